Background: an optimization exercise with open tools, aiming at small area, a short achievable clock period and few clock cycles per item. Do not read the settings as production practice. The RTL was checked by simulation tests, not by an equivalence proof against the original design. Runs are listed by start time; runs that overlapped did not see each other's results, and the first one shown may already differ from the original design. Not every run is shown, and edits may drop behaviour that the tests do not exercise. Power and IR drop assume default switching activity.

<file path="design/flow/config.mk">
export PLATFORM = sky130hd
export DESIGN_NAME = bfm
export DESIGN_NICKNAME = bfm
export VERILOG_FILES = /design/flow/design.v
export SDC_FILE = /design/flow/constraint.sdc
export NUM_CORES = 4
export LEC_CHECK = 0
export CAP_MARGIN = 20
export CORE_MARGIN = 2
export CORE_UTILIZATION = 30
export SETUP_SLACK_MARGIN = 1.0
export SLEW_MARGIN = 20
</file>
<file path="design/flow/constraint.sdc">
create_clock -name core_clock -period 20.0 [get_ports {clk}]
set_input_delay 4.0000 -clock core_clock [delete_from_list [all_inputs] [get_ports {clk}]]
set_output_delay 4.0000 -clock core_clock [all_outputs]
set_load 0.01 [all_outputs]
</file>
<file path="design/flow/design.v">
module bfm (
    input  wire        clk,
    input  wire        rst,
    input  wire [6:0]  dev_addr,
    input  wire        cmd_valid,
    output wire        cmd_ready,
    input  wire [7:0]  cmd_op,
    input  wire [3:0]  cmd_reg,
    input  wire [3:0]  cmd_seg,
    input  wire [7:0]  cmd_n0,
    input  wire [7:0]  cmd_n1,
    input  wire [32:0] cmd_ival,
    input  wire [7:0]  cmd_raddr,
    input  wire [1:0]  cmd_mode,
    input  wire [7:0]  cmd_vlen,
    input  wire [63:0] cmd_vec,
    input  wire [7:0]  cmd_blen,
    input  wire [31:0] cmd_bytes,
    output wire        rsp_valid,
    input  wire        rsp_ready,
    output reg  [7:0]  rsp_status,
    output reg  [31:0] rsp_uval,
    output reg  [32:0] rsp_sval,
    output reg  [7:0]  rsp_n0,
    output reg  [7:0]  rsp_n1,
    output reg  [7:0]  rsp_raddr,
    output reg  [1:0]  rsp_mode,
    output reg  [5:0]  rsp_vlen,
    output reg  [31:0] rsp_vec,
    output reg  [2:0]  rsp_blen,
    output reg  [31:0] rsp_bytes,
    output reg  [1:0]  rsp_which,
    output reg  [3:0]  rsp_name,
    output reg  [7:0]  rsp_a,
    output reg  [7:0]  rsp_b,
    output reg  [31:0] rsp_mask,
    output wire        tr_req_valid,
    input  wire        tr_req_ready,
    output reg         tr_req_kind,
    output wire [6:0]  tr_req_dev,
    output reg  [7:0]  tr_req_ra,
    output reg  [2:0]  tr_req_count,
    output reg  [2:0]  tr_req_wlen,
    output reg  [31:0] tr_req_wbytes,
    input  wire        tr_rsp_valid,
    output wire        tr_rsp_ready,
    input  wire [7:0]  tr_rsp_status,
    input  wire [7:0]  tr_rsp_rlen,
    input  wire [31:0] tr_rsp_rbytes
);
    localparam MAX_REGS = 4;
    localparam MAX_SEGS = 4;
    localparam NSLOT    = MAX_REGS * MAX_SEGS;
    localparam OP_TOBITS   = 8'h01, OP_TOINT   = 8'h02, OP_TOTC   = 8'h03,
               OP_NBYTES   = 8'h04, OP_PADBYTES = 8'h05,
               OP_REGADD   = 8'h10, OP_SEGADD  = 8'h11, OP_REGGET = 8'h12,
               OP_SEGGET   = 8'h13, OP_TOTBITS = 8'h14, OP_TOTBYTES = 8'h15,
               OP_SETBITS  = 8'h20, OP_SEGUPD  = 8'h21, OP_SEGINT = 8'h22,
               OP_SEGTC    = 8'h23, OP_READ    = 8'h30, OP_WRITE  = 8'h31;
    localparam ST_OK = 8'h00, ST_CONFIG = 8'h01, ST_LENGTH = 8'h02,
               ST_INVBIT = 8'h03, ST_RANGE = 8'h04, ST_NOTFOUND = 8'h05,
               ST_DUP = 8'h06, ST_ACCESS = 8'h07, ST_INSUFF = 8'h08,
               ST_CONT = 8'h09, ST_OVERLAP = 8'h0A, ST_TRANSPORT = 8'h0B,
               ST_CAPACITY = 8'h0C, ST_EMPTY = 8'h0D, ST_ILLEGAL = 8'h0E;
    localparam S_IDLE = 3'd0, S_EXEC = 3'd1, S_TREQ = 3'd2, S_TWAIT = 3'd3,
               S_UNPACK = 3'd4, S_RESP = 3'd5;
    reg [2:0] state;
    reg [2:0]  nregs;
    reg [3:0]  reg_name  [0:MAX_REGS-1];
    reg [7:0]  reg_raddr [0:MAX_REGS-1];
    reg [1:0]  reg_mode  [0:MAX_REGS-1];
    reg [3:0]  reg_nsegs [0:MAX_REGS-1];
    reg [3:0]  seg_name [0:NSLOT-1];
    reg [4:0]  seg_lsb  [0:NSLOT-1];
    reg [4:0]  seg_msb  [0:NSLOT-1];
    reg [31:0] seg_bits [0:NSLOT-1];    
    reg [7:0]  c_op;
    reg [3:0]  c_reg, c_seg;
    reg [7:0]  c_n0, c_n1;
    reg [32:0] c_ival;
    reg [7:0]  c_raddr;
    reg [1:0]  c_mode;
    reg [7:0]  c_vlen;
    reg [63:0] c_vec;
    reg [7:0]  c_blen;
    reg [31:0] c_bytes;
    reg [7:0]  t_rlen;
    reg [31:0] t_rbytes;
    assign cmd_ready    = (state == S_IDLE) && !rst;
    assign rsp_valid    = (state == S_RESP);
    assign tr_req_valid = (state == S_TREQ);
    assign tr_rsp_ready = (state == S_TWAIT);
    assign tr_req_dev   = dev_addr;
    function [31:0] low_mask;
        input [5:0] w;
        begin
            low_mask = (w >= 6'd32) ? 32'hFFFF_FFFF : ((32'd1 << w) - 32'd1);
        end
    endfunction
    reg        reg_hit;
    reg [1:0]  ridx;
    reg        seg_hit;
    reg [2:0]  sidx;
    reg [3:0]  nsegs_r;
    reg [4:0]  sel_lsb, sel_msb;
    reg [31:0] sel_bits;
    reg [5:0]  sel_width;
    integer    i, r, s, g;
    always @* begin
        reg_hit = 1'b0;
        ridx    = 2'd0;
        for (r = 0; r < MAX_REGS; r = r + 1)
            if (!reg_hit && (r < nregs) && (reg_name[r] == c_reg)) begin
                reg_hit = 1'b1;
                ridx    = r[1:0];
            end
        nsegs_r = reg_nsegs[ridx];
        seg_hit = 1'b0;
        sidx    = 3'd0;
        for (s = 0; s < MAX_SEGS; s = s + 1)
            if (!seg_hit && (s < nsegs_r) && (seg_name[ridx*MAX_SEGS+s] == c_seg)) begin
                seg_hit = 1'b1;
                sidx    = s[2:0];
            end
        sel_lsb   = seg_lsb[ridx*MAX_SEGS+sidx];
        sel_msb   = seg_msb[ridx*MAX_SEGS+sidx];
        sel_bits  = seg_bits[ridx*MAX_SEGS+sidx];
        sel_width = {1'b0, sel_msb} - {1'b0, sel_lsb} + 6'd1;
    end
    reg [31:0] vbits;
    reg        vbad;
    reg [4:0]  vbad_idx;
    always @* begin
        vbad     = 1'b0;
        vbad_idx = 5'd0;
        for (i = 0; i < 32; i = i + 1) begin
            vbits[i] = c_vec[2*i] & (i < c_vlen);
            if (!vbad && (i < c_vlen) && c_vec[2*i+1]) begin
                vbad     = 1'b1;
                vbad_idx = i[4:0];
            end
        end
    end
    reg [8:0] tot_bits;
    reg [5:0] tot_bytes;
    reg [8:0] tot_bits_pad;
    always @* begin
        tot_bits = 9'd0;
        for (s = 0; s < MAX_SEGS; s = s + 1)
            if (s < nsegs_r)
                tot_bits = tot_bits + ({4'd0, seg_msb[ridx*MAX_SEGS+s]} -
                                       {4'd0, seg_lsb[ridx*MAX_SEGS+s]} + 9'd1);
        tot_bits_pad = tot_bits + 9'd7;
        tot_bytes = tot_bits_pad[8:3];
    end
    reg [4:0]  max_bit;
    reg [31:0] own1, own2;         
    reg [31:0] gaps, conflicts;
    reg [31:0] pack_bits;
    reg        in_win;
    always @* begin
        max_bit = 5'd0;
        own1    = 32'd0;
        own2    = 32'd0;
        pack_bits = 32'd0;
        in_win    = 1'b0;
        gaps      = 32'd0;
        conflicts = 32'd0;
        for (s = 0; s < MAX_SEGS; s = s + 1)
            if (s < nsegs_r) begin
                if (seg_msb[ridx*MAX_SEGS+s] > max_bit)
                    max_bit = seg_msb[ridx*MAX_SEGS+s];
                for (g = 0; g < 32; g = g + 1) begin
                    in_win = (g >= seg_lsb[ridx*MAX_SEGS+s]) && (g <= seg_msb[ridx*MAX_SEGS+s]);
                    own2[g] = own2[g] | (own1[g] & in_win);
                    own1[g] = own1[g] | in_win;
                end
                pack_bits = pack_bits | (seg_bits[ridx*MAX_SEGS+s] << seg_lsb[ridx*MAX_SEGS+s]);
            end
        for (g = 0; g < 32; g = g + 1) begin
            gaps[g]      = (g <= max_bit) && !own1[g];
            conflicts[g] = (g <= max_bit) && own2[g];
        end
    end
    reg        rd_fail;
    reg [2:0]  rd_fail_idx;
    reg [3:0]  rd_need;
    always @* begin
        rd_fail     = 1'b0;
        rd_fail_idx = 3'd0;
        rd_need     = 4'd0;
        for (s = 0; s < MAX_SEGS; s = s + 1)
            if (!rd_fail && (s < nsegs_r) &&
                ({2'd0, t_rlen} < ({8'd0, seg_msb[ridx*MAX_SEGS+s][4:3]} + 10'd1))) begin
                rd_fail     = 1'b1;
                rd_fail_idx = s[2:0];
                rd_need     = {2'd0, seg_msb[ridx*MAX_SEGS+s][4:3]} + 4'd1;
            end
    end
    wire [3:0] upd_need = {2'd0, sel_msb[4:3]} + 4'd1;
    wire tobits_range_bad = c_ival[32] ||
                            ((c_n0 < 8'd32) && ((c_ival[31:0] >> c_n0[4:0]) != 32'd0));
    wire [5:0] vlen_pad = c_vlen[5:0] + 6'd7;
    wire        vtop = (c_vlen != 8'd0) && vbits[c_vlen[4:0] - 5'd1];
    wire [32:0] vtc  = {1'b0, vbits} - (vtop ? ({1'b0, 32'd1} << c_vlen[5:0]) : 33'd0);
    wire        stop_bit = sel_bits[sel_width[4:0] - 5'd1];
    wire [32:0] stc      = {1'b0, sel_bits} - (stop_bit ? ({1'b0, 32'd1} << sel_width) : 33'd0);
    task clear_rsp;
        begin
            rsp_status <= ST_OK;
            rsp_uval   <= 32'd0;
            rsp_sval   <= 33'd0;
            rsp_n0     <= 8'd0;
            rsp_n1     <= 8'd0;
            rsp_raddr  <= 8'd0;
            rsp_mode   <= 2'd0;
            rsp_vlen   <= 6'd0;
            rsp_vec    <= 32'd0;
            rsp_blen   <= 3'd0;
            rsp_bytes  <= 32'd0;
            rsp_which  <= 2'd0;
            rsp_name   <= 4'd0;
            rsp_a      <= 8'd0;
            rsp_b      <= 8'd0;
            rsp_mask   <= 32'd0;
        end
    endtask
    always @(posedge clk) begin
        if (rst) begin
            state <= S_IDLE;
            nregs <= 3'd0;
            for (r = 0; r < MAX_REGS; r = r + 1)
                reg_nsegs[r] <= 4'd0;
        end else begin
            case (state)
            S_IDLE: if (cmd_valid) begin
                c_op    <= cmd_op;
                c_reg   <= cmd_reg;
                c_seg   <= cmd_seg;
                c_n0    <= cmd_n0;
                c_n1    <= cmd_n1;
                c_ival  <= cmd_ival;
                c_raddr <= cmd_raddr;
                c_mode  <= cmd_mode;
                c_vlen  <= cmd_vlen;
                c_vec   <= cmd_vec;
                c_blen  <= cmd_blen;
                c_bytes <= cmd_bytes;
                state   <= S_EXEC;
            end
            S_EXEC: begin
                clear_rsp;
                state <= S_RESP;
                case (c_op)
                OP_TOBITS:
                    if (c_n0 > 8'd32) begin
                        rsp_status <= ST_CAPACITY; rsp_which <= 2'd2;
                    end else if (tobits_range_bad) begin
                        rsp_status <= ST_RANGE;
                    end else begin
                        rsp_vlen <= c_n0[5:0];
                        rsp_vec  <= c_ival[31:0];
                    end
                OP_TOINT, OP_TOTC, OP_PADBYTES:
                    if (c_vlen > 8'd32) begin
                        rsp_status <= ST_CAPACITY; rsp_which <= 2'd2;
                    end else if (vbad) begin
                        rsp_status <= ST_INVBIT; rsp_a <= {3'd0, vbad_idx};
                    end else begin
                        rsp_uval  <= vbits;
                        rsp_sval  <= vtc;
                        rsp_blen  <= vlen_pad[5:3];
                        rsp_bytes <= vbits;
                    end
                OP_NBYTES:
                    rsp_uval <= ({24'd0, c_n0} + 32'd7) >> 3;
                OP_REGADD:
                    if (reg_hit) begin
                        rsp_status <= ST_DUP; rsp_which <= 2'd0; rsp_name <= c_reg;
                    end else if (nregs == MAX_REGS) begin
                        rsp_status <= ST_CAPACITY; rsp_which <= 2'd0;
                    end else begin
                        reg_name[nregs[1:0]]  <= c_reg;
                        reg_raddr[nregs[1:0]] <= c_raddr;
                        reg_mode[nregs[1:0]]  <= c_mode;
                        reg_nsegs[nregs[1:0]] <= 4'd0;
                        nregs                 <= nregs + 3'd1;
                        rsp_n0                <= {6'd0, nregs[1:0]};
                    end
                OP_SEGADD:
                    if (!reg_hit) begin
                        rsp_status <= ST_NOTFOUND; rsp_which <= 2'd0; rsp_name <= c_reg;
                    end else if (c_n0 > c_n1) begin
                        rsp_status <= ST_CONFIG; rsp_a <= c_n0; rsp_b <= c_n1;
                    end else if (seg_hit) begin
                        rsp_status <= ST_DUP; rsp_which <= 2'd1; rsp_name <= c_seg;
                    end else if (c_n1 >= 8'd32) begin
                        rsp_status <= ST_CAPACITY; rsp_which <= 2'd2;
                    end else if (nsegs_r == MAX_SEGS) begin
                        rsp_status <= ST_CAPACITY; rsp_which <= 2'd1;
                    end else begin
                        seg_name[ridx*MAX_SEGS+nsegs_r[2:0]] <= c_seg;
                        seg_lsb[ridx*MAX_SEGS+nsegs_r[2:0]]  <= c_n0[4:0];
                        seg_msb[ridx*MAX_SEGS+nsegs_r[2:0]]  <= c_n1[4:0];
                        seg_bits[ridx*MAX_SEGS+nsegs_r[2:0]] <= 32'd0;
                        reg_nsegs[ridx]                      <= nsegs_r + 4'd1;
                        rsp_n0                               <= {4'd0, nsegs_r};
                    end
                OP_REGGET, OP_TOTBITS, OP_TOTBYTES:
                    if (!reg_hit) begin
                        rsp_status <= ST_NOTFOUND; rsp_which <= 2'd0; rsp_name <= c_reg;
                    end else begin
                        rsp_raddr <= reg_raddr[ridx];
                        rsp_mode  <= reg_mode[ridx];
                        rsp_n0    <= {6'd0, ridx};
                        if (c_op == OP_REGGET)
                            rsp_uval <= {28'd0, nsegs_r};
                        else if (c_op == OP_TOTBITS)
                            rsp_uval <= {23'd0, tot_bits};
                        else
                            rsp_uval <= {26'd0, tot_bytes};
                    end
                OP_SEGGET, OP_SETBITS, OP_SEGUPD, OP_SEGINT, OP_SEGTC:
                    if (!reg_hit) begin
                        rsp_status <= ST_NOTFOUND; rsp_which <= 2'd0; rsp_name <= c_reg;
                    end else if (!seg_hit) begin
                        rsp_status <= ST_NOTFOUND; rsp_which <= 2'd1; rsp_name <= c_seg;
                    end else case (c_op)
                        OP_SEGGET: begin
                            rsp_n0   <= {3'd0, sel_lsb};
                            rsp_n1   <= {3'd0, sel_msb};
                            rsp_vlen <= sel_width;
                            rsp_vec  <= sel_bits;
                            rsp_uval <= {29'd0, sidx};
                        end
                        OP_SETBITS:
                            if (c_vlen != {2'd0, sel_width}) begin
                                rsp_status <= ST_LENGTH;
                                rsp_a <= {2'd0, sel_width}; rsp_b <= c_vlen;
                            end else if (vbad) begin
                                rsp_status <= ST_INVBIT; rsp_a <= {3'd0, vbad_idx};
                            end else begin
                                seg_bits[ridx*MAX_SEGS+sidx] <= vbits;
                            end
                        OP_SEGUPD:
                            if (c_blen > 8'd4) begin
                                rsp_status <= ST_CAPACITY; rsp_which <= 2'd3;
                            end else if (c_blen < {4'd0, upd_need}) begin
                                rsp_status <= ST_INSUFF; rsp_name <= c_seg;
                                rsp_a <= {4'd0, upd_need}; rsp_b <= c_blen;
                            end else begin
                                seg_bits[ridx*MAX_SEGS+sidx] <=
                                    (c_bytes >> sel_lsb) & low_mask(sel_width);
                            end
                        OP_SEGINT:
                            rsp_uval <= sel_bits;
                        default:  
                            rsp_sval <= stc;
                    endcase
                OP_READ:
                    if (!reg_hit) begin
                        rsp_status <= ST_NOTFOUND; rsp_which <= 2'd0; rsp_name <= c_reg;
                    end else if (!reg_mode[ridx][0]) begin
                        rsp_status <= ST_ACCESS;
                    end else if (tot_bytes > 6'd4) begin
                        rsp_status <= ST_CAPACITY; rsp_which <= 2'd3;
                    end else begin
                        tr_req_kind  <= 1'b0;
                        tr_req_ra    <= reg_raddr[ridx];
                        tr_req_count <= tot_bytes[2:0];
                        tr_req_wlen  <= 3'd0;
                        state        <= S_TREQ;
                    end
                OP_WRITE:
                    if (!reg_hit) begin
                        rsp_status <= ST_NOTFOUND; rsp_which <= 2'd0; rsp_name <= c_reg;
                    end else if (!reg_mode[ridx][1]) begin
                        rsp_status <= ST_ACCESS;
                    end else if (nsegs_r == 4'd0) begin
                        rsp_status <= ST_EMPTY;
                    end else if (gaps != 32'd0) begin
                        rsp_status <= ST_CONT; rsp_mask <= gaps;
                    end else if (conflicts != 32'd0) begin
                        rsp_status <= ST_OVERLAP; rsp_mask <= conflicts;
                    end else begin
                        tr_req_kind   <= 1'b1;
                        tr_req_ra     <= reg_raddr[ridx];
                        tr_req_count  <= 3'd0;
                        tr_req_wlen   <= {1'b0, max_bit[4:3]} + 3'd1;
                        tr_req_wbytes <= pack_bits;
                        state         <= S_TREQ;
                    end
                default: begin
                    rsp_status <= ST_ILLEGAL; rsp_a <= c_op;
                end
                endcase
            end
            S_TREQ: if (tr_req_ready) state <= S_TWAIT;
            S_TWAIT: if (tr_rsp_valid) begin
                t_rlen   <= tr_rsp_rlen;
                t_rbytes <= tr_rsp_rbytes;
                if (tr_rsp_status != 8'd0) begin
                    rsp_status <= ST_TRANSPORT;
                    rsp_a      <= tr_rsp_status;
                    state      <= S_RESP;
                end else if (tr_req_kind) begin
                    state <= S_RESP;
                end else begin
                    state <= S_UNPACK;
                end
            end
            S_UNPACK: begin
                for (s = 0; s < MAX_SEGS; s = s + 1)
                    if ((s < nsegs_r) && (!rd_fail || (s < rd_fail_idx)))
                        seg_bits[ridx*MAX_SEGS+s] <=
                            (t_rbytes >> seg_lsb[ridx*MAX_SEGS+s]) &
                            low_mask({1'b0, seg_msb[ridx*MAX_SEGS+s]} -
                                     {1'b0, seg_lsb[ridx*MAX_SEGS+s]} + 6'd1);
                if (rd_fail) begin
                    rsp_status <= ST_INSUFF;
                    rsp_name   <= seg_name[ridx*MAX_SEGS+rd_fail_idx];
                    rsp_a      <= {4'd0, rd_need};
                    rsp_b      <= t_rlen;
                end
                state <= S_RESP;
            end
            S_RESP: if (rsp_ready) state <= S_IDLE;
            default: state <= S_IDLE;
            endcase
        end
    end
endmodule
</file>
<file path="design/flow/run.sh">
#!/bin/bash
# synth_recipe.tcl (not shown) runs the flow's synth.tcl, then flattens the netlist and writes it again
# the make line also repeats each setting of config.mk as NAME=value (left out here)
make -C /OpenROAD-flow-scripts/flow DESIGN_CONFIG=/design/flow/config.mk WORK_HOME=/design/flow/orfs CLKGATE_MAP_FILE= SYNTH_SCRIPT=/design/flow/synth_recipe.tcl finish
</file>
==> results.txt, run 1 <==
total power 6800 µW; final setup fails 0; Seq/Total Area, Yosys 0.427; max reg flops 512; Required @ worst endpoint 20,610 ps; Via Count 92,593; area grow syn2layout 18.0%; Syn Inst Count 10,016; vias in the first global route 83,849; buffers added on ports 507; count leader, synth nand2_1; PostCTS Resize Cnt 0; Worst-path clk slew 60 ps; minimum clock period 16,790 ps; top_reg_cell synth edfxtp_1; Comb power frac 0.124; Final Max Slew Viols 0; Remaining Overflow, GRT 0; Die ar. 310,000 µm²; Clock Skews 93.0 ps; slowest CP cell fa_1; Synth top area share 0.426; drt wl/cell 38.0 µm; IO Pins 532; Post-Syn Area 91,600 µm²; GR Util All Layers 0.339; ANT nets after route 0; H-tree depth 4; initial antenna violation count 53; Worst-Margin Slew 1350 ps; DR vias/cell 6.41; max cap viols 0; # nets final 10,836; CP peak stage delay 1180 ps; placed cell area 103,000 µm²; WS Path Type flop to flop; Pleak 0.0400 µW; Fin. Hold Viols 0; site row count 202; Worst Setup End Kind flop; CTS tree done; Post-CTS Setup Inserts 0; Worst slew margin 0.0929; Synth area leader edfxtp_1; switching fraction of total power 0.271; critical path arrival 17,400 ps; Mean Syn Cell Area 9.14 µm²; Post-synth top cells nand2_1, edfxtp_1, nor2_1, mux2i_1, a21oi_1; Yosys cell types 111; Post-CTS Hold Fix Bufs 0; outcome no timing/DRC/antenna violations; share of cells above drive strength 1 0.0941; post-route cell area 108,000 µm²; Internal Pwr Total 4950 µW; EDFF count, synth 1,298; Core Box Area 303,000 µm²; Startpoint Class flop; Clock Sinks 1,304; RSZ-0062 raised after global routing no; clock share of power 0.420; DP HPWL 417 mm; global-route wire length before repair 727 mm; TritonCTS Buffers 156; final wirelength 549 mm; Biggest register seg_bits; fmax 59.6 MHz; Max VDD drop 59.6 µV; Seq cells post-synth 1,304; PwrDens 62.9 nW/µm²; gp weighted congestion 1.10; drt first pass iters 8; setup TNS 0 ps; Die X 556 µm; largest net degree at the start of global routing 144; filler instances 30,941; 1st-iter DRT viols 17,043; root buf cell clkbuf_16; sequential power share 0.455; Synth area leaders edfxtp_1, mux2i_1, nand2_1; Post-synth ARST share 0; reported net switching power 1840 µW; worst skew pair latency 900 ps; DR DRC count 0; DIE HEIGHT 556 µm; CTS Buffer Depth 4; Initial Util 0.302; period utilisation layout 0.839; Critical Path Most Common Cell buf_4; Max FO, Critical Path 34; hold crit path type flop to flop; number of synthesis warnings 1
path summary, 6_finish.rpt:
path / start / cells past startpoint / end / slack (ps)
worst max-delay path: c_reg[1] / 51 / rsp_sval[31] / 3210
worst min-delay path: c_raddr[2] / 0 / reg_raddr[2][2] / 500
worst max register to register: c_reg[1] / 51 / rsp_sval[31] / 3210
worst min register to register: c_raddr[2] / 0 / reg_raddr[2][2] / 500
power groups by stage:
stage / logic (µW) / registers, µW / clock network [µW]
after floorplan: 402 / 3160 / 0
after global placement: 807 / 3150 / 0
after detailed placement: 802 / 3150 / 0
after CTS: 806 / 3090 / 2860
after global routing: 871 / 3100 / 2970
final: 845 / 3090 / 2860
layer usage:
layer	GRT usage	routed length (µm)
met4	0.241	47300
met1	0.437	208000
met3	0.125	77300
met2	0.463	215000
met5	0	186
metrics by stage:
| step | utilization | std cells | setup slack (ps) | hold slack [ps] |
|---|---|---|---|---|
| 2_1_floorplan | - | 10025 | 6290 | 459 |
| 3_5_place_dp | 0.340 | 14155 | 3900 | 490 |
| 6_report | 0.356 | 14450 | 3210 | 499 |
| 3_3_place_gp | 0.340 | 14153 | 4010 | 485 |
| 5_1_grt | 0.356 | 14428 | 2630 | 518 |
| 4_1_cts | 0.356 | 14419 | 3890 | 505 |
area by class of cell:
cell class | instances | area, µm² | share of cell area
clock buffer | 176 | 3980 | 0.0368
clock inverter | 88 | 897 | 0.00830
multi-input combinational | 7596 | 49400 | 0.457
tap | 3978 | 4980 | 0.0461
antenna | 28 | 70.1 | 0.000648
inverter | 343 | 1310 | 0.0121
timing repair buffer | 937 | 8390 | 0.0777
sequential | 1304 | 39100 | 0.362
cells in the final DEF (no fill, tap or decap), types with 53 or more instances in the layout:
| cell type | Yosys | layout |
|---|---|---|
| xnor2_1 | 105 | 101 |
| o22ai_1 | 271 | 269 |
| nor4_1 | 99 | 80 |
| xor2_1 | 89 | 85 |
| o21ai_0 | 592 | 574 |
| nand2_1 | 1393 | 1378 |
| nand4_1 | 55 | 55 |
| nand3_1 | 347 | 343 |
| clkbuf_16 | 0 | 156 |
| nand2b_1 | 53 | 53 |
| inv_1 | 318 | 306 |
| o221ai_1 | 58 | 58 |
| and3_1 | 93 | 93 |
| o211ai_1 | 89 | 89 |
| a221oi_1 | 88 | 61 |
| a211oi_1 | 117 | 116 |
| edfxtp_1 | 1298 | 1298 |
| ha_1 | 228 | 228 |
| buf_4 | 35 | 421 |
| a222oi_1 | 55 | 55 |
| clkdlybuf4s50_1 | 0 | 507 |
| and2_1 | 57 | 54 |
| a31oi_1 | 127 | 125 |
| a21oi_1 | 614 | 606 |
| nor2_1 | 957 | 939 |
| nor3_1 | 278 | 256 |
| mux2i_1 | 849 | 849 |
critical path, delay by kind of cell, from the launching register on:
| kind | cells | cell delay [ps] |
|---|---|---|
| DFF | 1 | 560 |
| adders and majority gates | 5 | 2650 |
| muxes | 1 | 520 |
| AOI/OAI and AO/OA | 19 | 5530 |
| and+or+nand+nor | 13 | 2970 |
| buffers and inverters | 11 | 3750 |
| xor gates and xnor gates | 2 | 440 |
kinds of logic (layout without fill, tap and decap cells):
| family | count (synthesis) | after routing | share of synthesized area |
|---|---|---|---|
| other | 1 | 38 | 0.0000410 |
| AOI/OAI and AO/OA | 2683 | 2683 | 0.194 |
| muxes | 911 | 911 | 0.102 |
| and+or+nand+nor | 3521 | 3521 | 0.170 |
| adders and majority gates | 277 | 277 | 0.0389 |
| buffers and inverters | 1125 | 1544 | 0.0490 |
| DFF | 1304 | 1304 | 0.427 |
| xor gates and xnor gates | 194 | 194 | 0.0186 |
Testbench counts, summed over its fixed seeds: cycles 11,333, items 3,200.
==> run 2, diff against run 1 <==
==> design/flow/design.v (replaced) <==
module bfm (
    input  wire        clk,
    input  wire        rst,
    input  wire [6:0]  dev_addr,
    input  wire        cmd_valid,
    output wire        cmd_ready,
    input  wire [7:0]  cmd_op,
    input  wire [3:0]  cmd_reg,
    input  wire [3:0]  cmd_seg,
    input  wire [7:0]  cmd_n0,
    input  wire [7:0]  cmd_n1,
    input  wire [32:0] cmd_ival,
    input  wire [7:0]  cmd_raddr,
    input  wire [1:0]  cmd_mode,
    input  wire [7:0]  cmd_vlen,
    input  wire [63:0] cmd_vec,
    input  wire [7:0]  cmd_blen,
    input  wire [31:0] cmd_bytes,
    output wire        rsp_valid,
    input  wire        rsp_ready,
    output reg  [7:0]  rsp_status,
    output reg  [31:0] rsp_uval,
    output reg  [32:0] rsp_sval,
    output reg  [7:0]  rsp_n0,
    output reg  [7:0]  rsp_n1,
    output reg  [7:0]  rsp_raddr,
    output reg  [1:0]  rsp_mode,
    output reg  [5:0]  rsp_vlen,
    output reg  [31:0] rsp_vec,
    output reg  [2:0]  rsp_blen,
    output reg  [31:0] rsp_bytes,
    output reg  [1:0]  rsp_which,
    output reg  [3:0]  rsp_name,
    output reg  [7:0]  rsp_a,
    output reg  [7:0]  rsp_b,
    output reg  [31:0] rsp_mask,
    output wire        tr_req_valid,
    input  wire        tr_req_ready,
    output wire        tr_req_kind,
    output wire [6:0]  tr_req_dev,
    output reg  [7:0]  tr_req_ra,
    output reg  [2:0]  tr_req_count,
    output reg  [2:0]  tr_req_wlen,
    output reg  [31:0] tr_req_wbytes,
    input  wire        tr_rsp_valid,
    output wire        tr_rsp_ready,
    input  wire [7:0]  tr_rsp_status,
    input  wire [7:0]  tr_rsp_rlen,
    input  wire [31:0] tr_rsp_rbytes
);
    localparam OP_TOBITS   = 8'h01, OP_TOINT   = 8'h02, OP_TOTC   = 8'h03,
               OP_NBYTES   = 8'h04, OP_PADBYTES = 8'h05,
               OP_REGADD   = 8'h10, OP_SEGADD  = 8'h11, OP_REGGET = 8'h12,
               OP_SEGGET   = 8'h13, OP_TOTBITS = 8'h14, OP_TOTBYTES = 8'h15,
               OP_SETBITS  = 8'h20, OP_SEGUPD  = 8'h21, OP_SEGINT = 8'h22,
               OP_SEGTC    = 8'h23, OP_READ    = 8'h30, OP_WRITE  = 8'h31;
    localparam ST_OK = 8'h00, ST_CONFIG = 8'h01, ST_LENGTH = 8'h02,
               ST_INVBIT = 8'h03, ST_RANGE = 8'h04, ST_NOTFOUND = 8'h05,
               ST_DUP = 8'h06, ST_ACCESS = 8'h07, ST_INSUFF = 8'h08,
               ST_CONT = 8'h09, ST_OVERLAP = 8'h0A, ST_TRANSPORT = 8'h0B,
               ST_CAPACITY = 8'h0C, ST_EMPTY = 8'h0D, ST_ILLEGAL = 8'h0E;
    integer i, r, s, t, g;
    reg st_idle;    
    reg st_x;       
    reg st_tw;      
    reg st_tr;      
    reg st_sr;      
    reg [2:0]  nregs;
    reg [3:0]  reg_name  [0:3];
    reg [7:0]  reg_raddr [0:3];
    reg [1:0]  reg_mode  [0:3];
    reg [2:0]  reg_nsegs [0:3];
    reg [7:0]  reg_tot   [0:3];    
    reg        reg_wok   [0:3];    
    reg [1:0]  reg_wl    [0:3];    
    reg [3:0]  seg_name [0:15];    
    reg [4:0]  seg_lsb  [0:15];
    reg [4:0]  seg_msb  [0:15];
    reg [31:0] seg_bits [0:15];    
    reg o_tobits, o_toint, o_totc, o_nbytes, o_pad, o_regadd, o_segadd,
        o_regget, o_segget, o_totbits, o_totbytes, o_setbits, o_segupd,
        o_segint, o_segtc, o_read, o_write, o_ill;
    reg [3:0]  c_reg, c_seg;
    reg [7:0]  c_a;         
    reg [7:0]  c_b;         
    reg [1:0]  c_mode;
    reg        c_big;       
    reg        c_f2;        
    reg [31:0] dq;          
    reg        vbad;
    reg [4:0]  vbidx;
    reg        vsgn;
    reg [3:0]  rhit;
    reg        rany;
    reg [3:0]  shit;
    reg        sany;
    reg [31:0] sel_bits;
    reg [4:0]  sel_lsb, sel_msb;
    reg        t_nz;
    reg [7:0]  t_stat, t_rlen;
    reg        t_fail;
    reg [1:0]  t_fidx;
    reg [1:0]  w_code;
    reg        pend;        
    reg [6:0]  dev_q;
    wire i_tobits = cmd_op == OP_TOBITS;
    wire i_toint  = cmd_op == OP_TOINT;
    wire i_totc   = cmd_op == OP_TOTC;
    wire i_nbytes = cmd_op == OP_NBYTES;
    wire i_pad    = cmd_op == OP_PADBYTES;
    wire i_regadd = cmd_op == OP_REGADD;
    wire i_segadd = cmd_op == OP_SEGADD;
    wire i_regget = cmd_op == OP_REGGET;
    wire i_segget = cmd_op == OP_SEGGET;
    wire i_totbits = cmd_op == OP_TOTBITS;
    wire i_totbytes = cmd_op == OP_TOTBYTES;
    wire i_setbits = cmd_op == OP_SETBITS;
    wire i_segupd = cmd_op == OP_SEGUPD;
    wire i_segint = cmd_op == OP_SEGINT;
    wire i_segtc  = cmd_op == OP_SEGTC;
    wire i_read   = cmd_op == OP_READ;
    wire i_write  = cmd_op == OP_WRITE;
    wire i_ill = !(i_tobits | i_toint | i_totc | i_nbytes | i_pad | i_regadd |
                   i_segadd | i_regget | i_segget | i_totbits | i_totbytes |
                   i_setbits | i_segupd | i_segint | i_segtc | i_read | i_write);
    reg [31:0] i_vmask, i_vbits;
    reg        i_vbad, i_vsgn;
    reg [4:0]  i_vbidx;
    reg [31:0] i_n0mask;
    reg        i_range;
    reg [3:0]  i_rhit, i_shit;
    reg [15:0] i_slot;
    reg [31:0] i_sbits;
    reg [4:0]  i_slsb, i_smsb;
    always @* begin
        for (i = 0; i < 32; i = i + 1) begin
            i_vmask[i] = (cmd_vlen > i);
            i_vbits[i] = cmd_vec[2*i] & i_vmask[i];
        end
        i_vbad  = 1'b0;
        i_vbidx = 5'd0;
        for (i = 31; i >= 0; i = i - 1)
            if (cmd_vec[2*i+1] & i_vmask[i]) begin
                i_vbad  = 1'b1;
                i_vbidx = i[4:0];
            end
        i_vsgn = 1'b0;
        for (i = 0; i < 32; i = i + 1)
            if (cmd_vlen == i + 1) i_vsgn = cmd_vec[2*i];
        for (i = 0; i < 32; i = i + 1)
            i_n0mask[i] = (cmd_n0 <= i);
        i_range = cmd_ival[32] | (|(cmd_ival[31:0] & i_n0mask));
        for (r = 0; r < 4; r = r + 1)
            i_rhit[r] = (r < nregs) && (reg_name[r] == cmd_reg);
        for (r = 0; r < 4; r = r + 1)
            for (s = 0; s < 4; s = s + 1)
                i_slot[r*4+s] = i_rhit[r] && (s < reg_nsegs[r]) &&
                                (seg_name[r*4+s] == cmd_seg);
        for (s = 0; s < 4; s = s + 1)
            i_shit[s] = i_slot[s] | i_slot[4+s] | i_slot[8+s] | i_slot[12+s];
        i_sbits = 32'd0;
        i_slsb  = 5'd0;
        i_smsb  = 5'd0;
        for (t = 0; t < 16; t = t + 1) begin
            i_sbits = i_sbits | ({32{i_slot[t]}} & seg_bits[t]);
            i_slsb  = i_slsb  | ({5{i_slot[t]}} & seg_lsb[t]);
            i_smsb  = i_smsb  | ({5{i_slot[t]}} & seg_msb[t]);
        end
    end
    wire [1:0] ridx = {rhit[3] | rhit[2], rhit[3] | rhit[1]};
    wire [1:0] sidx = {shit[3] | shit[2], shit[3] | shit[1]};
    reg [2:0]  nsegs_sel;
    reg [7:0]  raddr_sel;
    reg [1:0]  mode_sel;
    reg [7:0]  tot_sel;
    reg        wok_sel;
    reg [1:0]  wl_sel;
    reg [4:0]  lsb_s [0:3];
    reg [4:0]  msb_s [0:3];
    reg [3:0]  name_s [0:3];
    reg [3:0]  val_s;
    reg [31:0] win_s [0:3];
    reg [31:0] le_s  [0:3];
    reg [31:0] own1, own2, le_all, gaps;
    reg [31:0] pack;
    always @* begin
        nsegs_sel = 3'd0; raddr_sel = 8'd0; mode_sel = 2'd0; tot_sel = 8'd0;
        wok_sel = 1'b0; wl_sel = 2'd0;
        for (r = 0; r < 4; r = r + 1) begin
            nsegs_sel = nsegs_sel | ({3{rhit[r]}} & reg_nsegs[r]);
            raddr_sel = raddr_sel | ({8{rhit[r]}} & reg_raddr[r]);
            mode_sel  = mode_sel  | ({2{rhit[r]}} & reg_mode[r]);
            tot_sel   = tot_sel   | ({8{rhit[r]}} & reg_tot[r]);
            wok_sel   = wok_sel   | (rhit[r] & reg_wok[r]);
            wl_sel    = wl_sel    | ({2{rhit[r]}} & reg_wl[r]);
        end
        for (s = 0; s < 4; s = s + 1) begin
            lsb_s[s] = 5'd0; msb_s[s] = 5'd0; name_s[s] = 4'd0;
            for (r = 0; r < 4; r = r + 1) begin
                lsb_s[s]  = lsb_s[s]  | ({5{rhit[r]}} & seg_lsb[r*4+s]);
                msb_s[s]  = msb_s[s]  | ({5{rhit[r]}} & seg_msb[r*4+s]);
                name_s[s] = name_s[s] | ({4{rhit[r]}} & seg_name[r*4+s]);
            end
            val_s[s] = (s < nsegs_sel);
            for (g = 0; g < 32; g = g + 1) begin
                le_s[s][g]  = (g <= msb_s[s]);
                win_s[s][g] = (g >= lsb_s[s]) && (g <= msb_s[s]);
            end
        end
        own1 = 32'd0; own2 = 32'd0; le_all = 32'd0;
        for (s = 0; s < 4; s = s + 1) begin
            own2   = own2 | (own1 & win_s[s] & {32{val_s[s]}});
            own1   = own1 | (win_s[s] & {32{val_s[s]}});
            le_all = le_all | (le_s[s] & {32{val_s[s]}});
        end
        gaps = le_all & ~own1;
        pack = 32'd0;
        for (r = 0; r < 4; r = r + 1)
            for (s = 0; s < 4; s = s + 1)
                pack = pack | ({32{rhit[r] && (s < reg_nsegs[r])}} & seg_bits[r*4+s]);
    end
    wire       chk_ok = (nsegs_sel != 3'd0) && (gaps == 32'd0) && (own2 == 32'd0);
    wire [1:0] chk_wl = le_all[24] ? 2'd3 : le_all[16] ? 2'd2 : le_all[8] ? 2'd1 : 2'd0;
    wire [5:0]  width    = {1'b0, sel_msb} - {1'b0, sel_lsb} + 6'd1;
    wire [2:0]  need_sel = {1'b0, sel_msb[4:3]} + 3'd1;
    wire [31:0] shr      = sel_bits >> sel_lsb;
    wire [31:0] shl      = dq << sel_lsb;
    wire        ssgn     = sel_bits[sel_msb];
    reg  [31:0] ext_s, ext_v;
    always @* begin
        for (g = 0; g < 32; g = g + 1) begin
            ext_s[g] = (g >= width);
            ext_v[g] = (g >= c_a);
        end
    end
    wire [7:0]  tot_pad  = tot_sel + 8'd7;
    wire [8:0]  a_pad    = {1'b0, c_a} + 9'd7;
    wire        rcap_ok  = (tot_sel <= 8'd32);
    wire go_tr   = (o_read  & rany & mode_sel[0] & rcap_ok) |
                   (o_write & rany & mode_sel[1] & wok_sel);
    wire go_slow = o_write & rany & mode_sel[1] & !wok_sel;
    reg [7:0] f_status;
    reg [1:0] f_which;
    reg       f_ok;
    reg [7:0] f_a, f_b;
    always @* begin
        f_status = ST_OK; f_which = 2'd0; f_a = c_a; f_b = c_b;
        if (o_ill) begin
            f_status = ST_ILLEGAL;
        end else if (o_tobits) begin
            if (c_big) begin f_status = ST_CAPACITY; f_which = 2'd2; end
            else if (c_f2) f_status = ST_RANGE;
        end else if (o_toint | o_totc | o_pad) begin
            if (c_big) begin f_status = ST_CAPACITY; f_which = 2'd2; end
            else if (vbad) begin f_status = ST_INVBIT; f_a = {3'd0, vbidx}; end
        end else if (o_nbytes) begin
            f_status = ST_OK;
        end else if (o_regadd) begin
            if (rany) f_status = ST_DUP;
            else if (nregs[2]) f_status = ST_CAPACITY;
        end else if (!rany) begin
            f_status = ST_NOTFOUND;
        end else if (o_segadd) begin
            if (c_f2) f_status = ST_CONFIG;
            else if (sany) begin f_status = ST_DUP; f_which = 2'd1; end
            else if (c_big) begin f_status = ST_CAPACITY; f_which = 2'd2; end
            else if (nsegs_sel[2]) begin f_status = ST_CAPACITY; f_which = 2'd1; end
        end else if (o_read) begin
            if (!mode_sel[0]) f_status = ST_ACCESS;
            else if (!rcap_ok) begin f_status = ST_CAPACITY; f_which = 2'd3; end
        end else if (o_write) begin
            if (!mode_sel[1]) f_status = ST_ACCESS;
        end else if (o_regget | o_totbits | o_totbytes) begin
            f_status = ST_OK;
        end else if (!sany) begin
            f_status = ST_NOTFOUND; f_which = 2'd1;
        end else if (o_setbits) begin
            if (c_a != {2'd0, width}) begin
                f_status = ST_LENGTH; f_a = {2'd0, width}; f_b = c_a;
            end else if (vbad) begin
                f_status = ST_INVBIT; f_a = {3'd0, vbidx};
            end
        end else if (o_segupd) begin
            if (c_big) begin f_status = ST_CAPACITY; f_which = 2'd3; end
            else if (c_a < {5'd0, need_sel}) begin
                f_status = ST_INSUFF; f_a = {5'd0, need_sel}; f_b = c_a;
            end
        end
        f_ok = (f_status == ST_OK);
    end
    wire [2:0] need_f = {1'b0, msb_s[t_fidx][4:3]} + 3'd1;
    always @* begin
        rsp_status = f_status;
        rsp_which  = f_which;
        rsp_name   = (o_regadd | !rany) ? c_reg : c_seg;
        rsp_a      = f_a;
        rsp_b      = f_b;
        if (st_tr) begin
            rsp_status = t_nz ? ST_TRANSPORT : (o_read & t_fail) ? ST_INSUFF : ST_OK;
            rsp_name   = name_s[t_fidx];
            rsp_a      = t_nz ? t_stat : {5'd0, need_f};
            rsp_b      = t_rlen;
        end
        if (st_sr)
            rsp_status = (w_code == 2'd0) ? ST_EMPTY : (w_code == 2'd1) ? ST_CONT : ST_OVERLAP;
        rsp_mask  = dq;
        rsp_bytes = dq;
        rsp_blen  = a_pad[5:3];
        rsp_vec   = o_segget ? shr : dq;
        rsp_vlen  = o_segget ? width : c_a[5:0];
        rsp_sval  = o_segtc ? {ssgn, shr | ({32{ssgn}} & ext_s)}
                            : {vsgn, dq  | ({32{vsgn}} & ext_v)};
        rsp_uval  = o_segint ? shr : o_toint ? dq :
                    o_segget ? {30'd0, sidx} :
                    o_regget ? {29'd0, nsegs_sel} :
                    o_totbits ? {24'd0, tot_sel} :
                    o_totbytes ? {27'd0, tot_pad[7:3]} :
                    {26'd0, a_pad[8:3]};
        rsp_n0    = o_regadd ? {5'd0, nregs} : o_segadd ? {5'd0, nsegs_sel} :
                    o_regget ? {6'd0, ridx} : {3'd0, sel_lsb};
        rsp_n1    = {3'd0, sel_msb};
        rsp_raddr = raddr_sel;
        rsp_mode  = mode_sel;
        tr_req_ra     = raddr_sel;
        tr_req_count  = tot_pad[5:3];
        tr_req_wlen   = {1'b0, wl_sel} + 3'd1;
        tr_req_wbytes = pack;
    end
    assign cmd_ready    = st_idle;
    assign rsp_valid    = (st_x & !go_tr & !go_slow) | st_tr | st_sr;
    assign tr_req_valid = st_x & go_tr;
    assign tr_req_kind  = o_write;
    assign tr_req_dev   = dev_q;
    assign tr_rsp_ready = st_tw;
    wire x_done   = st_x & !go_tr & !go_slow & rsp_ready;
    wire do_regadd = x_done & o_regadd & f_ok;
    wire do_segadd = x_done & o_segadd & f_ok;
    wire do_set    = x_done & (o_setbits | o_segupd) & f_ok;
    wire do_read   = st_tr & rsp_ready & o_read & !t_nz;
    reg [31:0] wdata [0:3];
    reg [15:0] wen;
    always @* begin
        for (s = 0; s < 4; s = s + 1)
            wdata[s] = (o_setbits ? shl : dq) & win_s[s] & {32{!o_segadd}};
        for (r = 0; r < 4; r = r + 1)
            for (s = 0; s < 4; s = s + 1)
                wen[r*4+s] = rhit[r] & (
                    (do_set & shit[s]) |
                    (do_segadd & (nsegs_sel == s)) |
                    (do_read & (s < nsegs_sel) & (!t_fail | (s < t_fidx))));
    end
    always @(posedge clk) begin
        for (t = 0; t < 16; t = t + 1)
            if (wen[t]) seg_bits[t] <= wdata[t % 4];
        for (r = 0; r < 4; r = r + 1)
            for (s = 0; s < 4; s = s + 1)
                if (do_segadd & rhit[r] & (nsegs_sel == s)) begin
                    seg_name[r*4+s] <= c_seg;
                    seg_lsb[r*4+s]  <= c_a[4:0];
                    seg_msb[r*4+s]  <= c_b[4:0];
                end
        for (r = 0; r < 4; r = r + 1) begin
            if (do_regadd & (nregs[1:0] == r)) begin
                reg_name[r]  <= c_reg;
                reg_raddr[r] <= c_b;
                reg_mode[r]  <= c_mode;
                reg_nsegs[r] <= 3'd0;
                reg_tot[r]   <= 8'd0;
                reg_wok[r]   <= 1'b0;
                reg_wl[r]    <= 2'd0;
            end
            if (do_segadd & rhit[r]) begin
                reg_nsegs[r] <= nsegs_sel + 3'd1;
                reg_tot[r]   <= tot_sel + {3'd0, c_b[4:0]} - {3'd0, c_a[4:0]} + 8'd1;
            end
            if (pend & rhit[r]) begin
                reg_wok[r] <= chk_ok;
                reg_wl[r]  <= chk_wl;
            end
        end
    end
    always @(posedge clk) begin
        dev_q <= dev_addr;
        pend  <= do_segadd & !rst;
        if (rst) begin
            st_idle <= 1'b1; st_x <= 1'b0; st_tw <= 1'b0; st_tr <= 1'b0; st_sr <= 1'b0;
            nregs   <= 3'd0;
        end else begin
            if (do_regadd) nregs <= nregs + 3'd1;
            if (st_idle & cmd_valid) begin
                st_idle <= 1'b0; st_x <= 1'b1;
            end
            if (st_x) begin
                if (go_tr) begin
                    if (tr_req_ready) begin st_x <= 1'b0; st_tw <= 1'b1; end
                end else if (go_slow) begin
                    st_x <= 1'b0; st_sr <= 1'b1;
                end else if (rsp_ready) begin
                    st_x <= 1'b0; st_idle <= 1'b1;
                end
            end
            if (st_tw & tr_rsp_valid) begin st_tw <= 1'b0; st_tr <= 1'b1; end
            if ((st_tr | st_sr) & rsp_ready) begin
                st_tr <= 1'b0; st_sr <= 1'b0; st_idle <= 1'b1;
            end
        end
    end
    always @(posedge clk) begin
        if (st_idle) begin
            o_tobits <= i_tobits; o_toint <= i_toint; o_totc <= i_totc;
            o_nbytes <= i_nbytes; o_pad <= i_pad; o_regadd <= i_regadd;
            o_segadd <= i_segadd; o_regget <= i_regget; o_segget <= i_segget;
            o_totbits <= i_totbits; o_totbytes <= i_totbytes;
            o_setbits <= i_setbits; o_segupd <= i_segupd; o_segint <= i_segint;
            o_segtc <= i_segtc; o_read <= i_read; o_write <= i_write; o_ill <= i_ill;
            c_reg  <= cmd_reg;
            c_seg  <= cmd_seg;
            c_mode <= cmd_mode;
            c_a    <= (i_tobits | i_nbytes | i_segadd) ? cmd_n0 :
                      i_segupd ? cmd_blen : i_ill ? cmd_op : cmd_vlen;
            c_b    <= i_segadd ? cmd_n1 : cmd_raddr;
            c_big  <= i_tobits ? (cmd_n0 > 8'd32) :
                      i_segupd ? (cmd_blen > 8'd4) :
                      i_segadd ? (cmd_n1 >= 8'd32) : (cmd_vlen > 8'd32);
            c_f2   <= i_tobits ? i_range : (cmd_n0 > cmd_n1);
            dq     <= i_tobits ? cmd_ival[31:0] : i_segupd ? cmd_bytes : i_vbits;
            vbad   <= i_vbad;
            vbidx  <= i_vbidx;
            vsgn   <= i_vsgn;
            rhit   <= i_rhit;
            rany   <= |i_rhit;
            shit   <= i_shit;
            sany   <= |i_slot;
            sel_bits <= i_sbits;
            sel_lsb  <= i_slsb;
            sel_msb  <= i_smsb;
        end
        if (st_x & go_slow) begin
            dq     <= gaps != 32'd0 ? gaps : own2;
            w_code <= (nsegs_sel == 3'd0) ? 2'd0 : (gaps != 32'd0) ? 2'd1 : 2'd2;
        end
        if (st_tw & tr_rsp_valid) begin
            t_nz   <= tr_rsp_status != 8'd0;
            t_stat <= tr_rsp_status;
            t_rlen <= tr_rsp_rlen;
            dq     <= tr_rsp_rbytes;
            t_fail <= 1'b0;
            t_fidx <= 2'd0;
            for (s = 3; s >= 0; s = s - 1)
                if (val_s[s] && (tr_rsp_rlen < {6'd0, msb_s[s][4:3]} + 8'd1)) begin
                    t_fail <= 1'b1;
                    t_fidx <= s[1:0];
                end
        end
    end
endmodule
==> results.txt, run 2 <==
CP peak stage delay 730 ps (-450 ps); drt wl/cell 40.3 µm (+6.1%); EDFF count, synth 1,007 (-22%); Worst-path clk slew 60 ps (about the same); Core Box Area 199,000 µm² (-34%); RSZ-0062 raised after global routing no; global-route wire length before repair 476 mm (-35%); Pleak 0.0244 µW (-39%); Via Count 59,332 (-36%); Clock Sinks 1,023 (-22%); reported net switching power 2000 µW (+8.5%); Max FO, Critical Path 11 (-68%); ANT nets after route 0 (unchanged); Max VDD drop 77.7 µV (+30%); worst skew pair latency 820 ps (-80 ps); clock share of power 0.343 (-0.077); CTS tree done; initial antenna violation count 39 (-26%); Startpoint Class flop; site row count 164 (-19%); commonest non-fill, non-tap cell in the layout edfxtp_1; DR vias/cell 6.67 (+4.1%); Remaining Overflow, GRT 0 (unchanged); share of cells above drive strength 1 0.101 (+0.00686); Die ar. 203,000 µm² (-34%); TritonCTS Buffers 109 (-30%); cells along the critical path inv_1, ha_1, inv_1, ha_1, fa_1, xnor2_1, buf_4, xnor2_1, nor4_1, nand3_1, nor4_1, o21ai_0, a31oi_1, mux2_2, o21a_1, clkdlybuf4s50_1; Syn Inst Count 5,715 (-43%); Comb power frac 0.247 (+0.123); number of synthesis warnings 18 (+17); Clock Skews 60.3 ps (-32.6 ps); CTS Buffer Depth 3 (-1); Seq cells post-synth 1,023 (-22%); Worst slew margin 0.0918 (-0.00111); final wirelength 358 mm (-35%); Post-CTS Hold Fix Bufs 0 (unchanged); drt first pass iters 11 (+3); Biggest register seg_bits; critical path arrival 6080 ps (-11,320 ps); Fin. Hold Viols 0 (unchanged); top_reg_cell synth edfxtp_1; Required @ worst endpoint 16,000 ps (-4610 ps); DP HPWL 260 mm (-38%); count leader, synth edfxtp_1; setup TNS 0 ps (unchanged); largest net degree at the start of global routing 70 (-51%); hold crit path type flop to flop; Post-CTS Setup Inserts 0 (unchanged); gp weighted congestion 1.09 (-1.7%); # nets final 6,440 (-41%); switching fraction of total power 0.334 (+0.0627); sequential power share 0.410 (-0.045); root buf cell clkbuf_16; DR DRC count 0 (unchanged); IO Pins 532 (unchanged); vias in the first global route 54,472 (-35%); area grow syn2layout 20.7%; minimum clock period 10,080 ps (-6700 ps); Post-synth ARST share 0 (unchanged); Worst-Margin Slew 1360 ps (+8.63 ps); Synth top area share 0.505 (+0.0791); Post-Syn Area 59,900 µm² (-35%); outcome no timing/DRC/antenna violations; Seq/Total Area, Yosys 0.510 (+0.0832); DIE HEIGHT 451 µm (-19%); Worst Setup End Kind output pin; Internal Pwr Total 3990 µW (-19%); Die X 451 µm (-19%); GR Util All Layers 0.337 (-0.00255); period utilisation layout 0.504 (-0.335); final setup fails 0 (unchanged); 1st-iter DRT viols 11,965 (-30%); PostCTS Resize Cnt 0 (unchanged); WS Path Type flop to output pin; Buf+Inv Stages, Crit Path 4 (-7); Post-synth top cells edfxtp_1, nand2_1, nor2_1, a22oi_1, clkbuf_1; Synth area leaders edfxtp_1, a22oi_1, nand2_1; buffers added on ports 521 (+2.8%); Initial Util 0.301 (-0.000950); fmax 99.2 MHz (+66%); max reg flops 512 (unchanged); Yosys cell types 99 (-11%); max cap viols 0 (unchanged); final worst hold slack 510 ps (+11.0 ps); slowest CP cell xnor2_1; Synth area leader edfxtp_1; Mean Syn Cell Area 10.5 µm² (+15%); Crit path max-delay family buffers and inverters; Final Max Slew Viols 0 (unchanged); most frequent cells in the layout edfxtp_1, nand2_1, clkdlybuf4s50_1; H-tree depth 3 (-1); PwrDens 82.9 nW/µm² (+32%)
## run 2: cell count changes after synthesis, moves of 220 or more
cell	delta
o21ai_0	-333
edfxtp_1	-291
mux2i_1	-773
a21oi_1	-326
clkbuf_1	-243
inv_1	-220
nor2_1	-549
nand2_1	-743
a22oi_1	+327
## run 2: cells by family (layout without fill, tap and decap cells)
kind of cell,count (synthesis),in the layout,share of synthesized area
AO/OA/AOI/OAI,1872,1872,0.224
XOR/XNOR,106,106,0.0160
adder cells (fa/ha/maj),83,83,0.0175
buffers and inverters,577,1072,0.0412
flip-flops,1023,1023,0.510
multiplexers,164,164,0.0403
other,1,30,0.0000626
AND/OR/NAND/NOR,1889,1889,0.151
## run 2: metal layers
| layer | share of wire | GRT usage | up-vias |
|---|---|---|---|
| met4 | 0.065 | 0.176 | 14 |
| met2 | 0.41 | 0.481 | 5209 |
| met3 | 0.14 | 0.108 | 944 |
| met1 | 0.39 | 0.452 | 29671 |
| li1 | - | - | 23494 |
| met5 | 0.00028 | 0 | - |
## run 2: final timing paths
path | to | cells past startpoint | slack [ps] | start
worst min register to register | reg_name[1][2] | 0 | 510 | c_reg[2]
worst min-delay path | reg_name[1][2] | 0 | 510 | c_reg[2]
worst max-delay path | rsp_status[0] | 16 | 9920 | sel_msb[1]
worst max register to register | reg_wok[0] | 17 | 12260 | rhit[3]
## run 2: metrics by stage
stage               area (µm²)  worst slack, ps  total power, µW   util  std cells
floorplan                59900            10950             3130      -       5724
global route             72300             9650             6100  0.363       8884
global placement         68600            10720             3900  0.344       8665
detailed placement       68600            10870             3900  0.345       8667
finish                   72300             9920             5990  0.363       8895
CTS                      72200            10020             5920  0.363       8874
## run 2: power by group through the flow
stage	clock network, µW	logic [µW]	registers [µW]
floorplan	0	664	2470
global placement	0	1410	2500
detailed placement	0	1400	2500
CTS	2060	1410	2450
global route	2140	1500	2450
finish	2050	1480	2460
## run 2: area by class of cell
cell class	instances	area, µm²
clock buffers	127	2860
repair buffers	758	6990
diodes	20	50.0
inverters	107	402
flip-flops and latches	1023	30600
fillers	19791	127000
clock inverters	80	697
multi-input cells	4124	27400
well taps	2656	3320
Testbench counts for the RTL of run 2, summed over its fixed seeds: cycles 7,815, items 3,200.
==> run 3, diff against run 2 <==
==> design/flow/design.v (replaced) <==
module bfm (
    input  wire        clk,
    input  wire        rst,
    input  wire [6:0]  dev_addr,
    input  wire        cmd_valid,
    output wire        cmd_ready,
    input  wire [7:0]  cmd_op,
    input  wire [3:0]  cmd_reg,
    input  wire [3:0]  cmd_seg,
    input  wire [7:0]  cmd_n0,
    input  wire [7:0]  cmd_n1,
    input  wire [32:0] cmd_ival,
    input  wire [7:0]  cmd_raddr,
    input  wire [1:0]  cmd_mode,
    input  wire [7:0]  cmd_vlen,
    input  wire [63:0] cmd_vec,
    input  wire [7:0]  cmd_blen,
    input  wire [31:0] cmd_bytes,
    output wire        rsp_valid,
    input  wire        rsp_ready,
    output wire [7:0]  rsp_status,
    output wire [31:0] rsp_uval,
    output wire [32:0] rsp_sval,
    output wire [7:0]  rsp_n0,
    output wire [7:0]  rsp_n1,
    output wire [7:0]  rsp_raddr,
    output wire [1:0]  rsp_mode,
    output wire [5:0]  rsp_vlen,
    output wire [31:0] rsp_vec,
    output wire [2:0]  rsp_blen,
    output wire [31:0] rsp_bytes,
    output wire [1:0]  rsp_which,
    output wire [3:0]  rsp_name,
    output wire [7:0]  rsp_a,
    output wire [7:0]  rsp_b,
    output wire [31:0] rsp_mask,
    output wire        tr_req_valid,
    input  wire        tr_req_ready,
    output wire        tr_req_kind,
    output wire [6:0]  tr_req_dev,
    output wire [7:0]  tr_req_ra,
    output wire [2:0]  tr_req_count,
    output wire [2:0]  tr_req_wlen,
    output wire [31:0] tr_req_wbytes,
    input  wire        tr_rsp_valid,
    output wire        tr_rsp_ready,
    input  wire [7:0]  tr_rsp_status,
    input  wire [7:0]  tr_rsp_rlen,
    input  wire [31:0] tr_rsp_rbytes
);
    localparam OP_TOBITS   = 8'h01, OP_TOINT   = 8'h02, OP_TOTC   = 8'h03,
               OP_NBYTES   = 8'h04, OP_PADBYTES = 8'h05,
               OP_REGADD   = 8'h10, OP_SEGADD  = 8'h11, OP_REGGET = 8'h12,
               OP_SEGGET   = 8'h13, OP_TOTBITS = 8'h14, OP_TOTBYTES = 8'h15,
               OP_SETBITS  = 8'h20, OP_SEGUPD  = 8'h21, OP_SEGINT = 8'h22,
               OP_SEGTC    = 8'h23, OP_READ    = 8'h30, OP_WRITE  = 8'h31;
    localparam ST_OK = 4'h0, ST_CONFIG = 4'h1, ST_LENGTH = 4'h2,
               ST_INVBIT = 4'h3, ST_RANGE = 4'h4, ST_NOTFOUND = 4'h5,
               ST_DUP = 4'h6, ST_ACCESS = 4'h7, ST_INSUFF = 4'h8,
               ST_CONT = 4'h9, ST_OVERLAP = 4'hA, ST_TRANSPORT = 4'hB,
               ST_CAPACITY = 4'hC, ST_EMPTY = 4'hD, ST_ILLEGAL = 4'hE;
    integer i, r, s, t, g;
    reg st_idle;    
    reg st_rsp;     
    reg st_ex;      
    reg st_req;     
    reg st_tw;      
    reg [2:0]  nregs;
    reg [3:0]  reg_name  [0:3];
    reg [7:0]  reg_raddr [0:3];
    reg [1:0]  reg_mode  [0:3];
    reg [2:0]  reg_nsegs [0:3];
    reg [7:0]  reg_tot   [0:3];    
    reg        reg_wok   [0:3];    
    reg [1:0]  reg_wl    [0:3];    
    reg [3:0]  seg_name [0:15];    
    reg [4:0]  seg_lsb  [0:15];
    reg [4:0]  seg_msb  [0:15];
    reg [31:0] seg_bits [0:15];    
    reg [3:0]  q_st;
    reg [31:0] q_r;         
    reg        q_s;         
    reg [7:0]  q_a;         
    reg [7:0]  q_b;         
    reg [1:0]  q_m;         
    reg [5:0]  q_v;         
    reg        q_z;         
    reg [1:0]  q_u;
    reg        q_k;         
    reg [3:0]  rhit, shit;
    reg [4:0]  w_lsb, w_msb;
    reg [3:0]  w_name;
    reg        we_set, we_shift, we_segadd, we_regadd, we_read;
    reg        x_seg, x_tc;   
    reg        t_fail;
    reg [1:0]  t_fidx;
    reg [6:0]  dev_q;
    assign cmd_ready     = st_idle;
    assign rsp_valid     = st_rsp;
    assign tr_req_valid  = st_req;
    assign tr_rsp_ready  = st_tw;
    assign tr_req_kind   = q_k;
    assign tr_req_dev    = dev_q;
    assign tr_req_ra     = q_b;
    assign tr_req_count  = q_v[2:0];
    assign tr_req_wlen   = q_v[2:0];
    assign tr_req_wbytes = q_r;
    assign rsp_status = {4'd0, q_st};
    assign rsp_uval   = {q_r[31:2] & {30{!q_z}}, q_z ? q_u : q_r[1:0]};
    assign rsp_sval   = {q_s, q_r};
    assign rsp_n0     = q_a;
    assign rsp_a      = q_a;
    assign rsp_n1     = q_b;
    assign rsp_b      = q_b;
    assign rsp_raddr  = q_b;
    assign rsp_mode   = q_m;
    assign rsp_which  = q_m;
    assign rsp_vlen   = q_v;
    assign rsp_blen   = q_v[2:0];
    assign rsp_name   = q_v[3:0];
    assign rsp_vec    = q_r;
    assign rsp_bytes  = q_r;
    assign rsp_mask   = q_r;
    wire i_tobits = cmd_op == OP_TOBITS;
    wire i_toint  = cmd_op == OP_TOINT;
    wire i_totc   = cmd_op == OP_TOTC;
    wire i_nbytes = cmd_op == OP_NBYTES;
    wire i_pad    = cmd_op == OP_PADBYTES;
    wire i_regadd = cmd_op == OP_REGADD;
    wire i_segadd = cmd_op == OP_SEGADD;
    wire i_regget = cmd_op == OP_REGGET;
    wire i_segget = cmd_op == OP_SEGGET;
    wire i_totbits = cmd_op == OP_TOTBITS;
    wire i_totbytes = cmd_op == OP_TOTBYTES;
    wire i_setbits = cmd_op == OP_SETBITS;
    wire i_segupd = cmd_op == OP_SEGUPD;
    wire i_segint = cmd_op == OP_SEGINT;
    wire i_segtc  = cmd_op == OP_SEGTC;
    wire i_read   = cmd_op == OP_READ;
    wire i_write  = cmd_op == OP_WRITE;
    wire i_ill = !(i_tobits | i_toint | i_totc | i_nbytes | i_pad | i_regadd |
                   i_segadd | i_regget | i_segget | i_totbits | i_totbytes |
                   i_setbits | i_segupd | i_segint | i_segtc | i_read | i_write);
    reg [31:0] i_vmask, i_vbits, i_vext;
    reg        i_vbad, i_vsgn;
    reg [4:0]  i_vbidx;
    reg [31:0] i_n0mask, i_vodd;
    reg [15:0] p16;
    reg [7:0]  p8;
    reg [3:0]  p4;
    reg [1:0]  p2;
    always @* begin
        for (i = 0; i < 32; i = i + 1) begin
            i_vmask[i] = (cmd_vlen > i);
            i_vbits[i] = cmd_vec[2*i] & i_vmask[i];
            i_n0mask[i] = (cmd_n0 <= i);
        end
        i_vodd = 32'd0;
        for (i = 0; i < 32; i = i + 1)
            i_vodd[i] = cmd_vec[2*i+1] & i_vmask[i];
        i_vbad     = |i_vodd;
        i_vbidx[4] = ~|i_vodd[15:0];
        p16        = i_vbidx[4] ? i_vodd[31:16] : i_vodd[15:0];
        i_vbidx[3] = ~|p16[7:0];
        p8         = i_vbidx[3] ? p16[15:8] : p16[7:0];
        i_vbidx[2] = ~|p8[3:0];
        p4         = i_vbidx[2] ? p8[7:4] : p8[3:0];
        i_vbidx[1] = ~|p4[1:0];
        p2         = i_vbidx[1] ? p4[3:2] : p4[1:0];
        i_vbidx[0] = ~p2[0];
        i_vsgn = 1'b0;
        for (i = 0; i < 32; i = i + 1)
            if (cmd_vlen == i + 1) i_vsgn = cmd_vec[2*i];
        i_vext = ~i_vmask & {32{i_vsgn}};
    end
    wire       i_range = cmd_ival[32] | (|(cmd_ival[31:0] & i_n0mask));
    wire       i_vgt32 = cmd_vlen > 8'd32;
    wire [7:0] i_vm1   = cmd_vlen - 8'd1;
    wire [8:0] i_n0pad = {1'b0, cmd_n0} + 9'd7;
    wire [5:0] i_vpad  = cmd_vlen[5:0] + 6'd7;
    reg [3:0]  i_rhit, i_shit;
    reg [15:0] i_slot;
    reg [31:0] i_pack;
    reg [4:0]  i_slsb, i_smsb;
    reg [2:0]  i_nsegs;
    reg [7:0]  i_raddr, i_tot;
    reg [1:0]  i_mode;
    reg [2:0]  i_wlen, i_cnt;
    reg [4:0]  i_tbytes;
    reg        i_wok, i_rcap;
    reg [7:0]  tpad_r [0:3];
    always @* begin
        for (r = 0; r < 4; r = r + 1)
            i_rhit[r] = (r < nregs) && (reg_name[r] == cmd_reg);
        for (r = 0; r < 4; r = r + 1)
            for (s = 0; s < 4; s = s + 1)
                i_slot[r*4+s] = i_rhit[r] && (s < reg_nsegs[r]) &&
                                (seg_name[r*4+s] == cmd_seg);
        for (s = 0; s < 4; s = s + 1)
            i_shit[s] = i_slot[s] | i_slot[4+s] | i_slot[8+s] | i_slot[12+s];
        i_pack = 32'd0; i_slsb = 5'd0; i_smsb = 5'd0;
        for (t = 0; t < 16; t = t + 1) begin
            i_pack  = i_pack  | ({32{i_rhit[t/4] && ((t%4) < reg_nsegs[t/4])}} & seg_bits[t]);
            i_slsb  = i_slsb  | ({5{i_slot[t]}} & seg_lsb[t]);
            i_smsb  = i_smsb  | ({5{i_slot[t]}} & seg_msb[t]);
        end
        i_nsegs = 3'd0; i_raddr = 8'd0; i_tot = 8'd0; i_mode = 2'd0; i_wok = 1'b0;
        i_wlen = 3'd0; i_cnt = 3'd0; i_tbytes = 5'd0; i_rcap = 1'b0;
        for (r = 0; r < 4; r = r + 1) begin
            tpad_r[r] = reg_tot[r] + 8'd7;
            i_wlen   = i_wlen   | ({3{i_rhit[r]}} & ({1'b0, reg_wl[r]} + 3'd1));
            i_cnt    = i_cnt    | ({3{i_rhit[r]}} & tpad_r[r][5:3]);
            i_tbytes = i_tbytes | ({5{i_rhit[r]}} & tpad_r[r][7:3]);
            i_rcap   = i_rcap   | (i_rhit[r] & (reg_tot[r] <= 8'd32));
            i_nsegs = i_nsegs | ({3{i_rhit[r]}} & reg_nsegs[r]);
            i_raddr = i_raddr | ({8{i_rhit[r]}} & reg_raddr[r]);
            i_tot   = i_tot   | ({8{i_rhit[r]}} & reg_tot[r]);
            i_mode  = i_mode  | ({2{i_rhit[r]}} & reg_mode[r]);
            i_wok   = i_wok   | (i_rhit[r] & reg_wok[r]);
        end
    end
    wire i_rany = |i_rhit;
    wire i_sany = |i_slot;
    wire [5:0]  i_width = {1'b0, i_smsb} - {1'b0, i_slsb} + 6'd1;
    reg [5:0]  wid_t [0:15];
    reg [15:0] eq_t;
    reg [5:0]  i_swid;
    reg        i_leneq, f_blneed;
    reg [2:0]  i_need;
    always @* begin
        i_swid = 6'd0; i_leneq = 1'b0; i_need = 3'd0; f_blneed = 1'b0;
        for (t = 0; t < 16; t = t + 1) begin
            i_need   = i_need | ({3{i_slot[t]}} & ({1'b0, seg_msb[t][4:3]} + 3'd1));
            f_blneed = f_blneed | (i_slot[t] & (cmd_blen[2:0] <= {1'b0, seg_msb[t][4:3]}));
            wid_t[t] = {1'b0, seg_msb[t]} - {1'b0, seg_lsb[t]} + 6'd1;
            eq_t[t]  = (cmd_vlen == {2'd0, wid_t[t]});
            i_swid   = i_swid | ({6{i_slot[t]}} & wid_t[t]);
            i_leneq  = i_leneq | (i_slot[t] & eq_t[t]);
        end
    end
    wire c_vec   = i_toint | i_totc | i_pad;
    wire c_rinfo = i_regget | i_totbits | i_totbytes;
    wire c_sread = i_segget | i_segint | i_segtc;
    wire c_segop = i_setbits | i_segupd | c_sread;
    wire f_n0gt32 = cmd_n0 > 8'd32;
    wire f_n0gtn1 = cmd_n0 > cmd_n1;
    wire f_n1ge32 = cmd_n1 >= 8'd32;
    wire f_blgt4  = cmd_blen > 8'd4;
    wire f_nregs4 = nregs[2];
    wire f_nsegs4 = i_nsegs[2];
    reg [3:0]  s_tobits, s_vec, s_regadd, s_segadd, s_read, s_write, s_setbits, s_segupd;
    always @* begin
        s_tobits  = f_n0gt32 ? ST_CAPACITY : i_range ? ST_RANGE : ST_OK;
        s_vec     = i_vgt32 ? ST_CAPACITY : i_vbad ? ST_INVBIT : ST_OK;
        s_regadd  = i_rany ? ST_DUP : f_nregs4 ? ST_CAPACITY : ST_OK;
        s_segadd  = !i_rany ? ST_NOTFOUND : f_n0gtn1 ? ST_CONFIG : i_sany ? ST_DUP :
                    (f_n1ge32 | f_nsegs4) ? ST_CAPACITY : ST_OK;
        s_read    = !i_rany ? ST_NOTFOUND : !i_mode[0] ? ST_ACCESS : !i_rcap ? ST_CAPACITY : ST_OK;
        s_write   = !i_rany ? ST_NOTFOUND : !i_mode[1] ? ST_ACCESS : ST_OK;
        s_setbits = !i_leneq ? ST_LENGTH : i_vbad ? ST_INVBIT : ST_OK;
        s_segupd  = f_blgt4 ? ST_CAPACITY : f_blneed ? ST_INSUFF : ST_OK;
    end
    wire segnf = !i_rany | !i_sany;
    wire [3:0]  n_st = ({4{i_ill}}    & ST_ILLEGAL) |
                       ({4{i_tobits}} & s_tobits) |
                       ({4{c_vec}}    & s_vec) |
                       ({4{i_regadd}} & s_regadd) |
                       ({4{i_segadd}} & s_segadd) |
                       ({4{i_read}}   & s_read) |
                       ({4{i_write}}  & s_write) |
                       ({4{c_rinfo & !i_rany}} & ST_NOTFOUND) |
                       ({4{c_segop & segnf}} & ST_NOTFOUND) |
                       ({4{i_setbits & !segnf}} & s_setbits) |
                       ({4{i_segupd & !segnf}} & s_segupd);
    wire [1:0]  i_ridx = {i_rhit[3] | i_rhit[2], i_rhit[3] | i_rhit[1]};
    wire [7:0]  n_a = ({8{i_ill}}     & cmd_op) |
                      ({8{c_vec}}     & {3'd0, i_vbidx}) |
                      ({8{i_regadd}}  & {5'd0, nregs}) |
                      ({8{i_segadd}}  & (f_n0gtn1 ? cmd_n0 : {5'd0, i_nsegs})) |
                      ({8{c_rinfo}}   & {6'd0, i_ridx}) |
                      ({8{i_setbits}} & (i_leneq ? {3'd0, i_vbidx} : {2'd0, i_swid})) |
                      ({8{i_segupd}}  & {5'd0, i_need}) |
                      ({8{c_sread}}   & {3'd0, i_slsb});
    wire [7:0]  n_b = ({8{i_segadd}}  & cmd_n1) |
                      ({8{i_read | i_write | c_rinfo}} & i_raddr) |
                      ({8{i_setbits}} & cmd_vlen) |
                      ({8{i_segupd}}  & cmd_blen) |
                      ({8{c_sread}}   & {3'd0, i_smsb});
    wire [1:0]  n_m = ({2{i_tobits | c_vec}} & 2'd2) |
                      ({2{i_segadd & i_rany}} & (i_sany ? 2'd1 : f_n1ge32 ? 2'd2 : 2'd1)) |
                      ({2{i_read & i_rany}} & 2'd3) |
                      ({2{c_rinfo & i_rany}} & i_mode) |
                      ({2{c_segop & i_rany}} & (!i_sany ? 2'd1 : i_segupd ? 2'd3 : 2'd0));
    wire [3:0]  nm_name = (i_rany & !i_regadd) ? cmd_seg : cmd_reg;
    wire [5:0]  n_v = ({6{i_tobits}} & cmd_n0[5:0]) |
                      ({6{c_vec}}    & {3'd0, i_vpad[5:3]}) |
                      ({6{i_read & i_rany}}  & {3'd0, i_cnt}) |
                      ({6{i_write & i_rany}} & {3'd0, i_wlen}) |
                      ({6{!(i_tobits | c_vec | ((i_read | i_write) & i_rany))}} & {2'd0, nm_name});
    wire [31:0] n_r = ({32{i_tobits}}  & cmd_ival[31:0]) |
                      ({32{c_vec | i_setbits}} & i_vbits) |
                      ({32{i_totc}}    & i_vext) |
                      ({32{i_nbytes}}  & {26'd0, i_n0pad[8:3]}) |
                      ({32{i_regadd}}  & {22'd0, cmd_raddr, cmd_mode}) |
                      ({32{i_write}}   & i_pack) |
                      ({32{i_regget}}  & {29'd0, i_nsegs}) |
                      ({32{i_totbits}} & {24'd0, i_tot}) |
                      ({32{i_totbytes}} & {27'd0, i_tbytes}) |
                      ({32{i_segupd}}  & cmd_bytes);
    wire        n_s = i_vsgn;
    wire        n_z = i_segget;
    wire        n_tr = (i_read & i_rany & i_mode[0] & i_rcap) |
                       (i_write & i_rany & i_mode[1] & i_wok);
    wire        n_slow = (i_write & i_rany & i_mode[1] & !i_wok) | (c_sread & !segnf);
    wire        n_set = !segnf & ((i_setbits & i_leneq & !i_vbad) |
                                  (i_segupd & !f_blgt4 & !f_blneed));
    wire        n_segadd = i_segadd & i_rany & !f_n0gtn1 & !i_sany & !f_n1ge32 & !f_nsegs4;
    wire        n_regadd = i_regadd & !i_rany & !f_nregs4;
    reg [2:0]  nsegs_w;
    reg [7:0]  tot_w;
    reg [4:0]  lsb_s [0:3];
    reg [4:0]  msb_s [0:3];
    reg [3:0]  name_s [0:3];
    reg [3:0]  val_s;
    reg [31:0] win_s [0:3];
    reg [31:0] le_s  [0:3];
    reg [31:0] own1, own2, le_all, gaps;
    always @* begin
        nsegs_w = 3'd0; tot_w = 8'd0;
        for (r = 0; r < 4; r = r + 1) begin
            nsegs_w = nsegs_w | ({3{rhit[r]}} & reg_nsegs[r]);
            tot_w   = tot_w   | ({8{rhit[r]}} & reg_tot[r]);
        end
        for (s = 0; s < 4; s = s + 1) begin
            lsb_s[s] = 5'd0; msb_s[s] = 5'd0; name_s[s] = 4'd0;
            for (r = 0; r < 4; r = r + 1) begin
                lsb_s[s]  = lsb_s[s]  | ({5{rhit[r]}} & seg_lsb[r*4+s]);
                msb_s[s]  = msb_s[s]  | ({5{rhit[r]}} & seg_msb[r*4+s]);
                name_s[s] = name_s[s] | ({4{rhit[r]}} & seg_name[r*4+s]);
            end
            val_s[s] = (s < nsegs_w);
            if (we_segadd && (nsegs_w == s)) begin
                lsb_s[s] = w_lsb;
                msb_s[s] = w_msb;
                val_s[s] = 1'b1;
            end
            for (g = 0; g < 32; g = g + 1) begin
                le_s[s][g]  = (g <= msb_s[s]);
                win_s[s][g] = (g >= lsb_s[s]) && (g <= msb_s[s]);
            end
        end
        own1 = 32'd0; own2 = 32'd0; le_all = 32'd0;
        for (s = 0; s < 4; s = s + 1) begin
            own2   = own2 | (own1 & win_s[s] & {32{val_s[s]}});
            own1   = own1 | (win_s[s] & {32{val_s[s]}});
            le_all = le_all | (le_s[s] & {32{val_s[s]}});
        end
        gaps = le_all & ~own1;
    end
    wire       chk_ok = (val_s != 4'd0) && (gaps == 32'd0) && (own2 == 32'd0);
    wire [1:0] chk_wl = le_all[24] ? 2'd3 : le_all[16] ? 2'd2 : le_all[8] ? 2'd1 : 2'd0;
    reg  [31:0] sel_bits;
    always @* begin
        sel_bits = 32'd0;
        for (r = 0; r < 4; r = r + 1)
            for (s = 0; s < 4; s = s + 1)
                sel_bits = sel_bits | ({32{rhit[r] & shit[s]}} & seg_bits[r*4+s]);
    end
    wire [5:0]  x_width = {1'b0, w_msb} - {1'b0, w_lsb} + 6'd1;
    wire [31:0] x_shr   = sel_bits >> w_lsb;
    wire        x_sgn   = sel_bits[w_msb];
    reg  [31:0] x_ext;
    always @* begin
        for (g = 0; g < 32; g = g + 1)
            x_ext[g] = (g >= x_width) & x_sgn & x_tc;
    end
    wire [31:0] shl = q_r << w_lsb;
    reg  [31:0] wdata [0:3];
    reg  [15:0] wen;
    always @* begin
        for (s = 0; s < 4; s = s + 1)
            wdata[s] = (we_shift ? shl : q_r) & win_s[s] & {32{!we_segadd}};
        for (r = 0; r < 4; r = r + 1)
            for (s = 0; s < 4; s = s + 1)
                wen[r*4+s] = rhit[r] & (
                    (we_set & shit[s]) |
                    (we_segadd & (nsegs_w == s)) |
                    (we_read & (s < nsegs_w) & (!t_fail | (s < t_fidx))));
    end
    always @(posedge clk) begin
        for (t = 0; t < 16; t = t + 1)
            if (wen[t]) seg_bits[t] <= wdata[t % 4];
        for (r = 0; r < 4; r = r + 1)
            for (s = 0; s < 4; s = s + 1)
                if (we_segadd & rhit[r] & (nsegs_w == s)) begin
                    seg_name[r*4+s] <= w_name;
                    seg_lsb[r*4+s]  <= w_lsb;
                    seg_msb[r*4+s]  <= w_msb;
                end
        for (r = 0; r < 4; r = r + 1) begin
            if (we_regadd & (nregs[1:0] == r)) begin
                reg_name[r]  <= w_name;
                reg_raddr[r] <= q_r[9:2];
                reg_mode[r]  <= q_r[1:0];
                reg_nsegs[r] <= 3'd0;
                reg_tot[r]   <= 8'd0;
                reg_wok[r]   <= 1'b0;
                reg_wl[r]    <= 2'd0;
            end
            if (we_segadd & rhit[r]) begin
                reg_nsegs[r] <= nsegs_w + 3'd1;
                reg_tot[r]   <= tot_w + {3'd0, w_msb} - {3'd0, w_lsb} + 8'd1;
                reg_wok[r]   <= chk_ok;
                reg_wl[r]    <= chk_wl;
            end
        end
    end
    wire accept = st_idle & cmd_valid;
    always @(posedge clk) begin
        dev_q <= dev_addr;
        we_set    <= accept & n_set;
        we_shift  <= i_setbits;
        we_segadd <= accept & n_segadd;
        we_regadd <= accept & n_regadd;
        we_read   <= st_tw & tr_rsp_valid & !q_k & (tr_rsp_status == 8'd0);
        if (rst) begin
            st_idle <= 1'b1; st_rsp <= 1'b0; st_ex <= 1'b0; st_req <= 1'b0; st_tw <= 1'b0;
            nregs   <= 3'd0;
            we_set <= 1'b0; we_segadd <= 1'b0; we_regadd <= 1'b0; we_read <= 1'b0;
        end else begin
            if (we_regadd) nregs <= nregs + 3'd1;
            if (accept) begin
                st_idle <= 1'b0;
                st_req  <= n_tr;
                st_ex   <= n_slow;
                st_rsp  <= !n_tr & !n_slow;
            end
            if (st_ex) begin st_ex <= 1'b0; st_rsp <= 1'b1; end
            if (st_req & tr_req_ready) begin st_req <= 1'b0; st_tw <= 1'b1; end
            if (st_tw & tr_rsp_valid) begin st_tw <= 1'b0; st_rsp <= 1'b1; end
            if (st_rsp & rsp_ready) begin st_rsp <= 1'b0; st_idle <= 1'b1; end
        end
    end
    always @(posedge clk) begin
        if (st_idle) begin
            q_st <= n_st; q_r <= n_r; q_s <= n_s; q_a <= n_a; q_b <= n_b;
            q_m <= n_m; q_v <= n_v; q_z <= n_z; q_k <= i_write;
            q_u  <= {i_shit[3] | i_shit[2], i_shit[3] | i_shit[1]};
            rhit <= i_rhit;
            shit <= i_shit;
            w_lsb  <= i_segadd ? cmd_n0[4:0] : i_slsb;
            w_msb  <= i_segadd ? cmd_n1[4:0] : i_smsb;
            x_seg  <= i_segget | i_segint | i_segtc;
            x_tc   <= i_segtc;
            w_name <= i_regadd ? cmd_reg : cmd_seg;
        end
        if (st_ex) begin
            if (x_seg) begin
                q_r <= x_shr | x_ext;
                q_s <= x_sgn;
                q_v <= x_width;
            end else begin
                q_st <= (val_s == 4'd0) ? ST_EMPTY : (gaps != 32'd0) ? ST_CONT : ST_OVERLAP;
                q_r  <= (gaps != 32'd0) ? gaps : own2;
            end
        end
        if (st_tw & tr_rsp_valid) begin
            q_a    <= tr_rsp_status;
            q_b    <= tr_rsp_rlen;
            q_r    <= tr_rsp_rbytes;
            q_st   <= ST_OK;
            t_fail <= 1'b0;
            t_fidx <= 2'd0;
            for (s = 3; s >= 0; s = s - 1)
                if (val_s[s] && (tr_rsp_rlen < {6'd0, msb_s[s][4:3]} + 8'd1)) begin
                    t_fail <= 1'b1;
                    t_fidx <= s[1:0];
                    q_v    <= {2'd0, name_s[s]};
                    if (!q_k) begin
                        q_st <= ST_INSUFF;
                        q_a  <= {6'd0, msb_s[s][4:3]} + 8'd1;
                    end
                end
            if (tr_rsp_status != 8'd0) begin
                q_st <= ST_TRANSPORT;
                q_a  <= tr_rsp_status;
            end
        end
    end
endmodule
--- a/design/flow/config.mk
+++ b/design/flow/config.mk
@@ -6,4 +6,5 @@
 export NUM_CORES = 4
 export LEC_CHECK = 0
+export ABC_AREA = 1
 export CAP_MARGIN = 20
 export CORE_MARGIN = 2
==> results.txt, run 3 <==
area share of and/or/nand/nor cells after synthesis 0.221 (+0.0706); DR vias/cell 6.04 (-9.4%); Post-synth ARST share 0 (unchanged); Startpoint Class input pin; Worst-Margin Slew 1300 ps (-55.3 ps); outcome no timing/DRC/antenna violations; Final Max Slew Viols 0 (unchanged); EDFF count, synth 929 (-7.7%); max reg flops 512 (unchanged); global-route wire length before repair 614 mm (+29%); Initial Util 0.301 (+0.000494); Worst Setup End Kind flop; RR Endpoint q_r[14]; PostCTS Resize Cnt 0 (unchanged); final setup fails 0 (unchanged); Post-synth top cells nand2_1, inv_1, edfxtp_1, nor2_1, o21ai_0; 1st-iter DRT viols 10,789 (-9.8%); total power 5720 µW (-4.5%); Post-Syn Area 66,900 µm² (+12%); drt first pass iters 7 (-4); Seq cells post-synth 960 (-6.2%); DIE HEIGHT 476 µm (+5.6%); post-route cell area 79,500 µm² (+9.9%); DR DRC count 0 (unchanged); Required @ worst endpoint 20,700 ps (+4700 ps); hold crit path type flop to flop; Synth area leaders edfxtp_1, nand2_1, inv_1; drt wl/cell 40.0 µm (-0.63%); # nets final 9,192 (+43%); Yosys cell types 84 (-15%); routed length on met2 202 mm (+37%); main combinational cell family by area after synthesis simple AND/OR/NAND/NOR gates; CTS tree done; Multi-input gate area 32,400 µm² (+18%); Max VDD drop 71.3 µV (-8.3%); Syn Inst Count 8,289 (+45%); Reg area 28,500 µm² (-6.7%); FF-to-FF setup slack 11,350 ps (-910 ps); ANT nets after route 0 (unchanged); critical path arrival 10,120 ps (+4040 ps); RR Startpoint rhit[0]; XOR/XNOR Fraction of Synth Area 0.0255 (+0.00958); share of cells above drive strength 1 0.0788 (-0.0222); fmax 106 MHz (+7.0%); Die X 476 µm (+5.6%); Post-CTS Setup Inserts 0 (unchanged); most frequent cells in the layout nand2_1, inv_1, edfxtp_1; GR Util All Layers 0.399 (+0.0619); placed cell area 75,700 µm² (+10%); Pleak 0.0318 µW (+31%); site row count 173 (+5.5%); Synth top area share 0.417 (-0.0877); PwrDens 72.0 nW/µm² (-13%); Worst-path clk slew 60 ps (about the same); RSZ-0062 raised after global routing no; gp weighted congestion 1.04 (-4.1%); Seq/Total Area, Yosys 0.426 (-0.0838); TritonCTS Buffers 114 (+4.6%); minimum clock period 9430 ps (-657 ps); post-synthesis adder-cell area fraction 0.0537 (+0.0362); DR top layer met5; count leader, synth nand2_1; number of synthesis warnings 20 (+2); filler instances 23,206 (+17%); commonest non-fill, non-tap cell in the layout nand2_1; Remaining Overflow, GRT 0 (unchanged); period utilisation layout 0.471 (-0.0329); Fin. Hold Viols 0 (unchanged); max cap viols 0 (unchanged); Util after Layout 0.358 (-0.00503); post-synthesis compound-gate area fraction 0.169 (-0.0547); IO Pins 532 (unchanged); buffers added on ports 527 (+1.2%); Clock Skews 92.0 ps (+31.6 ps); Via Count 71,009 (+20%); vias in the first global route 66,091 (+21%); largest net degree at the start of global routing 77 (+10%); initial antenna violation count 42 (+7.7%); root buf cell clkbuf_16; H-tree depth 3 (unchanged); DP HPWL 367 mm (+41%); CTS Buffer Depth 3 (unchanged); final wirelength 470 mm (+31%); Post-CTS Hold Fix Bufs 0 (unchanged); top_reg_cell synth edfxtp_1; Clock Sinks 960 (-6.2%); CP Launch Point cmd_reg[2]; area grow syn2layout 18.8%; Worst slew margin 0.124 (+0.0325); Detail Route met3 WL 47.6 mm (-3.1%); Max FO, Critical Path 22 (+11); FF-to-FF path depth 27 (+10); Biggest register seg_bits; CP Capture Point q_st[1]; Die ar. 227,000 µm² (+12%); WS Path Type input pin to flop; Mean Syn Cell Area 8.07 µm² (-23%); worst skew pair latency 850 ps (+30 ps); Core Box Area 222,000 µm² (+11%); met1 WL 183 mm (+32%); Synth area leader edfxtp_1; multiplexer area fraction after synthesis 0.00479 (-0.0355); setup TNS 0 ps (unchanged)
run 3: cell types whose count changed in the layout (fill, tap and decap cells not counted), moves of 92 or more:
cell and change:
nand4_1 +92, nand2_1 +1220, ha_1 +189, a22oi_1 -353, o22ai_1 +132, xor2_1 +123, a222oi_1 -137, nor2_1 +395
inv_1 +840, nand3_1 +207, o21ai_0 +278
run 3: worst min path at each step:
| stage | from | to | slack, ps | cells after the start |
|---|---|---|---|---|
| 5_1_grt | w_msb[4] | seg_msb[8][4] | 500 | 0 |
| 3_3_place_gp | w_msb[4] | seg_msb[8][4] | 450 | 0 |
| 4_1_cts | w_msb[4] | seg_msb[8][4] | 480 | 0 |
| 2_1_floorplan | nregs[2] | we_regadd | 480 | 1 |
| 3_5_place_dp | w_msb[4] | seg_msb[8][4] | 460 | 0 |
| 6_report | w_msb[4] | seg_msb[8][4] | 490 | 0 |
run 3: cell families (layout without fill, tap and decap cells):
family | count (synthesis) | count (layout)
compound gates | 1768 | 1768
xor+xnor | 195 | 195
fa+ha+maj | 274 | 274
buf+inv | 1540 | 2016
flops | 960 | 960
mux | 32 | 32
other cells | 1 | 17
simple gates | 3519 | 3519
run 3: worst max-delay path, cell delays in order:
cell and delay, ps:
clkdlybuf4s50_1 590, xor2_1 220, a211oi_1 240, nand2_1 460, nor2_2 220, buf_4 460, inv_2 70, nand2_1 70
buf_4 470, inv_1 100, buf_4 280, nand2_2 230, nand2_1 500, o41ai_1 680, nor2_1 80, nand4_1 110
nand2_1 50, nand2_1 280, inv_1 250, nor2_1 180, o21ai_0 90, o21ai_0 70, o21ai_0 90, nand2_1 110
nand2_1 50
run 3: final cells by class:
cell class	count	share of cell area
diodes	13	0.000409
clock buffers	132	0.0367
clock inverters	82	0.0103
inverters	1016	0.0481
multi-input cells	5792	0.408
flip-flops and latches	960	0.359
well taps	2975	0.0468
repair buffers	786	0.0910
run 3: layer usage:
metal | up-vias | global-route usage
li1 | 29449 | -
met1 | 35258 | 0.505
met2 | 5159 | 0.606
met3 | 1121 | 0.0934
met4 | 22 | 0.261
met5 | - | 0
run 3: where the power goes:
| part | switching (µW) | total, µW | internal [µW] | leakage [µW] |
|---|---|---|---|---|
| logic | 955 | 1310 | 355 | 0.0213 |
| registers | 49.0 | 2270 | 2220 | 0.00874 |
| clock network | 970 | 2140 | 1170 | 0.00181 |
| total | 1970 | 5720 | 3750 | 0.0318 |
run 3: per-stage QoR:
stage | cells | hold slack (ps) | setup WS (ps)
2_1_floorplan | 8292 | 484 | 13120
3_3_place_gp | 11527 | 451 | 9910
3_5_place_dp | 11529 | 465 | 10030
4_1_cts | 11743 | 479 | 10880
5_1_grt | 11743 | 499 | 10460
6_report | 11756 | 486 | 10570
Testbench counts for the RTL of run 3, summed over its fixed seeds: cycles 8,248, items 3,200.
==> run 4, diff against run 3 <==
==> design/flow/flow/run.sh (new file) <==
#!/bin/bash
# The standard layout (standard.sh: standard synthesis, floorplan,
# placement, CTS, routing, finish), unchanged except that ORFS's
# repair_timing steps are asked to leave more setup slack than the
# 20 ns clock needs, so that they size and buffer the design for speed.
# The SDC (clock period, I/O delays, loads) is the standard flow's, untouched.
set -euo pipefail
cd "$(dirname "$0")/.."
bash standard.sh SETUP_SLACK_MARGIN=13.5 finish > flow_make.log 2>&1
==> design/flow/standard.sh (new file) <==
#!/bin/bash
# synth_recipe.tcl (not shown) runs the flow's synth.tcl, then flattens the netlist and writes it again
# the make line also repeats each setting of config.mk as NAME=value (left out here)
make -C /OpenROAD-flow-scripts/flow DESIGN_CONFIG=/design/flow/config.mk WORK_HOME=/design/flow/orfs CLKGATE_MAP_FILE= SYNTH_SCRIPT=/design/flow/synth_recipe.tcl "${@:-finish}"
removed: design/flow/run.sh
==> results.txt, run 4 <==
post-route cell area 85,200 µm² (+7.2%); Seq cells post-synth 960 (unchanged); Post-Layout Cell Count 12,035 (+2.4%); max cap viols 0 (unchanged); DP HPWL 325 mm (-12%); initial antenna violation count 71 (+69%); Final Max Slew Viols 0 (unchanged); dpl cells 11,500 (-0.25%); area grow syn2layout 27.4%; CTS Buffer Depth 3 (unchanged); # nets final 9,456 (+2.9%); DIE HEIGHT 476 µm (unchanged); Clock Sinks 960 (unchanged); Core Box Area 222,000 µm² (unchanged); Post-CTS Hold Fix Bufs 0 (unchanged); Startpoint Class input pin; Worst-Margin Slew 1340 ps (+35.3 ps); root buf cell clkbuf_16; Worst-path clk slew 70 ps (about the same); Seq/Total Area, Yosys 0.426 (unchanged); max reg flops 512 (unchanged); Post-Syn Area 66,900 µm² (unchanged); Max VDD drop 70.4 µV (-1.2%); placed cell area 75,500 µm² (-0.24%); DR vias/cell 6.13 (+1.5%); ANT nets after route 0 (unchanged); hold crit path type flop to flop; share of cells above drive strength 1 0.147 (+0.0681); count leader, synth nand2_1; Required @ worst endpoint 20,540 ps (-160 ps); Synth top area share 0.417 (unchanged); Pleak 0.0344 µW (+8.0%); drt first pass iters 13 (+6); IO Pins 532 (unchanged); final wirelength 440 mm (-6.5%); Syn Inst Count 8,289 (unchanged); Remaining Overflow, GRT 0 (unchanged); Clock Skews 61.0 ps (-31.0 ps); period utilisation layout 0.336 (-0.136); drt wl/cell 36.5 µm (-8.7%); minimum clock period 6720 ps (-2710 ps); Post-synth ARST share 0 (unchanged); DR DRC count 0 (unchanged); Via Count 73,788 (+3.9%); buffers added on ports 527 (unchanged); Worst slew margin 0.100 (-0.0237); Place WS 9870 ps (-156 ps); Fin. Hold Viols 0 (unchanged); filler instances 22,424 (-3.4%); Synth area leaders edfxtp_1, nand2_1, inv_1; Initial Util 0.301 (unchanged); outcome no timing/DRC/antenna violations; global-route wire length before repair 578 mm (-5.9%); critical path arrival 7260 ps (-2860 ps); Max FO, Critical Path 5 (-77%); GR Util All Layers 0.368 (-0.0302); vias in the first global route 67,912 (+2.8%); setup TNS 0 ps (unchanged); RSZ-0062 raised after global routing yes; Die X 476 µm (unchanged); site row count 173 (unchanged); EDFF count, synth 929 (unchanged); Biggest register seg_bits; CTS tree done; Post-synth top cells nand2_1, inv_1, edfxtp_1, nor2_1, o21ai_0; worst skew pair latency 830 ps (-20 ps); top_reg_cell synth edfxtp_1; fmax 149 MHz (+40%); TritonCTS Buffers 108 (-5.3%); Mean Syn Cell Area 8.07 µm² (unchanged); largest net degree at the start of global routing 71 (-7.8%); 1st-iter DRT viols 13,452 (+25%); final setup fails 0 (unchanged); number of synthesis warnings 20 (unchanged); PwrDens 67.2 nW/µm² (-6.7%); Synth area leader edfxtp_1; H-tree depth 3 (unchanged); WS Path Type input pin to flop; worst setup margin 13,280 ps (+2710 ps); Worst Setup End Kind flop; Yosys cell types 84 (unchanged); gp weighted congestion 1.19 (+15%); Die ar. 227,000 µm² (unchanged); commonest non-fill, non-tap cell in the layout nand2_1; Util after Layout 0.384 (+0.0259); most frequent cells in the layout nand2_1, edfxtp_1, inv_1
run 4: cell types whose count changed in the layout (fill, tap and decap cells not counted), sizes merged, moves of 4 or more:
cell           change
inv               -18
dlygate4sd2        +9
bufinv             +6
bufbuf            +11
dlymetal6s2s       +4
buf              +261
clkinv            -20
diode             +19
clkdlybuf4s50     -26
clkbuf             -5
clkinvlp          +35
run 4: worst max-delay path, cell delays in order:
cell and delay (ps):
buf_6 110, xnor2_1 120, and3_4 150, nand2_4 70, nor2_4 40, buf_12 150, nand2_8 60, buf_12 120
clkinvlp_4 100, nor2_4 160, buf_6 130, nand2_8 60, buf_12 160, nand2_2 50, nand4_1 130, o41ai_4 830
nand2_1 170, a211oi_2 190, nand3_1 110, nand2_1 80, nand3b_1 90, o21ai_1 90, inv_1 50
run 4: layout make-up:
type                       count  area [µm²]  area share
multi-input combinational   5794       34700       0.407
sequential                   960       28500       0.335
timing repair buffer        1050       10500       0.123
inverter                    1016        4040      0.0474
tap                         2975        3720      0.0437
clock buffer                 123        2760      0.0324
clock inverter                81         943      0.0111
antenna                       32        80.1    0.000940
timing repair inverter         4        25.0    0.000294
run 4: repair_timing:
item / in CTS / in global routing
setup buffers: 152 / 123
gates resized for setup: 507 / 296
endpoints found under the setup margin: 98 / 74
pin swaps: 72 / 140
cloned: 17 / 5
run 4: per-stage QoR:
| step | power (µW) | hold slack, ps |
|---|---|---|
| floorplan | 2890 | 484 |
| global placement | 3500 | 563 |
| detailed placement | 3490 | 556 |
| CTS | 5620 | 567 |
| global route | 5820 | 584 |
| finish | 5730 | 584 |
run 4: layer usage:
layer  routed length, µm  track usage  up-vias
li1                    -            -    30031
met1              158000        0.447    35432
met2              173000        0.516     6585
met3               66000        0.151     1696
met4               43000        0.282       44
met5                 345      0.00105        -
run 4: kinds of logic (layout without fill, tap and decap cells):
family | Yosys count | count (layout) | synth area share
xor+xnor | 195 | 195 | 0.0255
other cells | 1 | 36 | 0.0000561
simple gates | 3519 | 3521 | 0.221
fa+ha+maj | 274 | 274 | 0.0537
mux | 32 | 32 | 0.00479
flops | 960 | 960 | 0.426
buf+inv | 1540 | 2274 | 0.0988
compound gates | 1768 | 1768 | 0.169
run 4: path summary, 6_finish.rpt:
check | start | to | slack [ps] | depth (start not counted)
max | cmd_reg[2] | q_r[1] | 13280 | 23
min | st_tw | st_tw | 580 | 2
max reg2reg | rhit[2] | q_r[29] | 13300 | 25
min reg2reg | st_tw | st_tw | 580 | 2
run 4: power breakdown:
group / internal, µW / leakage [µW] / switching (µW)
sequential: 2220 / 0.00874 / 46.0
clock: 1180 / 0.00177 / 938
combinational: 390 / 0.0238 / 946
==> run 5, diff against run 4 <==
--- a/design/flow/design.v
+++ b/design/flow/design.v
@@ -89,6 +89,7 @@
     reg        q_k;         
     reg [3:0]  rhit, shit;
-    reg [4:0]  w_lsb, w_msb;
-    reg [3:0]  w_name;
+    reg [4:0]  w_lsb;
+    wire [4:0] w_msb  = q_b[4:0];
+    wire [3:0] w_name = q_v[3:0];
     reg        we_set, we_shift, we_segadd, we_regadd, we_read;
     reg        x_seg, x_tc;   
@@ -158,6 +159,6 @@
         i_vodd = 32'd0;
         for (i = 0; i < 32; i = i + 1)
-            i_vodd[i] = cmd_vec[2*i+1] & i_vmask[i];
-        i_vbad     = |i_vodd;
+            i_vodd[i] = cmd_vec[2*i+1];
+        i_vbad     = |(i_vodd & i_vmask);
         i_vbidx[4] = ~|i_vodd[15:0];
         p16        = i_vbidx[4] ? i_vodd[31:16] : i_vodd[15:0];
@@ -171,5 +172,5 @@
         i_vsgn = 1'b0;
         for (i = 0; i < 32; i = i + 1)
-            if (cmd_vlen == i + 1) i_vsgn = cmd_vec[2*i];
+            i_vsgn = i_vsgn | ((cmd_vlen == i + 1) & cmd_vec[2*i]);
         i_vext = ~i_vmask & {32{i_vsgn}};
     end
@@ -180,7 +181,12 @@
     wire [5:0] i_vpad  = cmd_vlen[5:0] + 6'd7;
     reg [3:0]  i_rhit, i_shit;
-    reg [15:0] i_slot;
-    reg [31:0] i_pack;
-    reg [4:0]  i_slsb, i_smsb;
+    reg [15:0] sm;                  
+    reg [31:0] i_pack, r_pack [0:3];
+    reg [4:0]  i_slsb, i_smsb, r_slsb [0:3], r_smsb [0:3];
+    reg [5:0]  wid_t [0:15];
+    reg [5:0]  i_swid, r_swid [0:3];
+    reg [2:0]  i_need, r_need [0:3];
+    reg        i_leneq, f_blneed, i_sany;
+    reg [3:0]  r_leneq, r_blneed, r_sany;
     reg [2:0]  i_nsegs;
     reg [7:0]  i_raddr, i_tot;
@@ -193,19 +199,37 @@
         for (r = 0; r < 4; r = r + 1)
             i_rhit[r] = (r < nregs) && (reg_name[r] == cmd_reg);
-        for (r = 0; r < 4; r = r + 1)
-            for (s = 0; s < 4; s = s + 1)
-                i_slot[r*4+s] = i_rhit[r] && (s < reg_nsegs[r]) &&
-                                (seg_name[r*4+s] == cmd_seg);
-        for (s = 0; s < 4; s = s + 1)
-            i_shit[s] = i_slot[s] | i_slot[4+s] | i_slot[8+s] | i_slot[12+s];
-        i_pack = 32'd0; i_slsb = 5'd0; i_smsb = 5'd0;
-        for (t = 0; t < 16; t = t + 1) begin
-            i_pack  = i_pack  | ({32{i_rhit[t/4] && ((t%4) < reg_nsegs[t/4])}} & seg_bits[t]);
-            i_slsb  = i_slsb  | ({5{i_slot[t]}} & seg_lsb[t]);
-            i_smsb  = i_smsb  | ({5{i_slot[t]}} & seg_msb[t]);
+        for (r = 0; r < 4; r = r + 1) begin
+            r_pack[r] = 32'd0; r_slsb[r] = 5'd0; r_smsb[r] = 5'd0; r_swid[r] = 6'd0;
+            r_need[r] = 3'd0; r_leneq[r] = 1'b0; r_blneed[r] = 1'b0; r_sany[r] = 1'b0;
+            for (s = 0; s < 4; s = s + 1) begin
+                t = r*4+s;
+                sm[t]     = (s < reg_nsegs[r]) && (seg_name[t] == cmd_seg);
+                wid_t[t]  = {1'b0, seg_msb[t]} - {1'b0, seg_lsb[t]} + 6'd1;
+                r_pack[r] = r_pack[r] | ({32{s < reg_nsegs[r]}} & seg_bits[t]);
+                r_slsb[r] = r_slsb[r] | ({5{sm[t]}} & seg_lsb[t]);
+                r_smsb[r] = r_smsb[r] | ({5{sm[t]}} & seg_msb[t]);
+                r_swid[r] = r_swid[r] | ({6{sm[t]}} & wid_t[t]);
+                r_need[r] = r_need[r] | ({3{sm[t]}} & ({1'b0, seg_msb[t][4:3]} + 3'd1));
+                r_leneq[r]  = r_leneq[r]  | (sm[t] & (cmd_vlen == {2'd0, wid_t[t]}));
+                r_blneed[r] = r_blneed[r] | (sm[t] & (cmd_blen[2:0] <= {1'b0, seg_msb[t][4:3]}));
+                r_sany[r]   = r_sany[r] | sm[t];
+            end
         end
+        for (s = 0; s < 4; s = s + 1)
+            i_shit[s] = (i_rhit[0] & sm[s]) | (i_rhit[1] & sm[4+s]) |
+                        (i_rhit[2] & sm[8+s]) | (i_rhit[3] & sm[12+s]);
+        i_pack = 32'd0; i_slsb = 5'd0; i_smsb = 5'd0; i_swid = 6'd0; i_need = 3'd0;
+        i_leneq = 1'b0; f_blneed = 1'b0; i_sany = 1'b0;
         i_nsegs = 3'd0; i_raddr = 8'd0; i_tot = 8'd0; i_mode = 2'd0; i_wok = 1'b0;
         i_wlen = 3'd0; i_cnt = 3'd0; i_tbytes = 5'd0; i_rcap = 1'b0;
         for (r = 0; r < 4; r = r + 1) begin
+            i_pack   = i_pack   | ({32{i_rhit[r]}} & r_pack[r]);
+            i_slsb   = i_slsb   | ({5{i_rhit[r]}} & r_slsb[r]);
+            i_smsb   = i_smsb   | ({5{i_rhit[r]}} & r_smsb[r]);
+            i_swid   = i_swid   | ({6{i_rhit[r]}} & r_swid[r]);
+            i_need   = i_need   | ({3{i_rhit[r]}} & r_need[r]);
+            i_leneq  = i_leneq  | (i_rhit[r] & r_leneq[r]);
+            f_blneed = f_blneed | (i_rhit[r] & r_blneed[r]);
+            i_sany   = i_sany   | (i_rhit[r] & r_sany[r]);
             tpad_r[r] = reg_tot[r] + 8'd7;
             i_wlen   = i_wlen   | ({3{i_rhit[r]}} & ({1'b0, reg_wl[r]} + 3'd1));
@@ -213,30 +237,12 @@
             i_tbytes = i_tbytes | ({5{i_rhit[r]}} & tpad_r[r][7:3]);
             i_rcap   = i_rcap   | (i_rhit[r] & (reg_tot[r] <= 8'd32));
-            i_nsegs = i_nsegs | ({3{i_rhit[r]}} & reg_nsegs[r]);
-            i_raddr = i_raddr | ({8{i_rhit[r]}} & reg_raddr[r]);
-            i_tot   = i_tot   | ({8{i_rhit[r]}} & reg_tot[r]);
-            i_mode  = i_mode  | ({2{i_rhit[r]}} & reg_mode[r]);
-            i_wok   = i_wok   | (i_rhit[r] & reg_wok[r]);
+            i_nsegs  = i_nsegs  | ({3{i_rhit[r]}} & reg_nsegs[r]);
+            i_raddr  = i_raddr  | ({8{i_rhit[r]}} & reg_raddr[r]);
+            i_tot    = i_tot    | ({8{i_rhit[r]}} & reg_tot[r]);
+            i_mode   = i_mode   | ({2{i_rhit[r]}} & reg_mode[r]);
+            i_wok    = i_wok    | (i_rhit[r] & reg_wok[r]);
         end
     end
     wire i_rany = |i_rhit;
-    wire i_sany = |i_slot;
-    wire [5:0]  i_width = {1'b0, i_smsb} - {1'b0, i_slsb} + 6'd1;
-    reg [5:0]  wid_t [0:15];
-    reg [15:0] eq_t;
-    reg [5:0]  i_swid;
-    reg        i_leneq, f_blneed;
-    reg [2:0]  i_need;
-    always @* begin
-        i_swid = 6'd0; i_leneq = 1'b0; i_need = 3'd0; f_blneed = 1'b0;
-        for (t = 0; t < 16; t = t + 1) begin
-            i_need   = i_need | ({3{i_slot[t]}} & ({1'b0, seg_msb[t][4:3]} + 3'd1));
-            f_blneed = f_blneed | (i_slot[t] & (cmd_blen[2:0] <= {1'b0, seg_msb[t][4:3]}));
-            wid_t[t] = {1'b0, seg_msb[t]} - {1'b0, seg_lsb[t]} + 6'd1;
-            eq_t[t]  = (cmd_vlen == {2'd0, wid_t[t]});
-            i_swid   = i_swid | ({6{i_slot[t]}} & wid_t[t]);
-            i_leneq  = i_leneq | (i_slot[t] & eq_t[t]);
-        end
-    end
     wire c_vec   = i_toint | i_totc | i_pad;
     wire c_rinfo = i_regget | i_totbits | i_totbytes;
@@ -450,8 +456,6 @@
             shit <= i_shit;
             w_lsb  <= i_segadd ? cmd_n0[4:0] : i_slsb;
-            w_msb  <= i_segadd ? cmd_n1[4:0] : i_smsb;
             x_seg  <= i_segget | i_segint | i_segtc;
             x_tc   <= i_segtc;
-            w_name <= i_regadd ? cmd_reg : cmd_seg;
         end
         if (st_ex) begin
--- a/design/flow/flow/run.sh
+++ b/design/flow/flow/run.sh
@@ -7,3 +7,3 @@
 set -euo pipefail
 cd "$(dirname "$0")/.."
-bash standard.sh SETUP_SLACK_MARGIN=13.5 finish > flow_make.log 2>&1
+bash standard.sh SETUP_SLACK_MARGIN=15 finish > flow_make.log 2>&1
--- a/design/flow/config.mk
+++ b/design/flow/config.mk
@@ -9,5 +9,5 @@
 export CAP_MARGIN = 20
 export CORE_MARGIN = 2
-export CORE_UTILIZATION = 30
+export CORE_UTILIZATION = 55
 export SETUP_SLACK_MARGIN = 1.0
 export SLEW_MARGIN = 20
==> results.txt, run 5 <==
main combinational cell family by area after synthesis simple AND/OR/NAND/NOR gates; multiplexer area fraction after synthesis 0.00364 (-0.00115); error msg [ERROR GRT-0232] Routing congestion too high. Check the congestion heatmap in the GUI.; area share of and/or/nand/nor cells after synthesis 0.263 (+0.0416); largest net degree at the start of global routing 79; XOR/XNOR Fraction of Synth Area 0.0188 (-0.00669); GR Util All Layers 0.794; buffers added on ports 527 (unchanged); Syn Inst Count 8,951 (+8.0%); count leader, synth nand2_1; DIE HEIGHT 358 µm (-25%); Post-Syn Area 68,800 µm² (+2.8%); Clock Sinks 951 (-0.94%); Remaining Overflow, GRT 196; site row count 129 (-25%); post-synthesis compound-gate area fraction 0.158 (-0.0112); Synth top area share 0.402 (-0.0155); EDFF count, synth 920 (-0.97%); Die X 358 µm (-25%); Post-synth top cells nand2_1, edfxtp_1, inv_1, nor2_1, nand3_1; top_reg_cell synth edfxtp_1; IO Pins 532 (unchanged); Initial Util 0.555 (+0.253); Mean Syn Cell Area 7.69 µm² (-4.8%); Place WS 11,340 ps (+1470 ps); TritonCTS Buffers 99 (-8.3%); DP HPWL 309 mm (-4.8%); Post-CTS Hold Fix Bufs 0 (unchanged); Synth area leader edfxtp_1; root buf cell clkbuf_16; outcome aborted with a tool error; Halt Stage global routing (5_1_grt); post-synthesis adder-cell area fraction 0.0523 (-0.00141); Seq/Total Area, Yosys 0.411 (-0.0157); number of synthesis warnings 25 (+25%); Seq cells post-synth 951 (-0.94%); H-tree depth 3 (unchanged); gp weighted congestion 1.25 (+4.6%); CTS Buffer Depth 3 (unchanged); Post-synth ARST share 0 (unchanged); Synth area leaders edfxtp_1, nand2_1, nand3_1; Yosys cell types 75 (-11%)
==> run 5: cell count changes after synthesis, moves of 74 or more <==
| cell | delta |
|---|---|
| a22oi_1 | +126 |
| a21oi_1 | +117 |
| o2111ai_1 | -75 |
| a31oi_1 | +89 |
| nand3_1 | +301 |
| inv_1 | -107 |
| o21ai_0 | -74 |
| nand2_1 | +513 |
==> run 5: worst min path at each step <==
stage / endpoint / slack [ps] / cells after the start
after floorplan: st_ex / 450 / 1
after global placement: seg_msb[0][0] / 480 / 0
after detailed placement: seg_msb[0][0] / 490 / 0
after CTS: st_ex / 530 / 1
==> run 5: cells by family after synthesis <==
family	Yosys count
AOI/OAI and AO/OA	1762
xor gates and xnor gates	148
adders and majority gates	275
buffers and inverters	1483
DFF	951
muxes	25
other	1
and+or+nand+nor	4306
==> run 5: stage by stage <==
step | std cells | instance area (µm²) | utilization
after floorplan | 8954 | 70100 | -
after global placement | 10726 | 75400 | 0.608
after detailed placement | 10727 | 75400 | 0.608
after CTS | 11433 | 87500 | 0.706
==> run 5: power groups by stage <==
| stage | logic [µW] | registers, µW | clock network [µW] |
|---|---|---|---|
| 4_1_cts | 1440 | 2220 | 1900 |
| 3_5_place_dp | 1240 | 2290 | 0 |
| 3_3_place_gp | 1230 | 2290 | 0 |
| 2_1_floorplan | 691 | 2280 | 0 |
==> run 5: routing by layer <==
layer | global-route usage | overflow
met5 | 0.528 | 5
met4 | 0.726 | 85
met3 | 0.707 | 8
met2 | 0.900 | 91
met1 | 0.812 | 7
==> run 5: timing repair <==
action                     4_1_cts
gates resized for setup       2459
gates cloned                    35
setup buffers                  484
setup endpoints to repair      592
pin swaps                      233
Testbench counts for the RTL of run 5, summed over its fixed seeds: cycles 8,248, items 3,200.
==> run 6, diff against run 5 <==
--- a/design/flow/design.v
+++ b/design/flow/design.v
@@ -90,8 +90,9 @@
     reg [3:0]  rhit, shit;
     reg [4:0]  w_lsb;
-    wire [4:0] w_msb  = q_b[4:0];
+    reg  [4:0] w_msb;
     wire [3:0] w_name = q_v[3:0];
     reg        we_set, we_shift, we_segadd, we_regadd, we_read;
     reg        x_seg, x_tc;   
+    reg        x_set, x_vbad;  
     reg        t_fail;
     reg [1:0]  t_fidx;
@@ -184,9 +185,7 @@
     reg [31:0] i_pack, r_pack [0:3];
     reg [4:0]  i_slsb, i_smsb, r_slsb [0:3], r_smsb [0:3];
-    reg [5:0]  wid_t [0:15];
-    reg [5:0]  i_swid, r_swid [0:3];
     reg [2:0]  i_need, r_need [0:3];
-    reg        i_leneq, f_blneed, i_sany;
-    reg [3:0]  r_leneq, r_blneed, r_sany;
+    reg        f_blneed, i_sany;
+    reg [3:0]  r_blneed, r_sany;
     reg [2:0]  i_nsegs;
     reg [7:0]  i_raddr, i_tot;
@@ -200,16 +199,13 @@
             i_rhit[r] = (r < nregs) && (reg_name[r] == cmd_reg);
         for (r = 0; r < 4; r = r + 1) begin
-            r_pack[r] = 32'd0; r_slsb[r] = 5'd0; r_smsb[r] = 5'd0; r_swid[r] = 6'd0;
-            r_need[r] = 3'd0; r_leneq[r] = 1'b0; r_blneed[r] = 1'b0; r_sany[r] = 1'b0;
+            r_pack[r] = 32'd0; r_slsb[r] = 5'd0; r_smsb[r] = 5'd0; 
+            r_need[r] = 3'd0; r_blneed[r] = 1'b0; r_sany[r] = 1'b0;
             for (s = 0; s < 4; s = s + 1) begin
                 t = r*4+s;
                 sm[t]     = (s < reg_nsegs[r]) && (seg_name[t] == cmd_seg);
-                wid_t[t]  = {1'b0, seg_msb[t]} - {1'b0, seg_lsb[t]} + 6'd1;
                 r_pack[r] = r_pack[r] | ({32{s < reg_nsegs[r]}} & seg_bits[t]);
                 r_slsb[r] = r_slsb[r] | ({5{sm[t]}} & seg_lsb[t]);
                 r_smsb[r] = r_smsb[r] | ({5{sm[t]}} & seg_msb[t]);
-                r_swid[r] = r_swid[r] | ({6{sm[t]}} & wid_t[t]);
                 r_need[r] = r_need[r] | ({3{sm[t]}} & ({1'b0, seg_msb[t][4:3]} + 3'd1));
-                r_leneq[r]  = r_leneq[r]  | (sm[t] & (cmd_vlen == {2'd0, wid_t[t]}));
                 r_blneed[r] = r_blneed[r] | (sm[t] & (cmd_blen[2:0] <= {1'b0, seg_msb[t][4:3]}));
                 r_sany[r]   = r_sany[r] | sm[t];
@@ -219,6 +215,6 @@
             i_shit[s] = (i_rhit[0] & sm[s]) | (i_rhit[1] & sm[4+s]) |
                         (i_rhit[2] & sm[8+s]) | (i_rhit[3] & sm[12+s]);
-        i_pack = 32'd0; i_slsb = 5'd0; i_smsb = 5'd0; i_swid = 6'd0; i_need = 3'd0;
-        i_leneq = 1'b0; f_blneed = 1'b0; i_sany = 1'b0;
+        i_pack = 32'd0; i_slsb = 5'd0; i_smsb = 5'd0; i_need = 3'd0;
+        f_blneed = 1'b0; i_sany = 1'b0;
         i_nsegs = 3'd0; i_raddr = 8'd0; i_tot = 8'd0; i_mode = 2'd0; i_wok = 1'b0;
         i_wlen = 3'd0; i_cnt = 3'd0; i_tbytes = 5'd0; i_rcap = 1'b0;
@@ -227,7 +223,5 @@
             i_slsb   = i_slsb   | ({5{i_rhit[r]}} & r_slsb[r]);
             i_smsb   = i_smsb   | ({5{i_rhit[r]}} & r_smsb[r]);
-            i_swid   = i_swid   | ({6{i_rhit[r]}} & r_swid[r]);
             i_need   = i_need   | ({3{i_rhit[r]}} & r_need[r]);
-            i_leneq  = i_leneq  | (i_rhit[r] & r_leneq[r]);
             f_blneed = f_blneed | (i_rhit[r] & r_blneed[r]);
             i_sany   = i_sany   | (i_rhit[r] & r_sany[r]);
@@ -255,5 +249,5 @@
     wire f_nregs4 = nregs[2];
     wire f_nsegs4 = i_nsegs[2];
-    reg [3:0]  s_tobits, s_vec, s_regadd, s_segadd, s_read, s_write, s_setbits, s_segupd;
+    reg [3:0]  s_tobits, s_vec, s_regadd, s_segadd, s_read, s_write, s_segupd;
     always @* begin
         s_tobits  = f_n0gt32 ? ST_CAPACITY : i_range ? ST_RANGE : ST_OK;
@@ -264,5 +258,4 @@
         s_read    = !i_rany ? ST_NOTFOUND : !i_mode[0] ? ST_ACCESS : !i_rcap ? ST_CAPACITY : ST_OK;
         s_write   = !i_rany ? ST_NOTFOUND : !i_mode[1] ? ST_ACCESS : ST_OK;
-        s_setbits = !i_leneq ? ST_LENGTH : i_vbad ? ST_INVBIT : ST_OK;
         s_segupd  = f_blgt4 ? ST_CAPACITY : f_blneed ? ST_INSUFF : ST_OK;
     end
@@ -277,5 +270,4 @@
                        ({4{c_rinfo & !i_rany}} & ST_NOTFOUND) |
                        ({4{c_segop & segnf}} & ST_NOTFOUND) |
-                       ({4{i_setbits & !segnf}} & s_setbits) |
                        ({4{i_segupd & !segnf}} & s_segupd);
     wire [1:0]  i_ridx = {i_rhit[3] | i_rhit[2], i_rhit[3] | i_rhit[1]};
@@ -285,5 +277,5 @@
                       ({8{i_segadd}}  & (f_n0gtn1 ? cmd_n0 : {5'd0, i_nsegs})) |
                       ({8{c_rinfo}}   & {6'd0, i_ridx}) |
-                      ({8{i_setbits}} & (i_leneq ? {3'd0, i_vbidx} : {2'd0, i_swid})) |
+                      ({8{i_setbits}} & {3'd0, i_vbidx}) |
                       ({8{i_segupd}}  & {5'd0, i_need}) |
                       ({8{c_sread}}   & {3'd0, i_slsb});
@@ -309,8 +301,8 @@
                       ({32{i_nbytes}}  & {26'd0, i_n0pad[8:3]}) |
                       ({32{i_regadd}}  & {22'd0, cmd_raddr, cmd_mode}) |
-                      ({32{i_write}}   & i_pack) |
                       ({32{i_regget}}  & {29'd0, i_nsegs}) |
                       ({32{i_totbits}} & {24'd0, i_tot}) |
                       ({32{i_totbytes}} & {27'd0, i_tbytes}) |
+                      ({32{i_write}}   & i_pack) |
                       ({32{i_segupd}}  & cmd_bytes);
     wire        n_s = i_vsgn;
@@ -318,7 +310,7 @@
     wire        n_tr = (i_read & i_rany & i_mode[0] & i_rcap) |
                        (i_write & i_rany & i_mode[1] & i_wok);
-    wire        n_slow = (i_write & i_rany & i_mode[1] & !i_wok) | (c_sread & !segnf);
-    wire        n_set = !segnf & ((i_setbits & i_leneq & !i_vbad) |
-                                  (i_segupd & !f_blgt4 & !f_blneed));
+    wire        n_slow = (i_write & i_rany & i_mode[1] & !i_wok) |
+                         ((c_sread | i_setbits) & !segnf);
+    wire        n_set = !segnf & i_segupd & !f_blgt4 & !f_blneed;
     wire        n_segadd = i_segadd & i_rany & !f_n0gtn1 & !i_sany & !f_n1ge32 & !f_nsegs4;
     wire        n_regadd = i_regadd & !i_rany & !f_nregs4;
@@ -374,4 +366,6 @@
     end
     wire [5:0]  x_width = {1'b0, w_msb} - {1'b0, w_lsb} + 6'd1;
+    wire        x_leneq = (q_b == {2'd0, x_width});
+    wire        set_now = st_ex & x_set & x_leneq & !x_vbad;
     wire [31:0] x_shr   = sel_bits >> w_lsb;
     wire        x_sgn   = sel_bits[w_msb];
@@ -390,5 +384,5 @@
             for (s = 0; s < 4; s = s + 1)
                 wen[r*4+s] = rhit[r] & (
-                    (we_set & shit[s]) |
+                    ((we_set | set_now) & shit[s]) |
                     (we_segadd & (nsegs_w == s)) |
                     (we_read & (s < nsegs_w) & (!t_fail | (s < t_fidx))));
@@ -449,14 +443,4 @@
     end
     always @(posedge clk) begin
-        if (st_idle) begin
-            q_st <= n_st; q_r <= n_r; q_s <= n_s; q_a <= n_a; q_b <= n_b;
-            q_m <= n_m; q_v <= n_v; q_z <= n_z; q_k <= i_write;
-            q_u  <= {i_shit[3] | i_shit[2], i_shit[3] | i_shit[1]};
-            rhit <= i_rhit;
-            shit <= i_shit;
-            w_lsb  <= i_segadd ? cmd_n0[4:0] : i_slsb;
-            x_seg  <= i_segget | i_segint | i_segtc;
-            x_tc   <= i_segtc;
-        end
         if (st_ex) begin
             if (x_seg) begin
@@ -464,4 +448,10 @@
                 q_s <= x_sgn;
                 q_v <= x_width;
+            end else if (x_set) begin
+                if (!x_leneq) begin
+                    q_st <= ST_LENGTH;
+                    q_a  <= {2'd0, x_width};
+                end else if (x_vbad)
+                    q_st <= ST_INVBIT;
             end else begin
                 q_st <= (val_s == 4'd0) ? ST_EMPTY : (gaps != 32'd0) ? ST_CONT : ST_OVERLAP;
@@ -491,4 +481,17 @@
             end
         end
+        if (st_idle) begin
+            q_st <= n_st; q_r <= n_r; q_s <= n_s; q_a <= n_a; q_b <= n_b;
+            q_m <= n_m; q_v <= n_v; q_z <= n_z; q_k <= i_write;
+            q_u  <= {i_shit[3] | i_shit[2], i_shit[3] | i_shit[1]};
+            rhit <= i_rhit;
+            shit <= i_shit;
+            w_lsb  <= i_segadd ? cmd_n0[4:0] : i_slsb;
+            w_msb  <= i_segadd ? cmd_n1[4:0] : i_smsb;
+            x_set  <= i_setbits;
+            x_vbad <= i_vbad;
+            x_seg  <= i_segget | i_segint | i_segtc;
+            x_tc   <= i_segtc;
+        end
     end
 endmodule
--- a/design/flow/flow/run.sh
+++ b/design/flow/flow/run.sh
@@ -7,3 +7,3 @@
 set -euo pipefail
 cd "$(dirname "$0")/.."
-bash standard.sh SETUP_SLACK_MARGIN=15 finish > flow_make.log 2>&1
+bash standard.sh SETUP_SLACK_MARGIN=14 finish > flow_make.log 2>&1
--- a/design/flow/config.mk
+++ b/design/flow/config.mk
@@ -9,5 +9,5 @@
 export CAP_MARGIN = 20
 export CORE_MARGIN = 2
-export CORE_UTILIZATION = 55
+export CORE_UTILIZATION = 38
 export SETUP_SLACK_MARGIN = 1.0
 export SLEW_MARGIN = 20
==> results.txt, run 6 <==
outcome no timing/DRC/antenna violations; top_reg_cell synth edfxtp_1; final wirelength 441 mm; # nets final 9,104; Clock Sinks 958 (+0.74%); initial antenna violation count 44; Reg area 28,500 µm²; Worst-path clk slew 60 ps; Comb power frac 0.262; Core Box Area 167,000 µm²; H-tree depth 3 (unchanged); fmax 163 MHz; vias in the first global route 65,569; Syn Inst Count 8,172 (-8.7%); clock share of power 0.357; CP Launch Point rhit[2]; DR vias/cell 6.51; critical path arrival 6680 ps; commonest non-fill, non-tap cell in the layout nand2_1; Initial Util 0.382 (-0.173); sequential power share 0.381; 1st-iter DRT viols 13,027; buffers added on ports 527 (unchanged); switching fraction of total power 0.353; GR Util All Layers 0.498; drt first pass iters 7; Internal Pwr Total 3830 µW; Clock Skews 84.9 ps; final worst hold slack 529 ps; Pleak 0.0326 µW; most frequent cells in the layout nand2_1, edfxtp_1, nor2_1; DIE HEIGHT 413 µm (+16%); filler instances 16,424; Worst Setup End Kind flop; Seq/Total Area, Yosys 0.448 (+0.0372); final setup fails 0; Multi-input gate area 31,100 µm²; global-route wire length before repair 576 mm; Hold Path Origin st_rsp; PwrDens 74.6 nW/µm²; placed cell area 70,800 µm² (-6.1%); EDFF count, synth 932 (+1.3%); largest net degree at the start of global routing 116; count leader, synth nand2_1; Max FO, Critical Path 26; Synth area leader edfxtp_1; Via Count 71,953; Worst slew margin 0.119; ANT nets after route 0; area grow syn2layout 24.7%; max cap viols 0; Die X 413 µm (+16%); site row count 150 (+16%); WS Path Type flop to flop; Remaining Overflow, GRT 0; Post-Syn Area 63,700 µm² (-7.5%); Synth top area share 0.440 (+0.0381); CTS Buffer Depth 3 (unchanged); TritonCTS Buffers 110 (+11%); reported net switching power 2090 µW; Max VDD drop 67.1 µV; Mean Syn Cell Area 7.79 µm² (+1.4%); RR Startpoint rhit[2]; minimum clock period 6150 ps; number of synthesis warnings 23 (-8.0%); DR DRC count 0; Biggest register seg_bits; Required @ worst endpoint 20,530 ps; Yosys cell types 75 (unchanged); worst skew pair latency 850 ps; IO Pins 532 (unchanged); Worst-Margin Slew 1320 ps; max reg flops 512; setup TNS 0 ps; RSZ-0062 raised after global routing yes; Die ar. 171,000 µm²; hold crit path type flop to flop; share of cells above drive strength 1 0.137; period utilisation layout 0.307; root buf cell clkbuf_16; Post-synth ARST share 0 (unchanged); Post-synth top cells nand2_1, edfxtp_1, nor2_1, inv_1, nand3_1; DP HPWL 323 mm (+4.5%); Fin. Hold Viols 0; drt wl/cell 39.9 µm; CTS tree done; Seq cells post-synth 958 (+0.74%); Synth area leaders edfxtp_1, nand2_1, nor2_1; post-route cell area 79,400 µm²; Final Max Slew Viols 0; gp weighted congestion 1.08 (-13%); Startpoint Class flop
## run 6: cell count changes after synthesis, moves of 30 or more
cell and change:
nand2_1 -131, xor2_1 -47, o21ai_0 +37, a22o_1 -30, nand3_1 -128, inv_1 -41, a21oi_1 -90, ha_1 -144
xnor2_1 -53, a22oi_1 -39
## run 6: cells by family after synthesis
logic type	share of synthesized area
AOI/OAI and AO/OA	0.160
adders and majority gates	0.0229
DFF	0.448
muxes	0.00409
and+or+nand+nor	0.262
xor gates and xnor gates	0.00660
buffers and inverters	0.0960
other	0.0000589
## run 6: per-stage QoR
step / setup WS (ps) / util / power [µW] / cells
4_1_cts: 13970 / 0.467 / 5790 / 10968
5_1_grt: 13910 / 0.475 / 6000 / 11043
2_1_floorplan: 13960 / - / 2970 / 8175
3_3_place_gp: 11010 / 0.424 / 3680 / 10565
3_5_place_dp: 11570 / 0.424 / 3670 / 10567
6_report: 13850 / 0.476 / 5920 / 11058
## run 6: worst paths after layout
kind,to,cells after the start,slack (ps)
setup / recovery,q_r[31],25,13850
hold reg to reg,st_idle,2,530
hold / removal,st_idle,2,530
setup reg to reg,q_r[31],25,13850
## run 6: metal layers
layer | share of wire | vias to the layer above | track usage | routed length (µm)
met3 | 0.13 | 1636 | 0.162 | 59600
met5 | 0.00045 | - | 0.000565 | 199
met4 | 0.11 | 30 | 0.422 | 48000
met2 | 0.40 | 6470 | 0.706 | 177000
met1 | 0.35 | 34629 | 0.609 | 156000
li1 | - | 29188 | - | -
## run 6: area by class of cell
cell class              count  share of cell area
multi-input cells        5825               0.392
flip-flops and latches    958               0.359
repair buffers           1000               0.124
inverters                 843              0.0424
clock buffers             127              0.0355
well taps                2204              0.0347
clock inverters            73              0.0103
diodes                     22            0.000694
repair inverters            6            0.000536
## run 6: power by group through the flow
stage | sequential [µW] | clock [µW] | combinational [µW]
global placement | 2320 | 0 | 1350
detailed placement | 2320 | 0 | 1350
global route | 2250 | 2170 | 1580
finish | 2250 | 2110 | 1550
CTS | 2260 | 2100 | 1440
floorplan | 2300 | 0 | 668
## run 6: timing repair
| action | CTS | global route |
|---|---|---|
| hold buffers | 0 | 0 |
| gates cloned | 15 | 5 |
| setup buffers | 186 | 62 |
| pin swaps | 43 | 60 |
| gates resized for setup | 506 | 255 |
| endpoints found under the setup margin | 790 | 200 |
## run 6: worst max-delay path, cell delays in order (launching register included)
cell and delay, ps:
edfxtp_1 500, buf_4 240, nand2_1 90, nand2_2 180
nor2_8 210, nand2_4 130, inv_4 220, nand2_8 210
o21ai_0 200, buf_4 290, nand2_1 270, nor2_1 760
nand2_1 300, nand3_1 210, nand2_1 80, nor2_1 130
nand3_1 170, nand2_1 110, nor2_1 50, nand2_2 210
nor2_4 70, buf_4 190, nand3_1 250, nand2_1 200
nand2_1 310, nand2_1 170
Testbench counts for the RTL of run 6, summed over its fixed seeds: cycles 8,645, items 3,200.
==> run 7, diff against run 6 <==
==> design/flow/flow/run.sh (replaced) <==
#!/bin/bash
# The standard layout (standard.sh: standard synthesis, floorplan,
# placement, CTS, routing, finish) with two changes of how it is made:
# - ORFS's repair_timing steps are asked to leave more setup slack than the
#   20 ns clock needs, so that they size and buffer the design for speed;
# - every input and output port still gets its own buffer, but a plain
#   buf_1 rather than the delay buffer buffer_ports picks by itself
#   (repair resizes it where timing needs).
# The SDC (clock period, I/O delays, loads) is the standard flow's, untouched.
set -euo pipefail
cd "$(dirname "$0")/.."
bash standard.sh "BUFFER_PORTS_ARGS=-buffer_cell sky130_fd_sc_hd__buf_1" \
    SETUP_SLACK_MARGIN=14 finish > flow_make.log 2>&1
==> results.txt, run 7 <==
site row count 150 (unchanged); Pleak 0.0300 µW (-7.8%); global-route wire length before repair 575 mm (-0.18%); Clock Skews 65.2 ps (-19.7 ps); Max VDD drop 79.3 µV (+18%); largest net degree at the start of global routing 82 (-29%); WS Path Type input pin to flop; Remaining Overflow, GRT 0 (unchanged); Via Count 73,136 (+1.6%); Worst slew margin 0.0755 (-0.0434); Place WS 11,630 ps (+58.0 ps); ANT nets after route 0 (unchanged); count leader, synth nand2_1; final wirelength 441 mm (about the same); outcome no timing/DRC/antenna violations; switching fraction of total power 0.363 (+0.0100); hold crit path type flop to flop; period utilisation layout 0.305 (-0.00221); Mean Syn Cell Area 7.79 µm² (unchanged); max reg flops 512 (unchanged); RR Startpoint rhit[3]; 1st-iter DRT viols 14,519 (+11%); Required @ worst endpoint 20,550 ps (+20 ps); area grow syn2layout 17.8%; Final Max Slew Viols 0 (unchanged); worst skew pair latency 850 ps (about the same); Post-synth top cells nand2_1, edfxtp_1, nor2_1, inv_1, nand3_1; clock share of power 0.363 (+0.006); Syn Inst Count 8,172 (unchanged); CTS tree done; CP Launch Point cmd_blen[1]; sequential power share 0.390 (+0.009); Synth area leader edfxtp_1; Die ar. 171,000 µm² (unchanged); Initial Util 0.382 (unchanged); RSZ-0062 raised after global routing yes; Reg area 28,500 µm² (about the same); most frequent cells in the layout nand2_1, edfxtp_1, inv_1; max cap viols 0 (unchanged); worst setup margin 13,900 ps (+44.1 ps); root buf cell clkbuf_16; Yosys cell types 75 (unchanged); drt wl/cell 40.1 µm (+0.61%); Worst-path clk slew 60 ps (about the same); Startpoint Class input pin; Post-Syn Area 63,700 µm² (unchanged); number of synthesis warnings 23 (unchanged); final worst hold slack 534 ps (+4.98 ps); Post-synth ARST share 0 (unchanged); commonest non-fill, non-tap cell in the layout nand2_1; EDFF count, synth 932 (unchanged); Die X 413 µm (unchanged); Seq cells post-synth 958 (unchanged); DIE HEIGHT 413 µm (unchanged); final setup fails 0 (unchanged); critical path arrival 6650 ps (-30 ps); placed cell area 67,600 µm² (-4.5%); Worst-Margin Slew 1390 ps (+65.1 ps); fmax 164 MHz (+0.72%); Clock Sinks 958 (unchanged); DP HPWL 320 mm (-1.2%); Comb power frac 0.247 (-0.015); Util after Layout 0.449 (-0.0264); reported net switching power 2110 µW (+1.2%); Biggest register seg_bits; vias in the first global route 64,650 (-1.4%); CP Capture Point q_st[2]; GR Util All Layers 0.498 (about the same); Fin. Hold Viols 0 (unchanged); Core Box Area 167,000 µm² (unchanged); Synth top area share 0.440 (unchanged); filler instances 16,766 (+2.1%); Max FO, Critical Path 18 (-31%); buffers added on ports 527 (unchanged); gp weighted congestion 1.12 (+3.5%); # nets final 9,022 (-0.90%); Worst Setup End Kind flop; setup TNS 0 ps (unchanged); drt first pass iters 10 (+3); Post-CTS Hold Fix Bufs 0 (unchanged); CTS Buffer Depth 3 (unchanged); RR Endpoint q_r[31]; DR DRC count 0 (unchanged); top_reg_cell synth edfxtp_1; Synth area leaders edfxtp_1, nand2_1, nor2_1; H-tree depth 3 (unchanged); PwrDens 77.7 nW/µm² (+4.2%); DR vias/cell 6.65 (+2.3%); FF-to-FF path depth 20 (-20%); Multi-input gate area 30,700 µm² (-1.4%); share of cells above drive strength 1 0.121 (-0.0160); minimum clock period 6100 ps (-44.1 ps); IO Pins 532 (unchanged); Seq/Total Area, Yosys 0.448 (unchanged); Internal Pwr Total 3710 µW (-3.2%); initial antenna violation count 53 (+20%); TritonCTS Buffers 108 (-1.8%); FF-to-FF setup slack 13,910 ps (+60 ps); post-route cell area 75,000 µm² (-5.6%)
-- run 7: cell counts after synthesis --
Identical to the previous run, type by type.
-- run 7: cell families (layout without fill, tap and decap cells) --
family	count (synthesis)	after routing	synth area share
xor+xnor	48	48	0.00660
flops	958	958	0.448
compound gates	1643	1643	0.160
mux	26	26	0.00409
fa+ha+maj	113	113	0.0229
buf+inv	1396	1972	0.0960
other cells	1	38	0.0000589
simple gates	3987	3989	0.262
-- run 7: worst min path at each step --
stage,startpoint,slack (ps),depth (start not counted),endpoint
floorplan,nregs[2],450,1,we_regadd
global placement,st_tw,510,2,st_tw
detailed placement,st_rsp,510,2,st_idle
CTS,st_rsp,530,2,st_idle
global route,st_rsp,580,2,st_idle
finish,st_rsp,530,2,st_idle
-- run 7: layout make-up --
class                      instances  share of cell area
multi-input combinational       5823               0.409
sequential                       958               0.380
timing repair buffer             921              0.0779
inverter                         843              0.0452
clock buffer                     126              0.0375
tap                             2204              0.0368
clock inverter                    75              0.0111
antenna                           34             0.00114
timing repair inverter             7            0.000651
-- run 7: stage by stage --
stage	std cells	total power, µW
3_3_place_gp	10566	3580
3_5_place_dp	10580	3580
4_1_cts	10870	5660
6_report	10991	5820
5_1_grt	10966	5890
2_1_floorplan	8175	2970
-- run 7: power by group through the flow --
stage / sequential [µW] / clock (µW) / combinational (µW)
after global placement: 2320 / 0 / 1260
after global routing: 2270 / 2170 / 1450
final: 2270 / 2110 / 1440
after detailed placement: 2320 / 0 / 1260
after floorplan: 2300 / 0 / 668
after CTS: 2270 / 2090 / 1300
-- run 7: layer usage --
metal | GRT usage | vias up | routed length, µm
met5 | 0.0285 | - | 754
met4 | 0.419 | 48 | 48500
li1 | - | 29035 | -
met1 | 0.592 | 35077 | 152000
met3 | 0.203 | 1909 | 65700
met2 | 0.695 | 7067 | 175000
-- run 7: worst max-delay path, cell delays in order --
cell and delay, ps:
buf_1 70, buf_4 220, o21ai_0 780, and3_1 510, o21ai_0 120, nor3_1 200, o211ai_1 130, nor3_1 240
nand3_1 100, o21ai_1 160, o21ai_1 90
-- run 7: what timing repair did --
item	in CTS	in global routing
pin swaps	21	46
resized for setup	294	184
setup buffers	79	78
cloned	10	7
setup endpoints to repair	656	576
==> run 8, diff against run 7 <==
--- a/design/flow/config.mk
+++ b/design/flow/config.mk
@@ -10,4 +10,5 @@
 export CORE_MARGIN = 2
 export CORE_UTILIZATION = 38
+export CTS_BUF_LIST = sky130_fd_sc_hd__clkbuf_4 sky130_fd_sc_hd__clkbuf_8
 export SETUP_SLACK_MARGIN = 1.0
 export SLEW_MARGIN = 20
==> results.txt, run 8 <==
outcome no timing/DRC/antenna violations; GR Util All Layers 0.498 (about the same); Die X 413 µm (unchanged); critical path arrival 6950 ps (+300 ps); Startpoint Class input pin; DR DRC count 0 (unchanged); final wirelength 441 mm (about the same); Core Box Area 167,000 µm² (unchanged); worst skew pair latency 1000 ps (+150 ps); vias in the first global route 65,119 (+0.73%); count leader, synth nand2_1; number of synthesis warnings 23 (unchanged); Worst Setup End Kind flop; RR Startpoint rhit[3]; Max VDD drop 72.0 µV (-9.2%); cells along the critical path buf_1, nor2_1, nand3_4, nor4_1, nand2_2, nor2_1, inv_1, o21ai_0, a21oi_2, nor2_1, nor2_1; CTS tree done; CTS Buffer Depth 3 (unchanged); DIE HEIGHT 413 µm (unchanged); EDFF count, synth 932 (unchanged); area grow syn2layout 16.7%; share of cells above drive strength 1 0.126 (+0.00502); root buf cell clkbuf_8; IO Pins 532 (unchanged); Via Count 73,136 (unchanged); FF-to-FF setup slack 13,870 ps (-40 ps); Biggest register seg_bits; setup TNS 0 ps (unchanged); Critical Path Most Common Cell nor2_1; Clock Sinks 958 (unchanged); Required @ worst endpoint 20,730 ps (+180 ps); max reg flops 512 (unchanged); CP Capture Point q_a[1]; buffers added on ports 527 (unchanged); slowest CP cell o21ai_0; gp weighted congestion 1.12 (unchanged); FF-to-FF path depth 20 (unchanged); 1st-iter DRT viols 14,414 (-0.72%); Max FO, Critical Path 13 (-5); Mean Syn Cell Area 7.79 µm² (unchanged); RSZ-0062 raised after global routing yes; Fin. Hold Viols 0 (unchanged); Post-synth top cells nand2_1, edfxtp_1, nor2_1, inv_1, nand3_1; Syn Inst Count 8,172 (unchanged); filler instances 16,918 (+0.91%); Pleak 0.0300 µW (-0.17%); RR Endpoint q_r[31]; fmax 161 MHz (-1.9%); reported net switching power 2120 µW (+0.32%); Seq cells post-synth 958 (unchanged); initial antenna violation count 52 (-1.9%); commonest non-fill, non-tap cell in the layout nand2_1; most frequent cells in the layout nand2_1, edfxtp_1, inv_1; Worst-Margin Slew 1420 ps (+32.6 ps); CP Launch Point tr_rsp_rlen[5]; sequential power share 0.397 (+0.007); # nets final 9,061 (+0.43%); post-route cell area 74,300 µm² (-0.91%); Remaining Overflow, GRT 0 (unchanged); Worst-path clk slew 70 ps (about the same); top_reg_cell synth edfxtp_1; CP peak stage delay 520 ps (-260 ps); Post-Syn Area 63,700 µm² (unchanged); max cap viols 0 (unchanged); hold crit path type flop to flop; Post-CTS Hold Fix Bufs 0 (unchanged); Post-synth ARST share 0 (unchanged); Synth top area share 0.440 (unchanged); Clock Skews 105 ps (+39.3 ps); Seq/Total Area, Yosys 0.448 (unchanged); switching fraction of total power 0.371 (+0.00786); PwrDens 77.0 nW/µm² (-0.91%); clock share of power 0.349 (-0.014); Worst slew margin 0.0517 (-0.0238); Die ar. 171,000 µm² (unchanged); global-route wire length before repair 575 mm (about the same); minimum clock period 6220 ps (+117 ps); Comb power frac 0.254 (+0.007); DR vias/cell 6.61 (-0.73%); DP HPWL 320 mm (unchanged); period utilisation layout 0.311 (+0.00584); placed cell area 67,600 µm² (unchanged); WS Path Type input pin to flop; drt first pass iters 11 (+1); drt wl/cell 39.9 µm (-0.70%); Yosys cell types 75 (unchanged); Synth area leader edfxtp_1; final setup fails 0 (unchanged); Final Max Slew Viols 0 (unchanged); H-tree depth 4 (+1); site row count 150 (unchanged); Initial Util 0.382 (unchanged); Internal Pwr Total 3600 µW (-3.0%); TritonCTS Buffers 175 (+62%); Synth area leaders edfxtp_1, nand2_1, nor2_1; largest net degree at the start of global routing 82 (unchanged); ANT nets after route 0 (unchanged)
run 8: power by group through the flow:
stage / Clock [µW] / Sequential, µW / Combinational [µW]
floorplan: 0 / 2300 / 668
global placement: 0 / 2320 / 1260
finish: 1990 / 2270 / 1450
detailed placement: 0 / 2320 / 1260
CTS: 1970 / 2270 / 1320
global route: 2050 / 2270 / 1470
run 8: stage by stage:
stage	util	total power, µW	std cells	hold WS [ps]	worst slack, ps
after floorplan	-	2970	8175	445	13960
after global placement	0.404	3580	10566	514	11430
after detailed placement	0.405	3580	10580	515	11630
after CTS	0.437	5560	10964	534	13890
after global routing	0.445	5790	11045	584	13910
final	0.445	5720	11072	537	13780
run 8: area by class of cell:
class	instances	area, µm²	share of cell area
Multi-Input combinational cell	5823	30400	0.409
Sequential cell	958	28500	0.384
Timing Repair Buffer	894	5600	0.0754
Inverter	843	3350	0.0452
Clock buffer	224	2780	0.0374
Tap cell	2204	2760	0.0371
Clock inverter	85	733	0.00987
Antenna cell	35	87.6	0.00118
Timing Repair inverter	6	41.3	0.000556
run 8: timing repair:
| action | CTS | global route |
|---|---|---|
| gates cloned | 7 | 8 |
| setup buffers | 68 | 64 |
| gates resized for setup | 277 | 172 |
| endpoints found under the setup margin | 658 | 600 |
| pin swaps | 10 | 22 |
run 8: metal layers:
metal	track usage	share of wire
met5	0	0.0012
met4	0.422	0.11
met3	0.211	0.15
met2	0.691	0.39
met1	0.591	0.35
run 8: worst min path at each step:
stage	start	endpoint	depth (start not counted)
6_report	st_rsp	st_idle	2
5_1_grt	st_rsp	st_idle	2
4_1_cts	st_tw	st_tw	2
3_5_place_dp	st_rsp	st_idle	2
3_3_place_gp	st_tw	st_tw	2
2_1_floorplan	nregs[2]	we_regadd	1
run 8: kinds of logic (layout without fill, tap and decap cells):
kind of cell | Yosys count | count (layout) | synth area share
AND/OR/NAND/NOR | 3987 | 3989 | 0.262
multiplexers | 26 | 26 | 0.00409
AO/OA/AOI/OAI | 1643 | 1643 | 0.160
flip-flops | 958 | 958 | 0.448
other | 1 | 39 | 0.0000589
buffers and inverters | 1396 | 2052 | 0.0960
XOR/XNOR | 48 | 48 | 0.00660
adder cells (fa/ha/maj) | 113 | 113 | 0.0229
run 8: critical path, delay by kind of cell:
family | cells | cell delay (ps)
AND/OR/NAND/NOR | 7 | 1820
AO/OA/AOI/OAI | 2 | 760
buffers and inverters | 2 | 340

-- static timing again, ports no longer ideal --
How much do the figures lean on ideal ports? The routed layouts below were timed once more, with nothing changed but the port constraints. Step 1, drivers: a clkbuf_16 drives clk and a buf_2 each remaining input, both assumed. Step 2 moves the port delays by t, midway between the first and last clock arrival at a register: inputs arrive t later, outputs are due t later. That takes back most of the time a late clock gives input paths. a / b / c = ideal / step 1 / step 2; a / b = the first two.
| run | shift t [ns] | setup WS [ns] | hold WS [ns] | worst setup path after step 2 | slew at the worst register clock pin (ns) |
|---|---|---|---|---|---|
| run 1 | 0.951 | 3.212 / 3.212 / 3.212 | 0.499 / 0.499 / 0.499 | register to register | 0.07 / 0.07 |
| run 2 | 0.871 | 9.916 / 9.832 / 10.703 | 0.510 / 0.510 / 0.510 | register to output | 0.08 / 0.08 |
| run 3 | 0.898 | 10.573 / 10.567 / 9.669 | 0.486 / 0.486 / 0.486 | input to register | 0.07 / 0.07 |
| run 4 | 0.903 | 13.285 / 13.296 / 12.406 | 0.584 / 0.584 / 0.584 | input to register | 0.07 / 0.07 |
| run 6 | 0.883 | 13.854 / 13.854 / 13.056 | 0.529 / 0.529 / 0.529 | input to register | 0.08 / 0.08 |
| run 7 | 0.893 | 13.898 / 13.906 / 13.037 | 0.534 / 0.534 / 0.534 | input to register | 0.07 / 0.07 |
| run 8 | 1.024 | 13.781 / 13.837 / 12.813 | 0.537 / 0.537 / 0.537 | input to register | 0.07 / 0.07 |
After both steps every run listed still meets setup and hold. For run 8, which loses most, drivers alone change the setup slack by +0.056 ns; drivers and shift together by -0.968 ns.
